This design comes from an exercise in tuning for small area, a short achievable clock period and few clock cycles per item on the open sky130 flow, not from production work. At most, simulation tests tie the RTL to the original design; equivalence was not proved. Runs are listed by start time; runs that overlapped did not see each other's results, and the first one shown may already differ from the original design. The series may have gaps, and a smaller design here may also do less where the tests do not look. For runs 5 to 8, only the layout was checked, not whether the RTL still works. Power is estimated from default activity; no workload was simulated.

==> flow/design.v <==
module stripe_median (
    input  wire        clk,
    input  wire        rst,         
    input  wire        in_valid,
    output wire        in_ready,
    input  wire [63:0] in_data,
    input  wire        in_last,     
    input  wire [1:0]  in_wsel,     
    output wire        out_valid,
    input  wire        out_ready,
    output wire [63:0] out_data,
    output wire        out_last
);
    localparam [63:0] VMIN = 64'h0000_0000_0000_0000;
    localparam [63:0] VMAX = 64'hFFFF_FFFF_FFFF_FFFF;
    reg [63:0] win [0:6];
    reg [15:0] n_in;       
    reg [15:0] n_out;      
    reg        ended;      
    reg [1:0]  wsel_r;
    reg        out_valid_r;
    reg [63:0] out_data_r;
    reg        out_last_r;
    wire [15:0] d = n_in - n_out;          
    wire [2:0]  h = {1'b0, wsel_r};
    wire out_free      = !out_valid_r || out_ready;
    wire emit_possible = ended ? (d != 16'd0) : (d == {13'd0, h} + 16'd1);
    wire emit          = emit_possible && out_free;
    assign in_ready = !ended &&
                      ((d <= {13'd0, h}) || ((d == {13'd0, h} + 16'd1) && out_free));
    wire accept = in_valid && in_ready;
    reg [63:0] s [0:6];
    reg [63:0] t;
    integer i, k;
    always @(*) begin
        for (i = 0; i < 7; i = i + 1) begin
            if (i <= 2 * h)
                s[i] = win[i];
            else if (((i - 2 * h) & 1) == 1)
                s[i] = VMIN;
            else
                s[i] = VMAX;
        end
        for (k = 0; k < 7; k = k + 1) begin
            for (i = (k & 1); i < 6; i = i + 2) begin
                if (s[i] > s[i + 1]) begin
                    t        = s[i];
                    s[i]     = s[i + 1];
                    s[i + 1] = t;
                end
            end
        end
    end
    wire [63:0] median = s[3];
    wire        edge_pix  = (n_out < {13'd0, h}) || (ended && (d <= {13'd0, h}));
    wire [2:0]  edge_idx  = d[2:0] - 3'd1;
    wire [63:0] emit_data = edge_pix ? win[edge_idx] : median;
    wire        emit_last = ended && (d == 16'd1);
    integer j;
    always @(posedge clk) begin
        if (rst) begin
            n_in        <= 16'd0;
            n_out       <= 16'd0;
            ended       <= 1'b0;
            wsel_r      <= 2'd0;
            out_valid_r <= 1'b0;
            out_data_r  <= 64'd0;
            out_last_r  <= 1'b0;
        end else begin
            if (accept) begin
                win[0] <= in_data;
                for (j = 1; j < 7; j = j + 1)
                    win[j] <= win[j - 1];
                n_in <= n_in + 16'd1;
                if (n_in == 16'd0)
                    wsel_r <= in_wsel;
                if (in_last)
                    ended <= 1'b1;
            end
            if (emit) begin
                out_valid_r <= 1'b1;
                out_data_r  <= emit_data;
                out_last_r  <= emit_last;
                if (emit_last) begin
                    n_in  <= 16'd0;
                    n_out <= 16'd0;
                    ended <= 1'b0;
                end else begin
                    n_out <= n_out + 16'd1;
                end
            end else if (out_ready) begin
                out_valid_r <= 1'b0;
            end
        end
    end
    assign out_valid = out_valid_r;
    assign out_data  = out_data_r;
    assign out_last  = out_last_r;
endmodule
==> flow/run.sh <==
#!/bin/bash
# synth_recipe.tcl (not shown) runs the flow's synth.tcl, then flattens the netlist and writes it again
# the make line also repeats each setting of config.mk as NAME=value (left out here)
make -C /OpenROAD-flow-scripts/flow DESIGN_CONFIG=/design/flow/config.mk WORK_HOME=/design/flow/orfs CLKGATE_MAP_FILE= SYNTH_SCRIPT=/design/flow/synth_recipe.tcl finish
==> flow/config.mk <==
export PLATFORM = sky130hd
export DESIGN_NAME = stripe_median
export DESIGN_NICKNAME = stripe_median
export VERILOG_FILES = /design/flow/design.v
export SDC_FILE = /design/flow/constraint.sdc
export NUM_CORES = 4
export LEC_CHECK = 0
export CAP_MARGIN = 20
export CORE_MARGIN = 2
export CORE_UTILIZATION = 40
export SLEW_MARGIN = 20
==> flow/constraint.sdc <==
create_clock -name core_clock -period 26.0 [get_ports {clk}]
set_input_delay 5.2000 -clock core_clock [delete_from_list [all_inputs] [get_ports {clk}]]
set_output_delay 5.2000 -clock core_clock [all_outputs]
set_load 0.01 [all_outputs]
==> results.txt, run 1 <==
- Place WS: -1.08 ns
- Area leader, netlist: ha_1
- I/O pin count: 138
- Floorplan core area: 176000 µm²
- Max Cap Viol: 0
- Post-synthesis xor/xnor area fraction: 0.603%
- Worst rel slew slack: 14.2%
- Grt total ovfl: 0
- Area share of fa/ha/maj cells after synthesis: 20.5%
- Met1 usage: 46.1%
- Fillers: 16700
- Seq/Total Area, Yosys: 21.7%
- Share of post-route cells with drive strength above 1: 27.6%
- Tightest Hold Check Type: register to register
- Fin crit period: 25.20 ns
- Synthesis warning total: 3
- Commonest cells in the netlist: nand2_1, ha_1, o21ai_0, a21oi_1, nor2_1
- Hold Vio Cnt, Final: 0
- DR DRC count: 0
- Grt met2 use: 67.2%
- Async SR Flop Fraction: 0%
- Met3 GRT Util: 9.00%
- Worst Max-Slew Pin Slew: 1.28 ns
- Full die area: 181000 µm²
- Mux cell area share after synthesis: 7.28%
- Final slew viol count: 0
- Port bufs: 137
- Vias post-DR: 82500
- Final layout net count: 13000
- Yosys cell types: 93
- ANT nets after route: 0
- Maximum clock frequency: 0.0397 GHz
- Clock skew: 0.0699 ns
- EDFF count, synth: 448
- Mapped cell area: 71200 µm²
- Ranking of synthesized cells by area: ha_1, edfxtp_1, o21ai_0
- Cell row count: 154
- WHS Path Cells: 0
- Largest net degree at the start of global routing: 98
- DR WL/cell: 27.4 µm
- Clk root buf: clkbuf_16
- CTS tree: built
- Multi-input gate area: 52400 µm²
- CTS Buf Count: 69
- Clock sink count: 549
- Die W: 426 µm
- Simple-gate share of the synthesized area: 20.1%
- Number of global-route vias before repair: 80000
- Final setup margin: 0.800 ns
- Cell mode on critical path: buf_4
- Initial core utilization: 40.3%
- Worst-path maximum fanout: 97
- Status: finished clean
- Critical path class: register to register
- Main synth FF type: edfxtp_1
- Clock Tree Buf Depth: 3
- Via density per instance: 5.83
- Most common cell in the netlist: nand2_1
- Complex-gate fraction of the synthesized area: 23.8%
- Die Y: 426 µm
- Finish-stage setup viols: 0
- Crit-path max cell delay: 0.71 ns
- DRC marker count from the first detailed-route iteration: 8741
- Part of the cycle the worst path needs: 96.9%
- Post-synthesis area per instance: 7.62 µm²
- Antenna violations before repair: 31
- Worst-path clk slew: 0.07 ns
- Crit. End Element: register
- Worst EP arrival: 25.83 ns
- WP data required: 26.63 ns
- Final Wtd Congestion: 1.06
- Storage cell area: 15500 µm²
- GRT busiest layer: met2
- Synth top area share: 20.4%
- Worst-Skew Late Latency: 0.77 ns
- Area grow syn2layout: 38.0%
- Post-Syn Instances: 9336
- GRT Util Overall: 41.3%
- Syn Nets: 10600
- Final WL: 387000 µm
- Dpl hpwl: 323000 µm
- Crit path launch type: register
- Worst r2r path cells: 133
- Largest family of logic cells by synthesized area: compound AO/OA/AOI/OAI gates
- #FFs+latches synth: 549
- Crit-path slowest cell: or4_1
- TritonRoute pass-1 iters: 7
- First-pass GRT wire length: 542000 µm
- Htree depth: 3
layer usage:
layer	part of all wire [%]	routed length [µm]
met1	37	143000
met2	44	172000
met3	8.2	31700
met4	10	40100
met5	0.044	169
stage by stage:
| step | util, % | cells | hold WS [ns] | TNS (ns) | instance area [µm²] |
|---|---|---|---|---|---|
| 2_1_floorplan | - | 9336 | 0.432 | 0 | 71200 |
| 3_3_place_gp | 53.6 | 14000 | 0.448 | -60.52 | 94600 |
| 3_5_place_dp | 53.6 | 14000 | 0.455 | -51.76 | 94600 |
| 4_1_cts | 55.1 | 14100 | 0.443 | 0 | 97200 |
| 5_1_grt | 55.6 | 14100 | 0.459 | -2.10 | 98200 |
| 6_report | 55.6 | 14100 | 0.437 | 0 | 98200 |
logic make-up after synthesis:
family                   after synthesis
AO/OA/AOI/OAI                       2901
multiplexers                         495
AND/OR/NAND/NOR                     3084
buffers and inverters               1091
flip-flops                           549
XOR/XNOR                              49
adder cells (fa/ha/maj)             1167
path summary, 6_finish.rpt:
path / start / endpoint / slack, ns
max reg2reg: wsel_r[1] / out_data_r[19] / 0.80
min reg2reg: win[2][33] / win[3][33] / 0.44
min: win[2][33] / win[3][33] / 0.44
max: wsel_r[1] / out_data_r[19] / 0.80
cell type report:
type	instances	area share [%]
Multi-Input combinational cell	7697	53.4
Timing Repair Buffer	2831	23.1
Sequential cell	549	15.8
Tap cell	2340	2.98
Inverter	591	2.26
Clock buffer	80	1.88
Clock inverter	47	0.604
Antenna cell	14	0.0357
what timing repair did:
item | 4_1_cts | 5_1_grt
gates cloned | 1 | 6
endpoints found under the setup margin | 64 | 64
setup buffers | 4 | 28
gates resized for setup | 28 | 164
endpoints found under the hold margin | 0 | 0
pin swaps | 4 | 21
hold buffers | 0 | 0
critical path: cells and delay by family, from the launching register on:
family	cells	cell delay, ns
fa+ha+maj	8	2.33
buf+inv	31	5.33
simple gates	32	5.56
compound gates	59	10.18
flops	1	0.38
mux	3	1.01
sequential cells by signal, indices dropped and copies added (netlist names):
signal       count
out_valid_r      1
win            448
n_in            16
wsel_r           2
out_last_r       1
ended            1
n_out           16
out_data_r      64
placed cells by master, fill, tap and decap left out, types with 15 or more instances in the layout:
| master | count |
|---|---|
| buf_4 | 2601 |
| nand2_1 | 1197 |
| ha_1 | 1156 |
| o21ai_0 | 1053 |
| a21oi_1 | 882 |
| nor2_1 | 757 |
| inv_1 | 588 |
| edfxtp_1 | 448 |
| mux2i_1 | 334 |
| nand4_1 | 292 |
| a21o_1 | 244 |
| nor2b_1 | 205 |
| nand2b_1 | 200 |
| or2_2 | 148 |
| clkdlybuf4s50_1 | 137 |
| mux2_2 | 134 |
| a22oi_1 | 125 |
| dfxtp_1 | 100 |
| o21ai_1 | 82 |
| clkbuf_16 | 77 |
| nand3_1 | 73 |
| o211ai_1 | 71 |
| buf_12 | 68 |
| o21a_1 | 62 |
| a221oi_1 | 61 |
| nor3_1 | 49 |
| xnor2_1 | 35 |
| a31oi_1 | 29 |
| a211oi_1 | 27 |
| or3_1 | 26 |
| nor4_1 | 25 |
| and4_1 | 21 |
| a2bb2oi_1 | 21 |
| o22ai_1 | 20 |
| a21oi_2 | 18 |
| mux2i_2 | 17 |
| o31ai_1 | 16 |
| o21ai_2 | 16 |
| a2111oi_0 | 15 |
Testbench counts, summed over its fixed seeds: cycles 16,533, items 15,636.
Power of run 1 is left out: the tool's default activity adds up to more than one toggle a clock period on the data nets, which glitch-free logic cannot reach.
==> run 2: changes to the inputs <==
==> flow/design.v (replaced) <==
module stripe_median (
    input  wire        clk,
    input  wire        rst,         
    input  wire        in_valid,
    output wire        in_ready,
    input  wire [63:0] in_data,
    input  wire        in_last,     
    input  wire [1:0]  in_wsel,     
    output wire        out_valid,
    input  wire        out_ready,
    output wire [63:0] out_data,
    output wire        out_last
);
    reg [63:0] s0, s1, s2, s3, s4, s5, s6;    
    reg        v0;             
    reg [3:1]  val;            
    reg [5:0]  fst;            
    reg [3:0]  lst;            
    reg [1:0]  h0, h1, h2, h3;   
    reg [48:0] g;              
    reg        row_start;      
    reg [1:0]  cur_h;
    reg        in_ready_r;
    reg        ov, sv;
    reg [63:0] od, sd;
    reg        ol, sl;
    assign in_ready  = in_ready_r;
    assign out_valid = ov;
    assign out_data  = od;
    assign out_last  = ol;
    wire accept = in_valid && in_ready_r;
    wire room  = !sv;
    wire e1 = val[1] && lst[1];
    wire e2 = val[2] && lst[2];
    wire e3 = val[3] && lst[3];
    wire full  = v0 && room;
    wire flush = !v0 && room && (e1 || e2 || e3);
    wire j1 = e1;
    wire j2 = !e1 && e2;
    wire [6:0] en;
    assign en[0] = 1'b0;
    assign en[1] = full;
    assign en[2] = full || (flush && j1);
    assign en[3] = full || (flush && (j1 || j2));
    assign en[4] = full || flush;
    assign en[5] = full || flush;
    assign en[6] = full || flush;
    wire adv  = full || flush;
    wire push = adv && val[3];
    wire [48:0] gt;
    genvar ga, gb;
    generate
        for (ga = 0; ga < 7; ga = ga + 1) begin : gta
            for (gb = 0; gb < 7; gb = gb + 1) begin : gtb
                if (ga == 0 && gb > 0) begin : c
                    wire [63:0] sb = (gb == 1) ? s1 : (gb == 2) ? s2 : (gb == 3) ? s3 :
                                     (gb == 4) ? s4 : (gb == 5) ? s5 : s6;
                    assign gt[gb] = s0 > sb;
                end else if (ga > 0 && gb > ga) begin : r
                    assign gt[7 * ga + gb] = g[7 * ga + gb];
                end else begin : z
                    assign gt[7 * ga + gb] = 1'b0;
                end
            end
        end
    endgenerate
    wire [1:0] h = h3;
    wire left  = (fst[3] && h >= 2'd1) || (fst[4] && h >= 2'd2) || (fst[5] && h == 2'd3);
    wire right = (lst[3] && h >= 2'd1) || (lst[2] && h >= 2'd2) || (lst[1] && h == 2'd3);
    wire pass  = (h == 2'd0) || left || right;
    wire [6:0] act = {h == 2'd3, h >= 2'd2, h >= 2'd1, 1'b1, h >= 2'd1, h >= 2'd2, h == 2'd3};
    reg [6:0]  sel;
    reg [2:0]  rank;
    reg [63:0] y;
    integer k, m;
    always @(*) begin
        for (k = 0; k < 7; k = k + 1) begin
            rank = 3'd0;
            for (m = 0; m < 7; m = m + 1) begin
                if (m < k)
                    rank = rank + {2'd0, act[m] & ~gt[7 * m + k]};
                else if (m > k)
                    rank = rank + {2'd0, act[m] &  gt[7 * k + m]};
            end
            if (k == 3)
                sel[k] = pass || (rank == {1'b0, h});
            else
                sel[k] = !pass && act[k] && (rank == {1'b0, h});
        end
        y = (s0 & {64{sel[0]}}) | (s1 & {64{sel[1]}}) | (s2 & {64{sel[2]}}) |
            (s3 & {64{sel[3]}}) | (s4 & {64{sel[4]}}) | (s5 & {64{sel[5]}}) |
            (s6 & {64{sel[6]}});
    end
    integer a, b, sa, sb;
    always @(posedge clk) begin
        if (in_ready_r) begin
            s0     <= in_data;
            fst[0] <= row_start;
            lst[0] <= in_last;
            h0     <= row_start ? in_wsel : cur_h;
        end
        if (en[1]) begin s1 <= s0; fst[1] <= fst[0]; lst[1] <= lst[0]; h1 <= h0; end
        if (en[2]) begin s2 <= s1; fst[2] <= fst[1]; lst[2] <= lst[1]; h2 <= h1; end
        if (en[3]) begin s3 <= s2; fst[3] <= fst[2]; lst[3] <= lst[2]; h3 <= h2; end
        if (en[4]) begin s4 <= s3; fst[4] <= fst[3]; end
        if (en[5]) begin s5 <= s4; fst[5] <= fst[4]; end
        if (en[6]) begin s6 <= s5; end
        for (a = 1; a < 7; a = a + 1) begin
            for (b = a + 1; b < 7; b = b + 1) begin
                sb = b - 1;
                if (en[b] && en[a])
                    g[7 * a + b] <= gt[7 * (a - 1) + sb];
                else if (en[b] && a < sb)
                    g[7 * a + b] <= gt[7 * a + sb];
            end
        end
        if (!ov || out_ready) begin
            if (sv) begin
                od <= sd;
                ol <= sl;
            end else begin
                od <= y;
                ol <= lst[3];
            end
        end
        if (push && ov && (sv || !out_ready)) begin
            sd <= y;
            sl <= lst[3];
        end
        if (rst) begin
            v0         <= 1'b0;
            val        <= 3'd0;
            row_start  <= 1'b1;
            cur_h      <= 2'd0;
            in_ready_r <= 1'b1;
            ov         <= 1'b0;
            sv         <= 1'b0;
        end else begin
            if (in_ready_r)
                v0 <= in_valid;
            if (accept) begin
                row_start <= in_last;
                if (row_start)
                    cur_h <= in_wsel;
            end
            if (full) begin
                val[1] <= 1'b1;
                val[2] <= val[1];
                val[3] <= val[2];
            end else if (flush) begin
                if (j1) begin
                    val[1] <= 1'b0; val[2] <= val[1]; val[3] <= val[2];
                end else if (j2) begin
                    val[2] <= 1'b0; val[3] <= val[2];
                end else begin
                    val[3] <= 1'b0;
                end
            end
            if (ov && out_ready) begin
                if (sv) sv <= push;
                else    ov <= push;
            end else if (push) begin
                if (ov) sv <= 1'b1;
                else    ov <= 1'b1;
            end
            in_ready_r <= !((in_ready_r ? in_valid : v0) &&
                            ((ov && !out_ready) ? (sv || push) : (sv && push)));
        end
    end
endmodule
==> run 2 against run 1 <==
First-iteration DRC count is 76% lower. Via count is 73% lower. Flip-flop and latch count is 72 higher. Non-clock buffer count is 2663 lower. Sequential share of layout area is 34 points higher. Die area is 54% lower. Fmax grew to 3.4 times the previous value. Register-to-register slack better by 18 ns. Cell count is 73% lower. Highest routed layer unchanged.
==> results.txt, run 2 <==
- Commonest cells in the netlist: edfxtp_1, inv_1, ha_1, a21oi_1, a22oi_1
- Placed inst area: 35200 µm²
- Switching power: 0.667 mW
- Via density per instance: 5.72
- GRT busiest layer: met2
- Number of global-route vias before repair: 22700
- #FFs+latches synth: 621
- Util after Layout: 46.8%
- Commonest non-fill, non-tap cell in the layout: edfxtp_1
- Gate power share: 12.9%
- Crit. End Element: register
- Sequential share of power: 47.9%
- Seq/Total Area, Yosys: 57.1%
- Share of post-route cells with drive strength above 1: 7.84%
- EDFF count, synth: 611
- Part of the cycle the worst path needs: 28.6%
- Largest net degree at the start of global routing: 79
- WHS Path Cells: 0
- CP cell instances: ha_1 -> nand4_1 -> nor4bb_1 -> nand4_1 -> a31oi_1 -> a311oi_1 -> a21oi_1 -> nand2b_1 -> fa_1 -> inv_1 -> fa_1 -> ha_1 -> inv_1 -> fa_1 -> xor2_1 -> a31o_2 -> buf_4 -> a222oi_1 -> nand3_1 -> mux2_2
- Worst-path clk slew: 0.06 ns
- Ant. Diodes: 0
- First-pass GRT wire length: 138000 µm
- Clk root buf: clkbuf_16
- Final Wtd Congestion: 0.864
- Crit-path max cell delay: 1.03 ns
- Worst Max-Slew Pin Slew: 1.17 ns
- GRT Util Overall: 22.0%
- Synth top area share: 56.5%
- Synthesis warning total: 1
- Max Cap Viol: 0
- # hold bufs at CTS: 0
- I/O pin count: 138
- Dpl hpwl: 62200 µm
- Power Total: 2.60 mW
- Setup TNS: 0 ns
- Mapped cell area: 32500 µm²
- Fin crit period: 7.43 ns
- DRC marker count from the first detailed-route iteration: 2055
- Crit-path slowest cell: nor4bb_1
- Syn Nets: 3040
- Post-Syn Instances: 2557
- Final slew viol count: 0
- CTS Buf Count: 73
- Hold Vio Cnt, Final: 0
- Worst Hold Path EP: h2[1]
- Async SR Flop Fraction: 0%
- Yosys cell types: 61
- Area leader, netlist: edfxtp_1
- Cell row count: 104
- Final layout net count: 3224
- Hold Path Origin: h1[1]
- Clock sink count: 621
- RSZ-0062 raised after global routing: false
- Status: finished clean
- Power Density: 69.2 nW/µm²
- Most frequent cells in the layout: edfxtp_1, inv_1, ha_1, a21oi_1, clkdlybuf4s50_1
- Internal power: 1.93 mW
- Reg-to-Reg End: od[31]
- Finish-stage setup viols: 0
- Area grow syn2layout: 15.8%
- Post-synthesis area per instance: 12.7 µm²
- Vias post-DR: 22000
- Cell mode on critical path: fa_1
- ANT nets after route: 0
- Crit. Startpoint: s0[57]
- Worst r2r src: s0[57]
- Switching Share: 25.7%
- Ranking of synthesized cells by area: edfxtp_1, ha_1, inv_1
- Die Y: 289 µm
- Clock Tree Buf Depth: 3
- Port bufs: 137
- Grt total ovfl: 0
- Htree depth: 3
- Clock skew: 0.0264 ns
- Main synth FF type: edfxtp_1
- DR WL/cell: 23.8 µm
- DR DRC count: 0
- Crit path launch type: register
- Final WL: 91800 µm
- Worst EP arrival: 7.79 ns
- # resized after CTS: 0
- Most common cell in the netlist: edfxtp_1
- Initial core utilization: 40.4%
- Worst-Skew Late Latency: 0.62 ns
- Tightest Hold Check Type: register to register
- Worst-path maximum fanout: 36
- Fillers: 7215
- Finished Cell Area: 37600 µm²
- Maximum clock frequency: 0.135 GHz
- Antenna violations before repair: 2
- Critical path class: register to register
- Max VDD drop: 0.0363 mV
- Worst r2r path cells: 20
- Met3 GRT Util: 4.19%
- Worst rel slew slack: 20.6%
- WP data required: 26.36 ns
- Clock group share of total power: 39.2%
- Full die area: 83500 µm²
- TritonRoute pass-1 iters: 9
- Die W: 289 µm
- R2R Setup Slk: 18.57 ns
- Floorplan core area: 80400 µm²
- CTS tree: built
- Grt met2 use: 35.6%
- Leak pwr: 15.3 nW
- Met1 usage: 29.5%
- Post-CTS Setup Bufs: 0
## run 2: power by group through the flow
stage / logic [mW] / registers, mW / clock network [mW]
final: 0.336 / 1.25 / 1.02
after global routing: 0.377 / 1.25 / 1.07
after CTS: 0.337 / 1.25 / 1.04
after detailed placement: 0.334 / 1.27 / 0
after global placement: 0.324 / 1.26 / 0
after floorplan: 0.200 / 1.26 / 0
## run 2: cell type report
cell class	instances	area, µm²	area share [%]
repair buffers	168	1670	4.45
clock inverters	34	360	0.958
clock buffers	93	1970	5.23
inverters	421	1580	4.20
flip-flops and latches	621	18600	49.3
well taps	1060	1330	3.53
multi-input cells	1456	12100	32.3
## run 2: worst max-delay path by stage
stage	endpoint	slack (ns)	depth (start not counted)
global placement	sd[40]	18.00	5
detailed placement	sd[45]	17.97	5
finish	od[31]	18.57	20
floorplan	sd[0]	17.42	3
global route	od[35]	18.28	20
CTS	od[35]	18.58	20
## run 2: metal layers
| layer | share of wire [%] | vias to the layer above |
|---|---|---|
| li1 | - | 10100 |
| met1 | 42 | 10900 |
| met2 | 47 | 863 |
| met3 | 8.0 | 154 |
| met4 | 3.1 | 2 |
| met5 | 0.013 | - |
## run 2: worst max-delay path, delay by kind of cell, from the launching register on
| kind | cells | cell delay (ns) |
|---|---|---|
| simple gates | 5 | 1.96 |
| fa+ha+maj | 5 | 1.84 |
| compound gates | 5 | 1.69 |
| buf+inv | 3 | 0.63 |
| flops | 1 | 0.55 |
| mux | 1 | 0.32 |
| xor+xnor | 1 | 0.16 |
## run 2: metrics by stage
| stage | hold WS (ns) | worst slack, ns | cells |
|---|---|---|---|
| after global routing | 0.432 | 18.28 | 3853 |
| after floorplan | 0.400 | 17.42 | 2557 |
| after detailed placement | 0.408 | 17.97 | 3724 |
| final | 0.415 | 18.57 | 3853 |
| after CTS | 0.416 | 18.58 | 3851 |
| after global placement | 0.404 | 18.00 | 3723 |
## run 2: cell families (layout without fill, tap and decap cells)
family | count (synthesis) | after routing | synth area share (%)
flip-flops | 621 | 621 | 57.1
AND/OR/NAND/NOR | 445 | 445 | 7.12
adder cells (fa/ha/maj) | 412 | 412 | 16.4
XOR/XNOR | 8 | 8 | 0.216
buffers and inverters | 480 | 716 | 5.71
AO/OA/AOI/OAI | 521 | 521 | 11.0
multiplexers | 70 | 70 | 2.43
Testbench counts for the RTL of run 2, summed over its fixed seeds: cycles 15,666, items 15,636.
==> run 3: changes to the inputs <==
--- a/flow/design.v
+++ b/flow/design.v
@@ -55,7 +55,7 @@
                 if (ga == 0 && gb > 0) begin : c
                     wire [63:0] sb = (gb == 1) ? s1 : (gb == 2) ? s2 : (gb == 3) ? s3 :
                                      (gb == 4) ? s4 : (gb == 5) ? s5 : s6;
-                    assign gt[gb] = s0 > sb;
+                    sm_gt64 u (.a(s0), .b(sb), .gt(gt[gb]));
                 end else if (ga > 0 && gb > ga) begin : r
                     assign gt[7 * ga + gb] = g[7 * ga + gb];
                 end else begin : z
@@ -69,29 +69,33 @@
     wire right = (lst[3] && h >= 2'd1) || (lst[2] && h >= 2'd2) || (lst[1] && h == 2'd3);
     wire pass  = (h == 2'd0) || left || right;
     wire [6:0] act = {h == 2'd3, h >= 2'd2, h >= 2'd1, 1'b1, h >= 2'd1, h >= 2'd2, h == 2'd3};
-    reg [6:0]  sel;
-    reg [2:0]  rank;
-    reg [63:0] y;
-    integer k, m;
-    always @(*) begin
-        for (k = 0; k < 7; k = k + 1) begin
-            rank = 3'd0;
-            for (m = 0; m < 7; m = m + 1) begin
-                if (m < k)
-                    rank = rank + {2'd0, act[m] & ~gt[7 * m + k]};
-                else if (m > k)
-                    rank = rank + {2'd0, act[m] &  gt[7 * k + m]};
+    wire [6:0] sel;
+    genvar gk, gm;
+    generate
+        for (gk = 0; gk < 7; gk = gk + 1) begin : rk
+            wire [6:0] bef;
+            for (gm = 0; gm < 7; gm = gm + 1) begin : bm
+                if (gm < gk)      assign bef[gm] = act[gm] & ~gt[7 * gm + gk];
+                else if (gm > gk) assign bef[gm] = act[gm] &  gt[7 * gk + gm];
+                else              assign bef[gm] = 1'b0;
             end
-            if (k == 3)
-                sel[k] = pass || (rank == {1'b0, h});
-            else
-                sel[k] = !pass && act[k] && (rank == {1'b0, h});
+            wire [5:0] others;
+            if (gk == 0)      assign others = bef[6:1];
+            else if (gk == 6) assign others = bef[5:0];
+            else              assign others = {bef[6:gk + 1], bef[gk - 1:0]};
+            wire [6:0] cnt [0:6];
+            assign cnt[0] = 7'd1;
+            for (gm = 0; gm < 6; gm = gm + 1) begin : cs
+                assign cnt[gm + 1] = others[gm] ? {cnt[gm][5:0], 1'b0} : cnt[gm];
+            end
+            if (gk == 3) assign sel[gk] = pass || cnt[6][h];
+            else         assign sel[gk] = !pass && act[gk] && cnt[6][h];
         end
-        y = (s0 & {64{sel[0]}}) | (s1 & {64{sel[1]}}) | (s2 & {64{sel[2]}}) |
-            (s3 & {64{sel[3]}}) | (s4 & {64{sel[4]}}) | (s5 & {64{sel[5]}}) |
-            (s6 & {64{sel[6]}});
-    end
-    integer a, b, sa, sb;
+    endgenerate
+    wire [63:0] y = (s0 & {64{sel[0]}}) | (s1 & {64{sel[1]}}) | (s2 & {64{sel[2]}}) |
+                    (s3 & {64{sel[3]}}) | (s4 & {64{sel[4]}}) | (s5 & {64{sel[5]}}) |
+                    (s6 & {64{sel[6]}});
+    integer k, a, b, sb;
     always @(posedge clk) begin
         if (in_ready_r) begin
             s0     <= in_data;
@@ -123,7 +127,7 @@
                 ol <= lst[3];
             end
         end
-        if (push && ov && (sv || !out_ready)) begin
+        if (!sv) begin
             sd <= y;
             sl <= lst[3];
         end
@@ -168,3 +172,17 @@
         end
     end
 endmodule
+module sm_gt64 (input wire [63:0] a, input wire [63:0] b, output wire gt);
+    genvar i;
+    generate
+        for (i = 0; i < 64; i = i + 1) begin : l
+            wire c;
+            if (i == 0) begin : f
+                assign c = a[0] & ~b[0];
+            end else begin : n
+                assign c = (a[i] & ~b[i]) | ((a[i] | ~b[i]) & l[i - 1].c);
+            end
+        end
+    endgenerate
+    assign gt = l[63].c;
+endmodule
==> run 3 against run 2 <==
Still clean. Flip-flop and latch count unchanged. Via count is 3.6% higher. Non-clock buffer count down 7. Count of clock-buffer cells in the layout is 11 higher. Setup slack lost 0.83 ns. Synthesized cell count fell by 3.9%. First-iteration DRC count rose by 28%. Critical endpoint is now od[57]. Largest power group unchanged.
==> results.txt, run 3 <==
- Status: finished clean
- # hold bufs at CTS: 0
- Number of global-route vias before repair: 23100
- Die Y: 279 µm
- Switching Share: 26.0%
- Vias post-DR: 22800
- Floorplan core area: 74600 µm²
- Clock skew: 0.0228 ns
- Clock sink count: 621
- Worst-Skew Late Latency: 0.61 ns
- Critical path class: register to register
- Area grow syn2layout: 15.9%
- Fin crit period: 8.26 ns
- Max Cap Viol: 0
- Maximum clock frequency: 0.121 GHz
- Mapped cell area: 30200 µm²
- Antenna violations before repair: 1
- Most common cell in the netlist: edfxtp_1
- Die W: 279 µm
- Tightest Hold Check Type: register to register
- Fillers: 6647
- Final slew viol count: 0
- Setup TNS: 0 ns
- Yosys cell types: 89
- Ranking of synthesized cells by area: edfxtp_1, dfxtp_1, a221o_1
- Worst rel slew slack: 21.6%
- Power Density: 74.5 nW/µm²
- Post-CTS Setup Bufs: 0
- Synthesis warning total: 1
- Ant. Diodes: 0
- Via density per instance: 6.31
- Cell row count: 100
- Grt total ovfl: 0
- Most frequent cells in the layout: edfxtp_1, nor2b_1, nand2_1, nor2_1, a221o_1
- TritonRoute pass-1 iters: 7
- Util after Layout: 46.9%
- Clk root buf: clkbuf_16
- Commonest cells in the netlist: edfxtp_1, nor2b_1, nand2_1, nor2_1, a221o_1
- Crit-path max cell delay: 0.66 ns
- Worst EP arrival: 8.67 ns
- WP data required: 26.42 ns
- Clock Tree Buf Depth: 3
- GRT Util Overall: 24.3%
- Sequential share of power: 47.9%
- Leak pwr: 11.8 nW
- Crit-path slowest cell: buf_4
- Dpl hpwl: 61900 µm
- Async SR Flop Fraction: 0%
- Area leader, netlist: edfxtp_1
- I/O pin count: 138
- Worst-path maximum fanout: 42
- Final WL: 96000 µm
- Commonest non-fill, non-tap cell in the layout: edfxtp_1
- Finish-stage setup viols: 0
- Synth top area share: 54.3%
- Hold Vio Cnt, Final: 0
- First-pass GRT wire length: 145000 µm
- DR WL/cell: 26.6 µm
- Gate power share: 12.3%
- Post-Syn Instances: 2458
- DRC marker count from the first detailed-route iteration: 2635
- Final layout net count: 2671
- ANT nets after route: 0
- Max VDD drop: 0.0409 mV
- Part of the cycle the worst path needs: 31.8%
- Worst-path clk slew: 0.06 ns
- CTS tree: built
- CTS Buf Count: 70
- Port bufs: 137
- Final cell count without fillers: 3613
- RSZ-0062 raised after global routing: false
- Cell mode on critical path: maj3_1
- Htree depth: 3
- Main synth FF type: edfxtp_1
- # resized after CTS: 0
- Initial core utilization: 40.5%
- Seq/Total Area, Yosys: 59.3%
- Crit path launch type: register
- Placed cells: 3483
- EDFF count, synth: 546
- Share of post-route cells with drive strength above 1: 9.87%
- Clock group share of total power: 39.8%
- Largest net degree at the start of global routing: 138
- Post-synthesis area per instance: 12.3 µm²
- DR DRC count: 0
- Final Wtd Congestion: 0.888
- Placed inst area: 32600 µm²
- Full die area: 77600 µm²
- Internal power: 1.93 mW
- #FFs+latches synth: 621
- Syn Nets: 2543
- Crit. End Element: register
- Worst Max-Slew Pin Slew: 1.18 ns
- Finished Cell Area: 35000 µm²
- Switching power: 0.679 mW
==> run 3: changes by cell type in the layout (fill, tap and decap cells not counted), sizes merged, moves of 87 or more <==
cell	change
ha	-377
a221o	+137
a22oi	-104
o22ai	+99
nand3	-87
nand2b	+98
inv	-303
nor2	+100
maj3	+112
nor2b	+149
==> run 3: through the flow <==
stage	total power, mW	setup slack (ns)	hold WS, ns
6_report	2.61	17.74	0.413
5_1_grt	2.69	17.37	0.415
4_1_cts	2.62	17.81	0.412
3_5_place_dp	1.59	17.85	0.406
3_3_place_gp	1.58	18.00	0.415
2_1_floorplan	1.46	18.91	0.400
==> run 3: critical path, delay by kind of cell (launching register included) <==
kind / cells / cell delay [ns]
and+or+nand+nor: 4 / 0.73
DFF: 1 / 0.49
AOI/OAI and AO/OA: 16 / 3.95
buffers and inverters: 3 / 1.35
adders and majority gates: 4 / 1.48
==> run 3: power by group through the flow <==
stage	Clock (mW)	Combinational [mW]	Sequential [mW]
6_report	1.04	0.322	1.25
4_1_cts	1.05	0.320	1.25
3_3_place_gp	0	0.312	1.27
3_5_place_dp	0	0.318	1.27
2_1_floorplan	0	0.209	1.25
5_1_grt	1.09	0.344	1.26
==> run 3: cell type report <==
| cell class | instances | area, µm² | share of cell area [%] |
|---|---|---|---|
| clock inverter | 26 | 304 | 0.869 |
| timing repair buffer | 161 | 1560 | 4.47 |
| inverter | 143 | 538 | 1.54 |
| sequential | 621 | 17900 | 51.2 |
| clock buffer | 104 | 2110 | 6.02 |
| tap | 969 | 1210 | 3.47 |
| multi-input combinational | 1589 | 11400 | 32.5 |
==> run 3: worst paths after layout <==
path,end,slack (ns),cells after the start,startpoint
max,od[57],17.74,27,s0[17]
max reg2reg,od[57],17.74,27,s0[17]
min reg2reg,fst[2],0.41,0,fst[1]
min,fst[2],0.41,0,fst[1]
==> run 3: metal layers <==
layer  global-route usage [%]  wire [µm]  up-vias
li1                         -          -     9975
met1                     33.9      40900    11500
met2                     38.4      44400     1186
met3                     3.45       7510      196
met4                     9.25       3190        0
met5                        0          0        -
==> run 3: cells by family (layout without fill, tap and decap cells) <==
kind of cell,count (synthesis),count (layout),synth area share (%)
AOI/OAI and AO/OA,732,732,20.2
and+or+nand+nor,707,707,12.0
DFF,621,621,59.3
buffers and inverters,248,434,3.33
adders and majority gates,126,126,4.34
muxes,16,16,0.601
xor gates and xnor gates,8,8,0.232
Testbench counts for the RTL of run 3, summed over its fixed seeds: cycles 15,666, items 15,636.
==> run 4: changes to the inputs <==
==> flow/flow/run.sh (new file) <==
#!/bin/bash
# Standard ORFS layout, with plain buffers (buf_2) on the ports instead of the
# delay-cell buffers buffer_ports picks by default. Each tool's log stays under
# orfs/logs; make's own output goes to flow_make.log here.
set -euo pipefail
bash standard.sh "BUFFER_PORTS_ARGS=-buffer_cell sky130_fd_sc_hd__buf_2" finish > flow_make.log 2>&1
==> flow/standard.sh (new file) <==
#!/bin/bash
# synth_recipe.tcl (not shown) runs the flow's synth.tcl, then flattens the netlist and writes it again
# the make line also repeats each setting of config.mk as NAME=value (left out here)
make -C /OpenROAD-flow-scripts/flow DESIGN_CONFIG=/design/flow/config.mk WORK_HOME=/design/flow/orfs CLKGATE_MAP_FILE= SYNTH_SCRIPT=/design/flow/synth_recipe.tcl "${@:-finish}"
--- a/flow/config.mk
+++ b/flow/config.mk
@@ -8,4 +8,5 @@
 export CAP_MARGIN = 20
 export CORE_MARGIN = 2
 export CORE_UTILIZATION = 40
+export CTS_BUF_LIST = sky130_fd_sc_hd__clkbuf_8
 export SLEW_MARGIN = 20
removed: flow/run.sh
==> run 4 against run 3 <==
Register-to-register slack worse by 0.19 ns. Highest routed layer unchanged. Still clean on timing, DRC and antenna. Power down 5.2%. Synthesized cell count unchanged. Sequential share of layout area up 1.4 points.
==> results.txt, run 4 <==
- Fin crit period: 8.44 ns
- Yosys cell types: 89
- Clock skew: 0.0415 ns
- EDFF count, synth: 546
- Syn Nets: 2543
- Crit path launch type: register
- Via density per instance: 6.26
- Hold Vio Cnt, Final: 0
- Final layout net count: 2709
- Maximum clock frequency: 0.118 GHz
- Commonest non-fill, non-tap cell in the layout: edfxtp_1
- Die Y: 279 µm
- Met3 GRT Util: 4.47%
- Antenna violations before repair: 4
- DRC marker count from the first detailed-route iteration: 2423
- Clk root buf: clkbuf_8
- Setup TNS: 0 ns
- Vias post-DR: 23100
- Fillers: 6841
- WP data required: 26.41 ns
- Initial core utilization: 40.5%
- Worst Max-Slew Pin Slew: 1.13 ns
- Grt met2 use: 38.5%
- Port bufs: 137
- Worst-path maximum fanout: 35
- I/O pin count: 138
- Async SR Flop Fraction: 0%
- CTS tree: built
- Die W: 279 µm
- Max Cap Viol: 0
- Mapped cell area: 30200 µm²
- Area grow syn2layout: 13.0%
- Post-Syn Instances: 2458
- CTS Buf Count: 109
- Cell row count: 100
- Leak pwr: 11.9 nW
- Share of post-route cells with drive strength above 1: 16.2%
- Worst EP arrival: 8.85 ns
- Largest net degree at the start of global routing: 73
- Synthesis warning total: 1
- GRT busiest layer: met2
- Final WL: 96400 µm
- Most common cell in the netlist: edfxtp_1
- Finished Cell Area: 34100 µm²
- Final slew viol count: 0
- DR DRC count: 0
- R2R Setup Slk: 17.56 ns
- ANT nets after route: 0
- Worst rel slew slack: 24.8%
- Final cell count without fillers: 3690
- Synth top area share: 54.3%
- Critical path class: register to register
- Grt total ovfl: 0
- Worst-Skew Late Latency: 0.72 ns
- Placed inst area: 31900 µm²
- Number of global-route vias before repair: 22900
- Final setup margin: 17.56 ns
- Ranking of synthesized cells by area: edfxtp_1, dfxtp_1, a221o_1
- Tightest Hold Check Type: register to register
- DR WL/cell: 26.1 µm
- Status: finished clean
- Commonest cells in the netlist: edfxtp_1, nor2b_1, nand2_1, nor2_1, a221o_1
- Power Density: 72.5 nW/µm²
- Clock sink count: 621
- Part of the cycle the worst path needs: 32.5%
- Placed cells: 3482
- Dpl hpwl: 62100 µm
- Area leader, netlist: edfxtp_1
- #FFs+latches synth: 621
- First-pass GRT wire length: 145000 µm
- Most frequent cells in the layout: edfxtp_1, nor2b_1, nand2_1, nor2_1, inv_1
- Crit. End Element: register
- Max VDD drop: 0.0429 mV
- Clock Tree Buf Depth: 3
- Final Wtd Congestion: 0.878
- GRT Util Overall: 24.4%
- Finish-stage setup viols: 0
- # hold bufs at CTS: 0
- TritonRoute pass-1 iters: 6
- Seq/Total Area, Yosys: 59.3%
- Main synth FF type: edfxtp_1
- Met1 usage: 33.6%
- Post-synthesis area per instance: 12.3 µm²
- Floorplan core area: 74600 µm²
- Post-CTS Setup Bufs: 0
- Worst-path clk slew: 0.06 ns
- # resized after CTS: 0
- RSZ-0062 raised after global routing: false
- Full die area: 77600 µm²
- Htree depth: 3
- Place WS: 17.63 ns
==> run 4: per-stage QoR <==
step	hold slack (ns)	utilization, %	power [mW]
after floorplan	0.400	-	1.46
after global placement	0.412	42.7	1.56
after detailed placement	0.406	42.7	1.57
after CTS	0.415	45.7	2.48
after global routing	0.416	45.7	2.56
final	0.411	45.7	2.47
==> run 4: critical path: stages, from the launching register on <==
cell and delay, ns:
edfxtp_1 0.51, clkinv_1 0.32, a221o_1 0.47, a2111oi_0 0.54, nand2_1 0.18, a31oi_1 0.43
o221a_2 0.39, a2111oi_0 0.10, o21ai_0 0.28, o2111ai_1 0.19, o2111ai_1 0.19, o211ai_1 0.14
and2_1 0.20, maj3_1 0.40, maj3_1 0.38, maj3_1 0.43, nor2b_1 0.17, ha_1 0.36
nor2b_1 0.16, a21oi_1 0.13, o221ai_1 0.12, a21oi_1 0.23, a311oi_4 0.07, buf_4 0.32
buf_4 0.41, a221o_1 0.36, a221oi_1 0.51, o22ai_2 0.15
==> run 4: cell type report <==
type | count | area [µm²] | area share [%]
sequential | 621 | 17900 | 52.5
multi-input combinational | 1589 | 11400 | 33.3
clock buffer | 126 | 1730 | 5.09
tap | 969 | 1210 | 3.56
timing repair buffer | 160 | 858 | 2.52
inverter | 143 | 538 | 1.58
clock inverter | 80 | 474 | 1.39
antenna | 2 | 5.00 | 0.0147
==> run 4: cell families after synthesis <==
kind of cell | Yosys count | synth area share (%)
buf+inv | 248 | 3.33
mux | 16 | 0.601
fa+ha+maj | 126 | 4.34
simple gates | 707 | 12.0
flops | 621 | 59.3
xor+xnor | 8 | 0.232
compound gates | 732 | 20.2
==> run 4: final timing paths <==
check,from,to,depth (start not counted)
min,fst[2],fst[3],0
max,s0[17],od[61],27
max reg2reg,s0[17],od[61],27
min reg2reg,fst[2],fst[3],0
==> run 4: layer usage <==
metal  wire length (µm)  part of all wire (%)
met2              44400                    46
met5                  0                     0
met3               8040                   8.3
met4               3060                   3.2
met1              40900                    42
==> run 4: power by group <==
part | switching, mW | internal (mW)
Sequential | 0.0736 | 1.18
Clock | 0.427 | 0.492
Combinational | 0.190 | 0.113
Total | 0.690 | 1.78
==> run 5: changes to the inputs <==
--- a/flow/design.v
+++ b/flow/design.v
@@ -28,7 +28,8 @@
     assign out_valid = ov;
     assign out_data  = od;
     assign out_last  = ol;
-    wire accept = in_valid && in_ready_r;
+    wire free0  = !(v0 && sv);
+    wire accept = in_valid && free0;
     wire room  = !sv;
     wire e1 = val[1] && lst[1];
     wire e2 = val[2] && lst[2];
@@ -92,12 +93,14 @@
             else         assign sel[gk] = !pass && act[gk] && cnt[6][h];
         end
     endgenerate
-    wire [63:0] y = (s0 & {64{sel[0]}}) | (s1 & {64{sel[1]}}) | (s2 & {64{sel[2]}}) |
-                    (s3 & {64{sel[3]}}) | (s4 & {64{sel[4]}}) | (s5 & {64{sel[5]}}) |
-                    (s6 & {64{sel[6]}});
+    wire [6:0]  ss = sel & {7{~sv}};
+    wire [63:0] y  = (s0 & {64{ss[0]}}) | (s1 & {64{ss[1]}}) | (s2 & {64{ss[2]}}) |
+                     (s3 & {64{ss[3]}}) | (s4 & {64{ss[4]}}) | (s5 & {64{ss[5]}}) |
+                     (s6 & {64{ss[6]}}) | (sd & {64{sv}});
+    wire        yl = sv ? sl : lst[3];
     integer k, a, b, sb;
     always @(posedge clk) begin
-        if (in_ready_r) begin
+        if (free0) begin
             s0     <= in_data;
             fst[0] <= row_start;
             lst[0] <= in_last;
@@ -119,17 +122,12 @@
             end
         end
         if (!ov || out_ready) begin
-            if (sv) begin
-                od <= sd;
-                ol <= sl;
-            end else begin
-                od <= y;
-                ol <= lst[3];
-            end
+            od <= y;
+            ol <= yl;
         end
         if (!sv) begin
             sd <= y;
-            sl <= lst[3];
+            sl <= yl;
         end
         if (rst) begin
             v0         <= 1'b0;
@@ -140,7 +138,7 @@
             ov         <= 1'b0;
             sv         <= 1'b0;
         end else begin
-            if (in_ready_r)
+            if (free0)
                 v0 <= in_valid;
             if (accept) begin
                 row_start <= in_last;
@@ -167,22 +165,30 @@
                 if (ov) sv <= 1'b1;
                 else    ov <= 1'b1;
             end
-            in_ready_r <= !((in_ready_r ? in_valid : v0) &&
+            in_ready_r <= !((free0 ? in_valid : v0) &&
                             ((ov && !out_ready) ? (sv || push) : (sv && push)));
         end
     end
 endmodule
 module sm_gt64 (input wire [63:0] a, input wire [63:0] b, output wire gt);
-    genvar i;
+    wire [63:0] g = a & ~b;
+    wire [63:0] p = a | ~b;
+    genvar i, j;
     generate
-        for (i = 0; i < 64; i = i + 1) begin : l
-            wire c;
+        for (i = 0; i < 16; i = i + 1) begin : k
+            wire [4:0] c;
+            assign c[0] = 1'b0;
+            for (j = 0; j < 4; j = j + 1) begin : t
+                assign c[j + 1] = g[4 * i + j] | (p[4 * i + j] & c[j]);
+            end
+            wire pp = &p[4 * i + 3:4 * i];
+            wire cc;
             if (i == 0) begin : f
-                assign c = a[0] & ~b[0];
+                assign cc = c[4];
             end else begin : n
-                assign c = (a[i] & ~b[i]) | ((a[i] | ~b[i]) & l[i - 1].c);
+                assign cc = c[4] | (pp & k[i - 1].cc);
             end
         end
     endgenerate
-    assign gt = l[63].c;
+    assign gt = k[15].cc;
 endmodule
==> flow/flow/run.sh (replaced) <==
#!/bin/bash
# Standard ORFS layout (standard.sh, standard synthesis), with two
# changes to how the layout is made:
#  * plain buffers (buf_2) on the ports instead of the delay cells that
#    buffer_ports picks by default;
#  * repair_timing (after CTS and after global routing) aims for a setup
#    slack margin, so that it sizes and buffers the paths instead of leaving
#    them as synthesis made them. The SDC and clock period are unchanged.
# Each tool's log stays under orfs/logs; make's own output goes to
# flow_make.log here.
set -euo pipefail
bash standard.sh "BUFFER_PORTS_ARGS=-buffer_cell sky130_fd_sc_hd__buf_2" \
    "SETUP_SLACK_MARGIN=19.5" finish > flow_make.log 2>&1
==> run 5 against run 4 <==
Area after synthesis up 4.6%. Wire length up 13%. Combinational power is 17% higher. Power grew 1.3%. Clock power decreased by 6.0%. Design area up 4.6%. Critical path depth fell by 26. Sequential share of layout area decreased by 0.49 points. Setup slack improved by 1.8 ns. Still clean on timing, DRC and antenna. Die area is 4.5% higher.
==> results.txt, run 5 <==
- Grt total ovfl: 0
- Met2 wire len: 50300 µm
- First-pass GRT wire length: 162000 µm
- Port bufs: 137
- Initial core utilization: 40.1%
- Leak pwr: 12.4 nW
- Die Y: 285 µm
- I/O pin count: 138
- Synthesis warning total: 1
- Vias post-DR: 24600
- DR WL/cell: 28.8 µm
- Wire length on met3: 10900 µm
- Worst-path clk slew: 0.07 ns
- Htree depth: 3
- CTS tree: built
- WP data required: 20.80 ns
- Clk root buf: clkbuf_8
- Dpl hpwl: 67300 µm
- Final slew viol count: 0
- Final setup margin: 19.38 ns
- Largest net degree at the start of global routing: 75
- Switching Share: 30.2%
- TritonRoute pass-1 iters: 8
- Max VDD drop: 0.0332 mV
- R2R Setup Slk: 19.72 ns
- Family with the most delay on the worst path: flip-flops
- Ranking of synthesized cells by area: edfxtp_1, maj3_1, a221o_1
- Floorplan core area: 78600 µm²
- Final cell count without fillers: 3803
- Seq/Total Area, Yosys: 58.8%
- GRT Util Overall: 26.4%
- Crit. End Element: primary output
- Critical path class: register to primary output
- Commonest cells in the netlist: edfxtp_1, nand2_1, maj3_1, nand2b_1, a221o_1
- DRC marker count from the first detailed-route iteration: 3078
- Fillers: 7303
- Crit-path max cell delay: 0.50 ns
- Worst-path maximum fanout: 1
- ANT nets after route: 0
- Max Cap Viol: 0
- Most frequent cells in the layout: edfxtp_1, nand2_1, maj3_1, inv_1, buf_2
- CTS Buf Count: 109
- #FFs+latches synth: 621
- Place WS: 19.10 ns
- Area leader, netlist: edfxtp_1
- Finish-stage setup viols: 0
- Top routing layer in use: met5
- Number of global-route vias before repair: 24800
- Antenna violations before repair: 4
- Area grow syn2layout: 12.9%
- Worst rel slew slack: 16.7%
- Maximum clock frequency: 0.151 GHz
- Sequential share of power: 51.3%
- Commonest non-fill, non-tap cell in the layout: edfxtp_1
- Clock Tree Buf Depth: 3
- Status: finished clean
- CP cell instances: buf_2
- Die W: 285 µm
- Setup TNS: 0 ns
- Final Wtd Congestion: 0.915
- Yosys cell types: 95
- Fin crit period: 6.62 ns
- Full die area: 81200 µm²
- Via density per instance: 6.48
- Buf/Inv on CP: 1
- Part of the cycle the worst path needs: 25.4%
- Async SR Flop Fraction: 0%
- Internal power: 1.75 mW
- Most common cell in the netlist: edfxtp_1
- RSZ-0062 raised after global routing: true
- Cell row count: 103
- Share of post-route cells with drive strength above 1: 16.6%
- Post-Syn Instances: 2503
- Worst EP arrival: 1.42 ns
- WHS: 0.417 ns
- Clock sink count: 621
- Syn Nets: 2588
- Mapped cell area: 31600 µm²
- Clock skew: 0.0294 ns
- Worst Max-Slew Pin Slew: 1.25 ns
- Crit-path slowest cell: edfxtp_1
- Final layout net count: 2744
- # hold bufs at CTS: 0
- Main synth FF type: edfxtp_1
- DR DRC count: 0
- Met1 WL: 43600 µm
- Gate power share: 14.2%
- Switching power: 0.756 mW
- Placed cells: 3586
- Worst-Skew Late Latency: 0.74 ns
- Tightest Hold Check Type: register to register
- Synth top area share: 58.1%
- Clock group share of total power: 34.5%
- Crit path launch type: register
- Post-synthesis area per instance: 12.6 µm²
- Hold Vio Cnt, Final: 0
- EDFF count, synth: 611
- Final WL: 109000 µm
- Util after Layout: 45.3%
- Power Density: 70.2 nW/µm²
==> run 5: cells by family after synthesis <==
| logic type | synth area share [%] |
|---|---|
| flops | 58.8 |
| buf+inv | 3.47 |
| fa+ha+maj | 6.95 |
| compound gates | 20.1 |
| xor+xnor | 0.166 |
| simple gates | 10.2 |
| mux | 0.337 |
==> run 5: area by class of cell <==
type	count	area (µm²)	share of cell area, %
antenna	1	2.50	0.00702
tap	1050	1310	3.69
clock inverter	88	433	1.21
clock buffer	116	1600	4.48
timing repair buffer	178	1100	3.10
sequential	621	18600	52.0
inverter	130	503	1.41
multi-input combinational	1619	12100	34.1
==> run 5: final timing paths <==
check,start,to,cells past startpoint
min reg2reg,h2[0],h3[0],0
min,h2[0],h3[0],0
max,od[26],out_data[26],1
max reg2reg,s0[5],sd[27],21
==> run 5: layer usage <==
metal	GRT usage, %	vias to the layer above
li1	-	10400
met1	34.9	12300
met2	41.5	1592
met3	5.90	334
met4	11.8	4
met5	0	-
==> run 5: stage by stage <==
stage,area (µm²),power (mW)
global route,35600,2.58
global placement,33300,1.63
floorplan,31600,1.49
detailed placement,33300,1.64
CTS,35400,2.50
finish,35600,2.50
==> run 5: timing repair <==
action                                  CTS  global route
resized for setup                        18            28
pin swaps                                 0             1
endpoints found under the setup margin  179           172
setup buffers                             0            11
==> run 5: power by group through the flow <==
stage          sequential [mW]  clock (mW)  combinational (mW)
5_1_grt                   1.29       0.921               0.372
3_5_place_dp              1.30           0               0.338
6_report                  1.28       0.864               0.355
4_1_cts                   1.28       0.879               0.341
2_1_floorplan             1.27           0               0.216
3_3_place_gp              1.30           0               0.331
==> run 6: changes to the inputs <==
--- a/flow/config.mk
+++ b/flow/config.mk
@@ -10,3 +10,5 @@
 export CORE_UTILIZATION = 40
 export CTS_BUF_LIST = sky130_fd_sc_hd__clkbuf_8
 export SLEW_MARGIN = 20
+export SYNTH_HIERARCHICAL = 1
+export SYNTH_MINIMUM_KEEP_SIZE = 0
==> run 6 against run 5 <==
Flip-flop and latch count unchanged. Global-route usage down 3.2 points. Cell count up 3.0%. Register-to-register slack better by 0.05 ns. Design area up 0.46%. Non-clock buffer count up 4. Hold slack worse by 0.00066 ns. Sequential power about the same. Highest routed layer is now met4. Wire length down 13%.
==> results.txt, run 6 <==
- Clock sink count: 621
- Clock Tree Buf Depth: 3
- Place WS: 19.07 ns
- Largest net degree at the start of global routing: 181
- Htree depth: 3
- Number of global-route vias before repair: 22800
- Part of the cycle the worst path needs: 25.4%
- Most common cell in the netlist: edfxtp_1
- Syn Nets: 2658
- Final slew viol count: 0
- Area grow syn2layout: 13.9%
- DR DRC count: 0
- Seq/Total Area, Yosys: 59.0%
- CTS tree: built
- Final layout net count: 2872
- Max VDD drop: 0.0467 mV
- Main synth FF type: edfxtp_1
- Commonest cells in the netlist: edfxtp_1, inv_1, nand2b_1, nor2b_1, maj3_1
- Placed cells: 3691
- First-pass GRT wire length: 143000 µm
- Worst-path maximum fanout: 1
- Critical path class: register to primary output
- # hold bufs at CTS: 0
- #FFs+latches synth: 621
- Initial core utilization: 40.5%
- Post-synthesis area per instance: 12.2 µm²
- Crit-path slowest cell: edfxtp_1
- Yosys cell types: 84
- Maximum clock frequency: 0.151 GHz
- Async SR Flop Fraction: 0%
- EDFF count, synth: 611
- Share of post-route cells with drive strength above 1: 15.2%
- Crit path launch type: register
- Leak pwr: 13.3 nW
- Finish-stage setup viols: 0
- WP data required: 20.80 ns
- Post-Syn Instances: 2573
- Dpl hpwl: 60500 µm
- I/O pin count: 138
- GRT Util Overall: 23.2%
- ANT nets after route: 0
- RSZ-0062 raised after global routing: true
- Buf/Inv on CP: 1
- Die W: 284 µm
- Clk root buf: clkbuf_8
- Commonest non-fill, non-tap cell in the layout: edfxtp_1
- Floorplan core area: 77600 µm²
- TritonRoute pass-1 iters: 7
- Util after Layout: 46.2%
- Crit-path max cell delay: 0.49 ns
- Synth top area share: 58.4%
- DR WL/cell: 24.4 µm
- Via density per instance: 5.83
- Final cell count without fillers: 3918
- Final WL: 95500 µm
- Port bufs: 137
- Most frequent cells in the layout: edfxtp_1, inv_1, nand2b_1, nor2b_1, maj3_1
- Clock skew: 0.0571 ns
- Hold Vio Cnt, Final: 0
- Ranking of synthesized cells by area: edfxtp_1, maj3_1, nand2b_1
- CTS Buf Count: 109
- Synthesis warning total: 7
- Mapped cell area: 31400 µm²
- Vias post-DR: 22800
- Crit. End Element: primary output
- DRC marker count from the first detailed-route iteration: 2072
- Die Y: 284 µm
- Placed inst area: 33300 µm²
- Setup TNS: 0 ns
- Antenna violations before repair: 3
- Final setup margin: 19.40 ns
- CP cell instances: buf_2
- Worst EP arrival: 1.40 ns
- Power Density: 68.9 nW/µm²
- Fin crit period: 6.60 ns
- Status: finished clean
- Cell row count: 102
- Final Wtd Congestion: 0.907
- Max Cap Viol: 0
- Family with the most delay on the worst path: flip-flops
- Area leader, netlist: edfxtp_1
- Worst-path clk slew: 0.06 ns
- Worst Max-Slew Pin Slew: 1.21 ns
- Worst rel slew slack: 18.5%
- Grt total ovfl: 0
- Full die area: 80900 µm²
- Finished Cell Area: 35800 µm²
- Worst-Skew Late Latency: 0.74 ns
- Tightest Hold Check Type: register to register
## run 6: final timing paths
kind	cells past startpoint	from	endpoint	slack [ns]
setup / recovery	1	od[60]	out_data[60]	19.40
hold / removal	0	h1[0]	h2[0]	0.42
hold reg to reg	0	h1[0]	h2[0]	0.42
setup reg to reg	20	s0[38]	sd[17]	19.77
## run 6: power breakdown
part           switching (mW)  internal (mW)  leakage (nW)
Clock                   0.425          0.492          1.22
Combinational           0.166          0.110          6.02
Sequential             0.0790           1.19          6.10
## run 6: modules after synthesis, one instance, submodules excluded
module         cells inside  times used  flops+latches
sm_gt64                 204           6              0
stripe_median          1349           1            621
## run 6: final cells by class
cell class	count	area (µm²)
Fill cell	7173	41800
Sequential cell	621	18600
Multi-Input combinational cell	1548	11500
Clock buffer	113	1560
Tap cell	1040	1300
Inverter	325	1220
Timing Repair Buffer	182	1100
Clock inverter	85	604
Antenna cell	4	10.0
## run 6: cells by family after synthesis
family	synth area share [%]
AOI/OAI and AO/OA	16.9
xor gates and xnor gates	0.251
adders and majority gates	5.79
buffers and inverters	5.09
DFF	59.0
muxes	0.780
and+or+nand+nor	12.2
## run 6: metrics by stage
stage / hold WS (ns) / power (mW)
floorplan: 0.400 / 1.44
finish: 0.417 / 2.47
global route: 0.429 / 2.56
global placement: 0.405 / 1.55
detailed placement: 0.406 / 1.56
CTS: 0.417 / 2.48
## run 6: metal layers
| layer | up-vias | global-route usage, % | wire (µm) |
|---|---|---|---|
| li1 | 10300 | - | - |
| met1 | 11400 | 31.7 | 41000 |
| met2 | 942 | 37.4 | 44900 |
| met3 | 184 | 4.01 | 6640 |
| met4 | 0 | 7.53 | 2980 |
| met5 | - | 0 | 0 |
## run 6: what timing repair did
item	in CTS	in global routing
setup endpoints to repair	52	170
pin swaps	2	0
setup buffers	2	21
gates cloned	1	0
resized for setup	6	17
==> run 7: changes to the inputs <==
==> flow/flow/run.sh (replaced) <==
#!/bin/bash
# Standard ORFS layout (standard.sh, standard synthesis), with these
# changes to how the layout is made:
#  * plain buffers (buf_2) on the ports instead of the delay cells that
#    buffer_ports picks by default;
#  * repair_timing (after CTS and after global routing) aims for a setup
#    slack margin, so that it sizes and buffers the paths instead of leaving
#    them as synthesis made them. The SDC and clock period are unchanged;
#  * clock tree: clkbuf_16 buffers with larger sink clusters and no dummy
#    loads (fewer, smaller clock cells).
# Each tool's log stays under orfs/logs; make's own output goes to
# flow_make.log here.
set -euo pipefail
bash standard.sh "BUFFER_PORTS_ARGS=-buffer_cell sky130_fd_sc_hd__buf_2" \
    "SETUP_SLACK_MARGIN=19.5" \
    "CTS_ARGS=-sink_clustering_enable -repair_clock_nets -dont_use_dummy_load -sink_clustering_size 24 -sink_clustering_max_diameter 100 -buf_list sky130_fd_sc_hd__clkbuf_16" \
    finish > flow_make.log 2>&1
--- a/flow/config.mk
+++ b/flow/config.mk
@@ -8,7 +8,4 @@
 export CAP_MARGIN = 20
 export CORE_MARGIN = 2
 export CORE_UTILIZATION = 40
-export CTS_BUF_LIST = sky130_fd_sc_hd__clkbuf_8
 export SLEW_MARGIN = 20
-export SYNTH_HIERARCHICAL = 1
-export SYNTH_MINIMUM_KEEP_SIZE = 0
==> run 7 against run 6 <==
Design area down 4.1%. Utilization down 2.4 points. Area after synthesis up 0.39%. Clock skew up 0.0075 ns. Wire length up 13%. Setup slack better by 0.034 ns. Critical path depth unchanged. Via count up 5.5%. Combinational power up 28%. Flip-flop and latch count unchanged. Critical path type unchanged. Critical endpoint is now out_data[35]. Largest cell class unchanged. Highest routed layer unchanged.
==> results.txt, run 7 <==
- Status: finished clean
- Ranking of synthesized cells by area: edfxtp_1, maj3_1, a221o_1
- Main synth FF type: edfxtp_1
- Final slew viol count: 0
- Floorplan core area: 78600 µm²
- TritonRoute pass-1 iters: 9
- Most frequent cells in the layout: edfxtp_1, nand2_1, maj3_1, buf_2, nand2b_1
- WP data required: 20.80 ns
- Largest net degree at the start of global routing: 75
- Post-synthesis area per instance: 12.6 µm²
- Placed inst area: 33300 µm²
- Cell row count: 103
- Clk root buf: clkbuf_16
- Switching Share: 29.7%
- Commonest non-fill, non-tap cell in the layout: edfxtp_1
- First-pass GRT wire length: 159000 µm
- Clock Tree Buf Depth: 3
- Final cell count without fillers: 3631
- Via density per instance: 6.64
- Leak pwr: 11.6 nW
- Power Total: 2.17 mW
- Syn Nets: 2588
- DR DRC count: 0
- Placed cells: 3586
- GRT Util Overall: 25.7%
- Die Y: 285 µm
- Crit. End Element: primary output
- Switching power: 0.643 mW
- Crit-path slowest cell: edfxtp_1
- Async SR Flop Fraction: 0%
- Seq/Total Area, Yosys: 58.8%
- Dpl hpwl: 67300 µm
- Util after Layout: 43.7%
- Worst EP arrival: 1.37 ns
- Sequential share of power: 59.2%
- Clock sink count: 621
- Worst-Skew Late Latency: 0.66 ns
- Worst rel slew slack: 15.9%
- Max Cap Viol: 0
- Grt total ovfl: 0
- Port bufs: 137
- Power Density: 63.0 nW/µm²
- Gate power share: 16.3%
- Number of global-route vias before repair: 23900
- Setup TNS: 0 ns
- Buf/Inv on CP: 1
- Worst Max-Slew Pin Slew: 1.26 ns
- Crit-path max cell delay: 0.52 ns
- DR WL/cell: 29.6 µm
- DRC marker count from the first detailed-route iteration: 2995
- EDFF count, synth: 611
- Mapped cell area: 31600 µm²
- Part of the cycle the worst path needs: 25.3%
- Clock skew: 0.0647 ns
- Internal power: 1.52 mW
- Final layout net count: 2667
- CTS Buf Count: 31
- Worst-path clk slew: 0.10 ns
- Synth top area share: 58.1%
- Clock group share of total power: 24.5%
- Htree depth: 1
- Synthesis warning total: 1
- Final Wtd Congestion: 0.915
- Critical path class: register to primary output
- Crit path launch type: register
- Tightest Hold Check Type: register to register
- Hold Vio Cnt, Final: 0
- Fin crit period: 6.57 ns
- Die W: 285 µm
- RSZ-0062 raised after global routing: true
- Finish-stage setup viols: 0
- #FFs+latches synth: 621
- I/O pin count: 138
- Antenna violations before repair: 2
- Area leader, netlist: edfxtp_1
- Commonest cells in the netlist: edfxtp_1, nand2_1, maj3_1, nand2b_1, a221o_1
- Fillers: 7322
- Finished Cell Area: 34400 µm²
- Post-Syn Instances: 2503
- Full die area: 81200 µm²
- Yosys cell types: 95
- Most common cell in the netlist: edfxtp_1
- Worst-path maximum fanout: 1
- CP cell instances: buf_2
- Area grow syn2layout: 8.86%
- Max VDD drop: 0.0693 mV
- Maximum clock frequency: 0.152 GHz
- Final WL: 108000 µm
- Family with the most delay on the worst path: flip-flops
- ANT nets after route: 0
- Initial core utilization: 40.1%
- CTS tree: built
- Share of post-route cells with drive strength above 1: 13.4%
- Vias post-DR: 24100
==> run 7: cell count changes after synthesis, moves of 44 or more <==
| cell | change |
|---|---|
| inv_1 | -195 |
| nand2_1 | +150 |
| a221o_1 | +114 |
| nor2b_1 | -82 |
| a22oi_1 | -81 |
| nand3_1 | -76 |
| nor3_1 | +67 |
| o311ai_1 | +60 |
| o211ai_2 | +58 |
| nand2b_1 | -56 |
| clkbuf_1 | +49 |
| maj3_1 | +44 |
==> run 7: area by class of cell <==
cell class,count,area (µm²),share of cell area (%)
flip-flops and latches,621,18600,54.0
multi-input cells,1619,12100,35.3
well taps,1050,1310,3.82
repair buffers,179,1070,3.11
clock buffers,31,776,2.26
inverters,130,503,1.46
diodes,1,2.50,0.00728
==> run 7: per-stage QoR <==
stage	hold WS (ns)	worst slack [ns]
floorplan	0.400	19.52
global placement	0.408	19.01
detailed placement	0.408	19.10
CTS	0.432	19.41
global route	0.436	19.41
finish	0.432	19.43
==> run 7: logic make-up (layout without fill, tap and decap cells) <==
family          after synthesis  in the layout  share of synthesized area, %
compound gates              770            770                          20.1
flops                       621            621                          58.8
simple gates                619            619                          10.2
buf+inv                     263            340                          3.47
fa+ha+maj                   214            214                          6.95
mux                          10             10                         0.337
xor+xnor                      6              6                         0.166
other cells                   0              1                             0
==> run 7: worst paths after layout <==
kind | start | endpoint | slack, ns | cells after the start
hold / removal | h2[0] | h3[0] | 0.43 | 0
setup / recovery | od[35] | out_data[35] | 19.43 | 1
hold reg to reg | h2[0] | h3[0] | 0.43 | 0
setup reg to reg | s0[5] | od[3] | 19.74 | 22
==> run 7: power by group through the flow <==
stage                     logic [mW]  clock network [mW]  registers [mW]
after floorplan                0.216                   0            1.27
after global placement         0.331                   0            1.30
after detailed placement       0.338                   0            1.30
after CTS                      0.340               0.543            1.28
after global routing           0.371               0.572            1.29
final                          0.353               0.531            1.28
==> run 7: metal layers <==
metal  vias up  routed length [µm]  global-route usage, %
met5         -                   0                      0
met1     12200               42900                   34.8
met2      1509               49800                   41.4
met4         0                4370                   9.27
met3       306               10500                   4.79
li1      10100                   -                      -
==> run 7: repair_timing <==
action                     CTS  global route
setup endpoints to repair  141           141
gates resized for setup     13            28
setup buffers                0            13
pin swaps                    0             1
hold buffers                 0             0
cloned                       0             0
==> run 8: changes to the inputs <==
--- a/flow/config.mk
+++ b/flow/config.mk
@@ -7,5 +7,5 @@
 export LEC_CHECK = 0
 export CAP_MARGIN = 20
 export CORE_MARGIN = 2
-export CORE_UTILIZATION = 40
+export CORE_UTILIZATION = 60
 export SLEW_MARGIN = 20
==> run 8 against run 7 <==
Wire length fell by 5.6%. Utilization rose by 21 points. First-iteration DRC count rose by 13%. Area after synthesis did not move. Non-clock buffer count rose by 2. Combinational power fell by 2%. Critical endpoint is now out_data[63]. Largest power group unchanged. Count of clock-buffer cells in the layout fell by 1. Still clean on timing, DRC and antenna. Via count rose by 0.14%.
==> results.txt, run 8 <==
- WHS: 0.427 ns
- Clk root buf: clkbuf_16
- Clock Tree Buf Depth: 3
- Clock skew: 0.0383 ns
- Initial core utilization: 60.4%
- Tightest Hold Check Type: register to register
- Commonest non-fill, non-tap cell in the layout: edfxtp_1
- CP cell instances: buf_2
- Worst EP arrival: 1.35 ns
- Antenna violations before repair: 2
- Placed cells: 3229
- Syn Nets: 2588
- Most common cell in the netlist: edfxtp_1
- Finished Cell Area: 33800 µm²
- Finish-stage setup viols: 0
- Switching Share: 29.2%
- Max VDD drop: 0.0577 mV
- Family with the most delay on the worst path: flip-flops
- Worst r2r src: s0[1]
- Via density per instance: 7.38
- DR WL/cell: 31.0 µm
- Critical Path Stages: 1
- Port bufs: 137
- Reg-to-Reg End: od[29]
- Crit-path slowest cell: edfxtp_1
- Place WS: 19.22 ns
- Worst-path maximum fanout: 1
- Sequential share of power: 59.6%
- Ant. Diodes: 0
- Worst rel slew slack: 15.8%
- Synthesis warning total: 1
- Critical path class: register to primary output
- Ranking of synthesized cells by area: edfxtp_1, maj3_1, a221o_1
- Final layout net count: 2669
- Largest net degree at the start of global routing: 70
- Crit. End Element: primary output
- Part of the cycle the worst path needs: 25.2%
- Most frequent cells in the layout: edfxtp_1, nand2_1, maj3_1, buf_2, nand2b_1
- Worst-Skew Late Latency: 0.65 ns
- CTS tree: built
- Full die area: 54500 µm²
- Crit-path max cell delay: 0.52 ns
- Status: finished clean
- Max Cap Viol: 0
- Number of global-route vias before repair: 23400
- Post-synthesis area per instance: 12.6 µm²
- Post-Syn Instances: 2503
- RSZ-0062 raised after global routing: true
- Htree depth: 1
- Share of post-route cells with drive strength above 1: 13.3%
- Clock group share of total power: 24.2%
- Util after Layout: 64.8%
- Final setup margin: 19.45 ns
- Main synth FF type: edfxtp_1
- Placed inst area: 32900 µm²
- Worst r2r path cells: 23
- Commonest cells in the netlist: edfxtp_1, nand2_1, maj3_1, nand2b_1, a221o_1
- Area leader, netlist: edfxtp_1
- Final cell count without fillers: 3270
- Crit path launch type: register
- Floorplan core area: 52200 µm²
- DRC marker count from the first detailed-route iteration: 3392
- Power Density: 63.2 nW/µm²
- Hold Vio Cnt, Final: 0
- Cell row count: 84
- First-pass GRT wire length: 149000 µm
- Final WL: 101000 µm
- Worst Max-Slew Pin Slew: 1.26 ns
- Fin crit period: 6.55 ns
- Seq/Total Area, Yosys: 58.8%
- Storage cell area: 18600 µm²
- Area grow syn2layout: 7.23%
- Multi-input gate area: 12100 µm²
- Power Total: 2.14 mW
- DR DRC count: 0
- Internal power: 1.51 mW
- CTS Buf Count: 30
- Vias post-DR: 24100
- Final Wtd Congestion: 0.962
- Dpl hpwl: 62200 µm
- TritonRoute pass-1 iters: 6
- I/O pin count: 138
- EDFF count, synth: 611
- Gate power share: 16.2%
- WP data required: 20.80 ns
- Mapped cell area: 31600 µm²
- Clock sink count: 621
- GRT Util Overall: 36.9%
- Final slew viol count: 0
- Die Y: 233 µm
- Maximum clock frequency: 0.153 GHz
- Crit path capture: out_data[63]
- Grt total ovfl: 0
- Worst-path clk slew: 0.09 ns
- Yosys cell types: 95
- R2R Setup Slk: 19.57 ns
- Setup TNS: 0 ns
- Async SR Flop Fraction: 0%
- Buf/Inv on CP: 1
- Die W: 233 µm
- Leak pwr: 11.6 nW
- Synth top area share: 58.1%
- ANT nets after route: 0
- Crit. Startpoint: od[63]
- Fillers: 3907
- #FFs+latches synth: 621
- Switching power: 0.626 mW
run 8: cell count changes in the layout (fill, tap and decap cells not counted), sizes merged:
cell / change
clkinv: -1
inv: +1
diode: -1
clkbuf: -1
buf: +2
a21boi: +1
run 8: worst min-delay path by stage:
stage | start | end | slack, ns | depth (start not counted)
2_1_floorplan | fst[0] | fst[1] | 0.40 | 0
3_3_place_gp | fst[0] | fst[1] | 0.40 | 0
3_5_place_dp | h0[1] | h1[1] | 0.40 | 0
4_1_cts | fst[0] | fst[1] | 0.43 | 0
5_1_grt | lst[0] | lst[1] | 0.44 | 0
6_report | fst[0] | fst[1] | 0.43 | 0
run 8: what timing repair did:
action,4_1_cts,5_1_grt
hold buffers,0,0
setup buffers,0,9
resized for setup,6,15
pin swaps,1,2
gates cloned,1,0
endpoints found under the setup margin,133,132
run 8: power by group through the flow:
stage | clock, mW | sequential [mW] | combinational [mW]
after global routing | 0.545 | 1.28 | 0.364
after detailed placement | 0 | 1.29 | 0.333
final | 0.517 | 1.28 | 0.347
after CTS | 0.519 | 1.27 | 0.336
after global placement | 0 | 1.29 | 0.327
after floorplan | 0 | 1.27 | 0.216
run 8: area by class of cell:
type | instances | share of cell area, %
clock buffer | 30 | 2.22
tap | 688 | 2.54
inverter | 130 | 1.49
multi-input combinational | 1620 | 35.8
timing repair buffer | 181 | 3.08
sequential | 621 | 54.8
run 8: logic make-up after synthesis:
logic type,count (synthesis),share of synthesized area (%)
adders and majority gates,214,6.95
AOI/OAI and AO/OA,770,20.1
muxes,10,0.337
xor gates and xnor gates,6,0.166
and+or+nand+nor,619,10.2
DFF,621,58.8
buffers and inverters,263,3.47
run 8: layer usage:
metal,global-route usage (%),up-vias,share of wire [%]
met5,0,-,0.013
met4,16.2,2,4.9
met3,6.37,335,11
met2,57.9,1754,46
met1,50.9,11900,38
li1,-,10200,-
==> run 9: changes to the inputs <==
--- a/flow/design.v
+++ b/flow/design.v
@@ -175,20 +175,20 @@
     wire [63:0] p = a | ~b;
     genvar i, j;
     generate
-        for (i = 0; i < 16; i = i + 1) begin : k
-            wire [4:0] c;
+        for (i = 0; i < 8; i = i + 1) begin : k
+            wire [8:0] c;
             assign c[0] = 1'b0;
-            for (j = 0; j < 4; j = j + 1) begin : t
-                assign c[j + 1] = g[4 * i + j] | (p[4 * i + j] & c[j]);
+            for (j = 0; j < 8; j = j + 1) begin : t
+                assign c[j + 1] = g[8 * i + j] | (p[8 * i + j] & c[j]);
             end
-            wire pp = &p[4 * i + 3:4 * i];
+            wire pp = &p[8 * i + 7:8 * i];
             wire cc;
             if (i == 0) begin : f
-                assign cc = c[4];
+                assign cc = c[8];
             end else begin : n
-                assign cc = c[4] | (pp & k[i - 1].cc);
+                assign cc = c[8] | (pp & k[i - 1].cc);
             end
         end
     endgenerate
-    assign gt = k[15].cc;
+    assign gt = k[7].cc;
 endmodule
--- a/flow/config.mk
+++ b/flow/config.mk
@@ -5,7 +5,9 @@
 export SDC_FILE = /design/flow/constraint.sdc
 export NUM_CORES = 4
 export LEC_CHECK = 0
+export ABC_AREA = 1
 export CAP_MARGIN = 20
 export CORE_MARGIN = 2
-export CORE_UTILIZATION = 60
+export CORE_UTILIZATION = 75
+export PLACE_DENSITY = 0.82
 export SLEW_MARGIN = 20
==> run 9 against run 8 <==
Clock power decreased by 3%. Critical endpoint is now out_data[40]. Sequential share of layout area increased by 4.3 points. Cell count increased by 5.8%. Largest power group unchanged. Non-clock buffer count decreased by 20. Hold slack improved by 0.0054 ns. Still clean on timing, DRC and antenna. Count of clock-buffer cells in the layout decreased by 1. Flip-flop and latch count unchanged. Global-route usage increased by 6.7 points.
==> results.txt, run 9 <==
- Status: finished clean
- Part of the cycle the worst path needs: 25.0%
- Final slew viol count: 0
- First-pass GRT wire length: 136000 µm
- Fin crit period: 6.49 ns
- Via density per instance: 7.16
- Grt total ovfl: 0
- Crit. End Element: primary output
- Final setup margin: 19.51 ns
- Area grow syn2layout: 6.41%
- Largest net degree at the start of global routing: 189
- Full die area: 40900 µm²
- Final layout net count: 3029
- Post-synthesis area per instance: 10.3 µm²
- CP cell instances: buf_2
- Synthesis warning total: 1
- Family with the most delay on the worst path: flip-flops
- Worst-path maximum fanout: 1
- Worst Max-Slew Pin Slew: 1.20 ns
- Share of post-route cells with drive strength above 1: 8.29%
- Worst rel slew slack: 20.0%
- Most common cell in the netlist: nand2_1
- DRC marker count from the first detailed-route iteration: 3744
- Power Density: 67.7 nW/µm²
- Critical path class: register to primary output
- Place WS: 19.22 ns
- Vias post-DR: 24800
- Mapped cell area: 29500 µm²
- #FFs+latches synth: 621
- DR WL/cell: 26.0 µm
- DR DRC count: 0
- Post-Syn Instances: 2856
- Crit-path slowest cell: edfxtp_1
- Clock sink count: 621
- Reg-to-Reg End: od[21]
- Finish-stage setup viols: 0
- Setup TNS: 0 ns
- Worst-Skew Late Latency: 0.63 ns
- Worst-path clk slew: 0.11 ns
- Clock skew: 0.0264 ns
- I/O pin count: 138
- Most frequent cells in the layout: nand2_1, edfxtp_1, inv_1, o21ai_0, buf_2
- Worst r2r src: s0[2]
- Commonest cells in the netlist: nand2_1, edfxtp_1, inv_1, o21ai_0, nor2_1
- Die Y: 202 µm
- Async SR Flop Fraction: 0%
- Crit-path max cell delay: 0.49 ns
- Initial core utilization: 76.1%
- CTS Buf Count: 29
- Port bufs: 137
- Cell row count: 72
- Crit. Startpoint: od[40]
- Number of global-route vias before repair: 24100
- Hold Vio Cnt, Final: 0
- Htree depth: 1
- Tightest Hold Check Type: register to register
- Ranking of synthesized cells by area: edfxtp_1, nand2_1, inv_1
- Buf/Inv on CP: 1
- Antenna violations before repair: 1
- Commonest non-fill, non-tap cell in the layout: nand2_1
- Critical Path Stages: 1
- Area leader, netlist: edfxtp_1
- Crit path capture: out_data[40]
- TritonRoute pass-1 iters: 7
- CTS tree: built
- Final WL: 90000 µm
- EDFF count, synth: 611
- ANT nets after route: 0
- Max Cap Viol: 0
- Clk root buf: clkbuf_16
- Maximum clock frequency: 0.154 GHz
- RSZ-0062 raised after global routing: false
- Seq/Total Area, Yosys: 62.9%
- Floorplan core area: 38700 µm²
- Dpl hpwl: 55600 µm
- Leak pwr: 12.2 nW
- Worst EP arrival: 1.29 ns
- Yosys cell types: 53
- GRT Util Overall: 43.6%
- Worst r2r path cells: 42
- R2R Setup Slk: 19.70 ns
- Main synth FF type: edfxtp_1
- WHS: 0.432 ns
- Die W: 202 µm
- Syn Nets: 2941
- WP data required: 20.80 ns
- Max VDD drop: 0.0693 mV
- Clock Tree Buf Depth: 3
- Synth top area share: 62.2%
- Final Wtd Congestion: 1.04
- Crit path launch type: register
run 9: cell count changes after synthesis, moves of 66 or more:
cell / previous run / this run
nor3_1: 79 / 13
a221o_1: 122 / 0
maj3_1: 188 / 0
nand2_1: 199 / 780
nand4_1: 7 / 105
nor2b_1: 83 / 0
o22ai_1: 24 / 113
nand2b_1: 127 / 0
nand3_1: 15 / 82
nor2_1: 54 / 134
o21ai_0: 57 / 194
inv_1: 106 / 285
run 9: routing by layer:
metal,global-route usage [%],part of all wire (%),up-vias
met5,0,0,-
met4,20.6,5.9,0
met3,9.45,15,486
met2,66.8,45,2438
met1,60.6,34,11400
li1,-,-,10500
run 9: area by class of cell:
cell class	instances	area (µm²)
Sequential cell	621	18600
Multi-Input combinational cell	1815	9300
Antenna cell	1	2.50
Clock buffer	29	726
Timing Repair inverter	1	7.51
Fill cell	2249	7370
Timing Repair Buffer	161	937
Inverter	315	1190
Tap cell	518	648
run 9: worst min path at each step:
stage / start / end / slack (ns) / cells after the start
floorplan: fst[0] / fst[1] / 0.40 / 0
CTS: h2[1] / h3[1] / 0.43 / 0
detailed placement: h2[0] / h3[0] / 0.41 / 0
global placement: h1[0] / h2[0] / 0.40 / 0
finish: h0[1] / h1[1] / 0.43 / 0
global route: h2[1] / h3[1] / 0.45 / 0
run 9: power breakdown:
part	leakage, nW	switching (mW)	total, mW	internal [mW]
clock	0.357	0.302	0.501	0.199
sequential	6.12	0.0770	1.30	1.22
combinational	5.71	0.233	0.327	0.0938
total	12.2	0.612	2.12	1.51
run 9: metrics by stage:
| step | std cells | instance area, µm² | util (%) | power, mW |
|---|---|---|---|---|
| finish | 3461 | 31400 | 81.0 | 2.12 |
| global route | 3460 | 31400 | 81.0 | 2.17 |
| CTS | 3454 | 31200 | 80.6 | 2.09 |
| detailed placement | 3425 | 30500 | 78.7 | 1.62 |
| global placement | 3425 | 30500 | 78.7 | 1.60 |
| floorplan | 2856 | 29500 | - | 1.50 |
run 9: timing repair:
| action | 4_1_cts | 5_1_grt |
|---|---|---|
| resized for setup | 0 | 23 |
| setup endpoints to repair | 0 | 129 |
| hold buffers | 0 | 0 |
| setup buffers | 0 | 3 |
run 9: kinds of logic (layout without fill, tap and decap cells):
family | Yosys count | in the layout | synth area share, %
other cells | 0 | 1 | 0
fa+ha+maj | 14 | 14 | 0.594
mux | 1 | 1 | 0.0382
simple gates | 1169 | 1169 | 16.8
buf+inv | 420 | 506 | 5.86
flops | 621 | 621 | 62.9
compound gates | 631 | 631 | 13.8
Testbench counts for the RTL of run 9, summed over its fixed seeds: cycles 15,666, items 15,636.
==> run 10: changes to the inputs <==
--- a/flow/config.mk
+++ b/flow/config.mk
@@ -8,6 +8,5 @@
 export ABC_AREA = 1
 export CAP_MARGIN = 20
 export CORE_MARGIN = 2
-export CORE_UTILIZATION = 75
-export PLACE_DENSITY = 0.82
+export CORE_UTILIZATION = 60
 export SLEW_MARGIN = 20
==> run 10 against run 9 <==
Flip-flop and latch count unchanged. Setup slack lost 0.048 ns. Largest cell class unchanged. Design area grew 0.54%. Sequential share of layout area fell by 0.32 points. Still clean on timing, DRC and antenna. Non-clock buffer count increased by 2. Critical endpoint is now out_data[39]. Sequential power barely moved. Fmax decreased by 0.73%. Register-to-register slack improved by 0.15 ns. Global-route usage is 9.2 points lower. Area after synthesis unchanged. Largest power group unchanged.
==> results.txt, run 10 <==
- Clk root buf: clkbuf_16
- I/O pin count: 138
- Via density per instance: 6.43
- Floorplan core area: 48700 µm²
- Dpl hpwl: 56300 µm
- DR DRC count: 0
- Antenna violations before repair: 1
- Power Density: 67.1 nW/µm²
- Crit path launch type: register
- Worst-path maximum fanout: 1
- Number of global-route vias before repair: 22000
- Part of the cycle the worst path needs: 25.1%
- Area leader, netlist: edfxtp_1
- Internal power: 1.52 mW
- CTS Buf Count: 30
- Switching power: 0.600 mW
- Full die area: 50900 µm²
- Place WS: 19.58 ns
- Async SR Flop Fraction: 0%
- Maximum clock frequency: 0.153 GHz
- Post-Syn Instances: 2856
- Gate power share: 15.0%
- Family with the most delay on the worst path: flip-flops
- Syn Nets: 2941
- Final layout net count: 3031
- #FFs+latches synth: 621
- Synthesis warning total: 1
- Final Wtd Congestion: 0.976
- Fin crit period: 6.54 ns
- Crit-path max cell delay: 0.50 ns
- Cell row count: 81
- EDFF count, synth: 611
- Share of post-route cells with drive strength above 1: 8.32%
- Worst rel slew slack: 24.8%
- DRC marker count from the first detailed-route iteration: 3002
- GRT Util Overall: 34.4%
- Worst-path clk slew: 0.11 ns
- Area grow syn2layout: 6.99%
- Tightest Hold Check Type: register to register
- Vias post-DR: 23200
- Clock sink count: 621
- Placed cells: 3578
- WP data required: 20.80 ns
- TritonRoute pass-1 iters: 8
- Final slew viol count: 0
- Final WL: 88400 µm
- Yosys cell types: 53
- Final cell count without fillers: 3608
- Clock group share of total power: 23.9%
- Worst-Skew Late Latency: 0.65 ns
- Worst Max-Slew Pin Slew: 1.13 ns
- ANT nets after route: 0
- Commonest cells in the netlist: nand2_1, edfxtp_1, inv_1, o21ai_0, nor2_1
- Clock skew: 0.0571 ns
- Grt total ovfl: 0
- Most frequent cells in the layout: nand2_1, edfxtp_1, inv_1, o21ai_0, buf_2
- Most common cell in the netlist: nand2_1
- RSZ-0062 raised after global routing: true
- Commonest non-fill, non-tap cell in the layout: nand2_1
- Seq/Total Area, Yosys: 62.9%
- Clock Tree Buf Depth: 3
- Max VDD drop: 0.0558 mV
- Port bufs: 137
- Die W: 226 µm
- CTS tree: built
- Ant. Diodes: 0
- Worst EP arrival: 1.34 ns
- Crit. End Element: primary output
- Sequential share of power: 61.1%
- Synth top area share: 62.2%
- Hold Vio Cnt, Final: 0
- Die Y: 226 µm
- Critical path class: register to primary output
- DR WL/cell: 24.5 µm
- Main synth FF type: edfxtp_1
- Buf/Inv on CP: 1
- CP cell instances: buf_2
- Htree depth: 1
- Switching Share: 28.4%
- First-pass GRT wire length: 132000 µm
- Status: finished clean
- Max Cap Viol: 0
- Finish-stage setup viols: 0
- Post-synthesis area per instance: 10.3 µm²
- Ranking of synthesized cells by area: edfxtp_1, nand2_1, inv_1
- Final setup margin: 19.46 ns
- Setup TNS: 0 ns
- Largest net degree at the start of global routing: 78
- Mapped cell area: 29500 µm²
- Crit-path slowest cell: edfxtp_1
- Leak pwr: 12.2 nW
- Initial core utilization: 60.5%
==> run 10: kinds of logic (layout without fill, tap and decap cells) <==
group | Yosys count | count (layout) | share of synthesized area (%)
and+or+nand+nor | 1169 | 1169 | 16.8
muxes | 1 | 1 | 0.0382
adders and majority gates | 14 | 14 | 0.594
buffers and inverters | 420 | 508 | 5.86
AOI/OAI and AO/OA | 631 | 631 | 13.8
DFF | 621 | 621 | 62.9
==> run 10: worst reg2reg max path: cells and delay by family (launching register included) <==
| kind | cells | cell delay [ns] |
|---|---|---|
| compound gates | 7 | 0.82 |
| fa+ha+maj | 1 | 0.30 |
| buf+inv | 6 | 1.51 |
| flops | 1 | 0.52 |
| simple gates | 30 | 2.77 |
==> run 10: worst paths after layout <==
kind                              from            to  slack (ns)  cells past startpoint
worst max-delay path            od[39]  out_data[39]       19.46                      1
worst min-delay path             h1[1]         h2[1]        0.43                      0
worst max register to register   s0[2]        sd[23]       19.85                     44
worst min register to register   h1[1]         h2[1]        0.43                      0
==> run 10: timing repair <==
action / 4_1_cts / 5_1_grt
gates resized for setup: 1 / 19
hold buffers: 0 / 0
gates cloned: 0 / 0
setup buffers: 0 / 0
endpoints found under the hold margin: 0 / 0
setup endpoints to repair: 4 / 105
==> run 10: power groups by stage <==
stage	Combinational (mW)	Clock [mW]	Sequential, mW
after floorplan	0.202	0	1.29
after global placement	0.302	0	1.31
after detailed placement	0.308	0	1.31
after CTS	0.310	0.511	1.29
after global routing	0.345	0.538	1.30
final	0.317	0.505	1.29
==> run 10: stage by stage <==
| step | hold slack (ns) | total power, mW | cell area (µm²) | utilization (%) |
|---|---|---|---|---|
| after floorplan | 0.400 | 1.50 | 29500 | - |
| after global placement | 0.403 | 1.61 | 30700 | 63.0 |
| after detailed placement | 0.405 | 1.62 | 30700 | 63.0 |
| after CTS | 0.427 | 2.11 | 31500 | 64.6 |
| after global routing | 0.437 | 2.19 | 31500 | 64.7 |
| final | 0.428 | 2.12 | 31500 | 64.7 |
==> run 10: layout make-up <==
cell class	instances	area, µm²
inverter	315	1190
tap	664	831
clock buffer	30	751
multi-input combinational	1815	9290
sequential	621	18600
timing repair buffer	163	925
fill	3944	17200
==> run 10: metal layers <==
metal,global-route usage [%],wire [µm]
met5,0,13
met4,10.8,3120
met3,5.89,9520
met2,52.4,39100
met1,50.8,36600
==> run 11: changes to the inputs <==
--- a/flow/flow/run.sh
+++ b/flow/flow/run.sh
@@ -12,6 +12,6 @@
 # flow_make.log here.
 set -euo pipefail
 bash standard.sh "BUFFER_PORTS_ARGS=-buffer_cell sky130_fd_sc_hd__buf_2" \
-    "SETUP_SLACK_MARGIN=19.5" \
+    "SETUP_SLACK_MARGIN=19.8" \
     "CTS_ARGS=-sink_clustering_enable -repair_clock_nets -dont_use_dummy_load -sink_clustering_size 24 -sink_clustering_max_diameter 100 -buf_list sky130_fd_sc_hd__clkbuf_16" \
     finish > flow_make.log 2>&1
==> run 11 against run 10 <==
Still clean. Clock power is essentially flat. Utilization grew 0.28 points. Global-route usage grew 0.45 points. Cell count grew 0.11%. Via count grew 1.4%. First-iteration DRC count grew 3.7%. Flip-flop and latch count is the same. Power grew 0.35%. Register-to-register slack gained 0.26 ns. Synthesized cell count is the same. Largest power group unchanged.
==> results.txt, run 11 <==
- Crit path launch type: register
- RSZ-0062 raised after global routing: true
- Syn Nets: 2941
- CP cell instances: buf_2
- Port bufs: 137
- Floorplan core area: 48700 µm²
- Synth top area share: 62.2%
- Final Wtd Congestion: 1.00
- Final slew viol count: 0
- Dpl hpwl: 56500 µm
- Grt total ovfl: 0
- Family with the most delay on the worst path: flip-flops
- Crit-path slowest cell: edfxtp_1
- Buf/Inv on CP: 1
- Worst-path maximum fanout: 1
- Max Cap Viol: 0
- Die Y: 226 µm
- Placed inst area: 30700 µm²
- Mapped cell area: 29500 µm²
- Die W: 226 µm
- Worst Max-Slew Pin Slew: 1.20 ns
- Commonest non-fill, non-tap cell in the layout: nand2_1
- Leak pwr: 12.3 nW
- Tightest Hold Check Type: register to register
- First-pass GRT wire length: 134000 µm
- Hold Path Origin: fst[2]
- Ant. Diodes: 0
- Worst EP arrival: 1.31 ns
- Area leader, netlist: edfxtp_1
- Finish-stage setup viols: 0
- DR WL/cell: 24.9 µm
- Maximum clock frequency: 0.154 GHz
- Largest net degree at the start of global routing: 76
- Status: finished clean
- Crit. End Element: primary output
- Final setup margin: 19.49 ns
- Hold Vio Cnt, Final: 0
- Clock Tree Buf Depth: 3
- DR DRC count: 0
- Clock sink count: 621
- EDFF count, synth: 611
- Worst rel slew slack: 20.2%
- Main synth FF type: edfxtp_1
- Worst r2r src: s0[2]
- ANT nets after route: 0
- Full die area: 50900 µm²
- Critical path class: register to primary output
- Finished Cell Area: 31700 µm²
- Post-synthesis area per instance: 10.3 µm²
- TritonRoute pass-1 iters: 8
- Vias post-DR: 23500
- Synthesis warning total: 1
- Fin crit period: 6.51 ns
- CTS Buf Count: 30
- CTS tree: built
- Most common cell in the netlist: nand2_1
- Final layout net count: 3035
- Yosys cell types: 53
- Place WS: 19.59 ns
- Ranking of synthesized cells by area: edfxtp_1, nand2_1, inv_1
- Max VDD drop: 0.0556 mV
- Share of post-route cells with drive strength above 1: 8.62%
- Async SR Flop Fraction: 0%
- Util after Layout: 65.0%
- Initial core utilization: 60.5%
- Cell row count: 81
- Setup TNS: 0 ns
- Clock skew: 0.0411 ns
- GRT Util Overall: 34.9%
- Number of global-route vias before repair: 22100
- Most frequent cells in the layout: nand2_1, edfxtp_1, inv_1, o21ai_0, buf_2
- Clk root buf: clkbuf_16
- Crit. Startpoint: od[32]
- Worst-Skew Late Latency: 0.63 ns
- #FFs+latches synth: 621
- Crit-path max cell delay: 0.49 ns
- Area grow syn2layout: 7.44%
- Seq/Total Area, Yosys: 62.9%
- Part of the cycle the worst path needs: 25.0%
- Worst-path clk slew: 0.10 ns
- Post-Syn Instances: 2856
- Commonest cells in the netlist: nand2_1, edfxtp_1, inv_1, o21ai_0, nor2_1
- Antenna violations before repair: 3
- Htree depth: 1
- WP data required: 20.80 ns
- Power Density: 67.0 nW/µm²
- Final WL: 90000 µm
- I/O pin count: 138
- Via density per instance: 6.51
- DRC marker count from the first detailed-route iteration: 3114
run 11: metrics by stage:
step / instances / hold slack [ns] / total power [mW]
after global placement: 3578 / 0.401 / 1.61
after CTS: 3609 / 0.423 / 2.11
final: 3612 / 0.419 / 2.12
after floorplan: 2856 / 0.400 / 1.50
after detailed placement: 3578 / 0.405 / 1.62
after global routing: 3612 / 0.430 / 2.20
run 11: cells by family after synthesis:
logic type	synth area share, %
buffers and inverters	5.86
DFF	62.9
and+or+nand+nor	16.8
adders and majority gates	0.594
AOI/OAI and AO/OA	13.8
muxes	0.0382
run 11: path summary, 6_finish.rpt:
check,endpoint,slack (ns),cells after the start
max,out_data[32],19.49,1
min,fst[3],0.42,0
max reg2reg,od[35],20.11,39
min reg2reg,fst[3],0.42,0
run 11: where the power goes:
part	switching [mW]	internal [mW]	total [mW]
Sequential	0.0740	1.22	1.29
Combinational	0.230	0.0957	0.326
Clock	0.301	0.205	0.506
run 11: repair_timing:
item,4_1_cts,5_1_grt
setup buffers,1,1
resized for setup,7,45
hold buffers,0,0
gates cloned,0,1
setup endpoints to repair,69,191
pin swaps,0,1
run 11: layer usage:
layer	wire length, µm	track usage [%]	up-vias
met1	37400	52.3	11300
met5	11	0	-
met2	39600	52.5	1484
met3	9700	5.27	199
met4	3220	11.6	2
li1	-	-	10500
run 11: final cells by class:
class,count,area [µm²]
Fill cell,3887,17100
Sequential cell,621,18600
Inverter,315,1190
Timing Repair Buffer,166,1010
Multi-Input combinational cell,1816,9330
Tap cell,664,831
Clock buffer,30,751
run 11: worst reg2reg max path: cells and delay by family (launching register included):
family	cells	cell delay, ns
AOI/OAI and AO/OA	5	1.14
buffers and inverters	5	1.19
DFF	1	0.54
and+or+nand+nor	28	2.50
adders and majority gates	1	0.30
==> run 12: changes to the inputs <==
--- a/flow/design.v
+++ b/flow/design.v
@@ -93,10 +93,10 @@
             else         assign sel[gk] = !pass && act[gk] && cnt[6][h];
         end
     endgenerate
-    wire [6:0]  ss = sel & {7{~sv}};
-    wire [63:0] y  = (s0 & {64{ss[0]}}) | (s1 & {64{ss[1]}}) | (s2 & {64{ss[2]}}) |
-                     (s3 & {64{ss[3]}}) | (s4 & {64{ss[4]}}) | (s5 & {64{ss[5]}}) |
-                     (s6 & {64{ss[6]}}) | (sd & {64{sv}});
+    wire [63:0] y7 = (s0 & {64{sel[0]}}) | (s1 & {64{sel[1]}}) | (s2 & {64{sel[2]}}) |
+                     (s3 & {64{sel[3]}}) | (s4 & {64{sel[4]}}) | (s5 & {64{sel[5]}}) |
+                     (s6 & {64{sel[6]}});
+    wire [63:0] y  = sv ? sd : y7;
     wire        yl = sv ? sl : lst[3];
     integer k, a, b, sb;
     always @(posedge clk) begin
@@ -126,7 +126,7 @@
             ol <= yl;
         end
         if (!sv) begin
-            sd <= y;
+            sd <= y7;
             sl <= yl;
         end
         if (rst) begin
--- a/flow/flow/run.sh
+++ b/flow/flow/run.sh
@@ -12,6 +12,6 @@
 # flow_make.log here.
 set -euo pipefail
 bash standard.sh "BUFFER_PORTS_ARGS=-buffer_cell sky130_fd_sc_hd__buf_2" \
-    "SETUP_SLACK_MARGIN=19.8" \
+    "SETUP_SLACK_MARGIN=19.5" \
     "CTS_ARGS=-sink_clustering_enable -repair_clock_nets -dont_use_dummy_load -sink_clustering_size 24 -sink_clustering_max_diameter 100 -buf_list sky130_fd_sc_hd__clkbuf_16" \
     finish > flow_make.log 2>&1
==> run 12 against run 11 <==
Still clean. Area after synthesis decreased by 1.9%. Register-to-register slack got worse by 0.32 ns. Combinational power about the same. Wire length decreased by 6.0%. Critical path depth unchanged. Hold slack improved by 0.010 ns.
==> results.txt, run 12 <==
- Die W: 224 µm
- Crit-path slowest cell: edfxtp_1
- RSZ-0062 raised after global routing: true
- Ranking of synthesized cells by area: edfxtp_1, nand2_1, dfxtp_1
- Final layout net count: 2984
- Post-synthesis area per instance: 10.2 µm²
- Max VDD drop: 0.0539 mV
- Worst rel slew slack: 25.1%
- Finish-stage setup viols: 0
- EDFF count, synth: 547
- Post-Syn Instances: 2824
- Async SR Flop Fraction: 0%
- Final WL: 84600 µm
- WP data required: 20.80 ns
- Status: finished clean
- Commonest cells in the netlist: nand2_1, edfxtp_1, inv_1, o21ai_0, nor2_1
- I/O pin count: 138
- Worst r2r src: s0[10]
- Crit. Startpoint: od[3]
- Vias post-DR: 23000
- Ant. Diodes: 0
- Cell row count: 80
- Antenna violations before repair: 0
- Buf/Inv on CP: 1
- Leak pwr: 12.1 nW
- Commonest non-fill, non-tap cell in the layout: nand2_1
- Yosys cell types: 54
- Tightest Hold Check Type: register to register
- Part of the cycle the worst path needs: 24.9%
- Family with the most delay on the worst path: flip-flops
- Fin crit period: 6.46 ns
- Mapped cell area: 28900 µm²
- Final Wtd Congestion: 0.971
- Clock sink count: 621
- Util after Layout: 64.8%
- Multi-input gate area: 9300 µm²
- Final cell count without fillers: 3512
- Worst-path clk slew: 0.09 ns
- # hold bufs at CTS: 0
- Worst-path maximum fanout: 1
- Post-CTS Setup Bufs: 0
- Hold Vio Cnt, Final: 0
- Initial core utilization: 60.7%
- Full die area: 50000 µm²
- Placed cells: 3482
- DRC marker count from the first detailed-route iteration: 3212
- Htree depth: 1
- Floorplan core area: 47600 µm²
- DR DRC count: 0
- Crit-path max cell delay: 0.47 ns
- CTS tree: built
- #FFs+latches synth: 621
- Power Density: 68.2 nW/µm²
- Critical path class: register to primary output
- Fillers: 3780
- Grt total ovfl: 0
- Storage cell area: 17900 µm²
- Largest net degree at the start of global routing: 79
- TritonRoute pass-1 iters: 6
- Share of post-route cells with drive strength above 1: 8.60%
- Via density per instance: 6.55
- Most common cell in the netlist: nand2_1
- Worst Max-Slew Pin Slew: 1.12 ns
- Seq/Total Area, Yosys: 61.9%
- First-pass GRT wire length: 129000 µm
- CTS Buf Count: 30
- Final slew viol count: 0
- Port bufs: 137
- Crit. End Element: primary output
- ANT nets after route: 0
- CP cell instances: buf_2
- Synth top area share: 56.8%
- DR WL/cell: 24.1 µm
- Synthesis warning total: 1
- Worst-Skew Late Latency: 0.62 ns
- GRT Util Overall: 33.5%
- Setup TNS: 0 ns
- Hold Path Origin: h0[1]
- Clk root buf: clkbuf_16
- Area leader, netlist: edfxtp_1
- Die Y: 224 µm
- Syn Nets: 2909
- Main synth FF type: edfxtp_1
- Worst EP arrival: 1.26 ns
- Dpl hpwl: 54100 µm
- Number of global-route vias before repair: 21900
- Crit path launch type: register
- Max Cap Viol: 0
- Maximum clock frequency: 0.155 GHz
- Area grow syn2layout: 6.71%
- Clock skew: 0.0383 ns
- Most frequent cells in the layout: nand2_1, edfxtp_1, inv_1, o21ai_0, nor2_1
- Clock Tree Buf Depth: 3
## run 12: final timing paths
kind | end | slack, ns | depth (start not counted)
worst max-delay path | out_data[3] | 19.54 | 1
worst min-delay path | h1[1] | 0.43 | 0
worst min register to register | h1[1] | 0.43 | 0
worst max register to register | od[40] | 19.79 | 37
## run 12: routing by layer
| layer | wire [µm] | global-route usage [%] | up-vias |
|---|---|---|---|
| met5 | 0 | 0 | - |
| met4 | 3110 | 12.0 | 0 |
| met3 | 8340 | 5.23 | 190 |
| met2 | 37800 | 51.2 | 1350 |
| met1 | 35400 | 49.2 | 11100 |
| li1 | - | - | 10400 |
## run 12: power breakdown
group / switching (mW) / internal (mW)
combinational: 0.224 / 0.101
clock: 0.295 / 0.205
sequential: 0.0782 / 1.20
## run 12: cells by family (layout without fill, tap and decap cells)
logic type	Yosys count	after routing	synth area share, %
flops	621	621	61.9
mux	4	4	0.147
simple gates	1005	1005	14.9
fa+ha+maj	14	14	0.606
compound gates	741	741	16.2
buf+inv	439	512	6.23
## run 12: area by class of cell
| type | count | area share (%) |
|---|---|---|
| repair buffers | 163 | 3.01 |
| flip-flops and latches | 621 | 58.0 |
| multi-input cells | 1764 | 30.1 |
| well taps | 615 | 2.49 |
| clock buffers | 30 | 2.43 |
| inverters | 319 | 3.91 |
## run 12: through the flow
step,hold WS (ns),setup WS (ns),instance area [µm²],power [mW]
floorplan,0.400,19.79,28900,1.49
global placement,0.404,19.07,30000,1.61
detailed placement,0.410,18.85,30000,1.61
CTS,0.431,19.51,30800,2.10
global route,0.445,19.50,30900,2.18
finish,0.430,19.54,30900,2.10
## run 12: what timing repair did
| action | CTS | global route |
|---|---|---|
| pin swaps | 0 | 0 |
| cloned | 0 | 0 |
| setup endpoints to repair | 87 | 102 |
| gates resized for setup | 2 | 17 |
Testbench counts for the RTL of run 12, summed over its fixed seeds: cycles 15,666, items 15,636.
==> run 13: changes to the inputs <==
==> flow/flow/run.sh (replaced) <==
#!/bin/bash
# Standard ORFS layout (standard.sh, standard synthesis), with these
# changes to how the layout is made:
#  * plain buffers (buf_2) on the ports instead of the delay cells that
#    buffer_ports picks by default;
#  * clock tree: clkbuf_16 buffers with larger sink clusters and no dummy
#    loads (fewer, smaller clock cells).
# Each tool's log stays under orfs/logs; make's own output goes to
# flow_make.log here.
set -euo pipefail
bash standard.sh "BUFFER_PORTS_ARGS=-buffer_cell sky130_fd_sc_hd__buf_2" \
    "CTS_ARGS=-sink_clustering_enable -repair_clock_nets -dont_use_dummy_load -sink_clustering_size 24 -sink_clustering_max_diameter 100 -buf_list sky130_fd_sc_hd__clkbuf_16" \
    finish > flow_make.log 2>&1
==> run 13 against run 12 <==
Combinational power is essentially flat. Fmax fell by 11%. Utilization decreased by 0.17 points. Sequential share of layout area grew 0.15 points. Die area did not move. Non-clock buffer count decreased by 1. Wire length grew 0.21%. Register-to-register slack worse by 1.0 ns. Clock power shrank 1%. Largest cell class unchanged.
==> results.txt, run 13 <==
- Status: finished clean
- First-pass GRT wire length: 128000 µm
- CTS Buf Count: 29
- Fin crit period: 7.25 ns
- Final Wtd Congestion: 0.925
- Final layout net count: 2982
- Port bufs: 137
- CTS tree: built
- DR WL/cell: 24.2 µm
- ANT nets after route: 0
- Critical path class: register to register
- Worst-path clk slew: 0.09 ns
- Buf/Inv on CP: 4
- Part of the cycle the worst path needs: 27.9%
- Post-synthesis area per instance: 10.2 µm²
- Number of global-route vias before repair: 22000
- Placed inst area: 30000 µm²
- Worst-path maximum fanout: 39
- Worst EP arrival: 7.60 ns
- Most common cell in the netlist: nand2_1
- Largest net degree at the start of global routing: 150
- Antenna violations before repair: 1
- Worst-Skew Late Latency: 0.63 ns
- TritonRoute pass-1 iters: 8
- Crit. End Element: register
- Family with the most delay on the worst path: simple AND/OR/NAND/NOR gates
- Commonest non-fill, non-tap cell in the layout: nand2_1
- Tightest Hold Check Type: register to register
- Post-Syn Instances: 2824
- Clock Tree Buf Depth: 3
- Crit-path slowest cell: clkinv_1
- Place WS: 18.89 ns
- Final setup margin: 18.75 ns
- Hold Vio Cnt, Final: 0
- Worst Hold Path EP: fst[2]
- Synthesis warning total: 1
- Crit-path max cell delay: 0.84 ns
- Finished Cell Area: 30800 µm²
- Cell row count: 80
- DRC marker count from the first detailed-route iteration: 2640
- Max VDD drop: 0.0559 mV
- Final cell count without fillers: 3510
- EDFF count, synth: 547
- Final slew viol count: 0
- GRT Util Overall: 33.4%
- Clock sink count: 621
- Power Density: 68.1 nW/µm²
- Commonest cells in the netlist: nand2_1, edfxtp_1, inv_1, o21ai_0, nor2_1
- WP data required: 26.35 ns
- Final WL: 84800 µm
- Placed cells: 3480
- Crit path launch type: register
- Share of post-route cells with drive strength above 1: 8.43%
- Mapped cell area: 28900 µm²
- Clk root buf: clkbuf_16
- Hold Path Origin: fst[1]
- Dpl hpwl: 53700 µm
- Htree depth: 1
- Full die area: 50000 µm²
- Yosys cell types: 54
- Ant. Diodes: 0
- Max Cap Viol: 0
- Worst r2r path cells: 36
- Floorplan core area: 47600 µm²
- Worst Max-Slew Pin Slew: 1.19 ns
- Seq/Total Area, Yosys: 61.9%
- Clock skew: 0.0352 ns
- Main synth FF type: edfxtp_1
- Vias post-DR: 23000
- Ranking of synthesized cells by area: edfxtp_1, nand2_1, dfxtp_1
- Cell mode on critical path: nand2_1
- R2R Setup Slk: 18.75 ns
- Area leader, netlist: edfxtp_1
- Setup TNS: 0 ns
- Reg-to-Reg End: od[25]
- WHS: 0.433 ns
- Most frequent cells in the layout: nand2_1, edfxtp_1, inv_1, o21ai_0, nor2_1
- Post-CTS Setup Bufs: 0
- Area grow syn2layout: 6.42%
- Worst r2r src: s0[10]
- Async SR Flop Fraction: 0%
- # resized after CTS: 0
- Worst rel slew slack: 20.9%
- #FFs+latches synth: 621
- Util after Layout: 64.6%
- Via density per instance: 6.55
- Grt total ovfl: 0
- # hold bufs at CTS: 0
- Leak pwr: 12.1 nW
- Maximum clock frequency: 0.138 GHz
- Finish-stage setup viols: 0
- Die Y: 224 µm
- Initial core utilization: 60.7%
- Die W: 224 µm
- I/O pin count: 138
- Synth top area share: 56.8%
- RSZ-0062 raised after global routing: false
- DR DRC count: 0
- Power Total: 2.10 mW
- Syn Nets: 2909
- WHS Path Cells: 0
[run 13: cell counts after synthesis]
No cell type changed its count.
[run 13: per-layer routing]
layer / vias up / track usage [%] / share of wire [%]
li1: 10400 / - / -
met5: - / 0 / 0.015
met2: 1313 / 51.8 / 45
met3: 190 / 4.75 / 9.6
met1: 11100 / 48.2 / 41
met4: 2 / 13.1 / 4.0
[run 13: kinds of logic (layout without fill, tap and decap cells)]
logic type                 count (synthesis)  in the layout  share of synthesized area, %
AOI/OAI and AO/OA                        741            741                          16.2
adders and majority gates                 14             14                         0.606
buffers and inverters                    439            510                          6.23
DFF                                      621            621                          61.9
muxes                                      4              4                         0.147
and+or+nand+nor                         1005           1005                          14.9
[run 13: worst reg2reg max path: cells and delay by family (launching register included)]
kind                       cells  cell delay [ns]
and+or+nand+nor               19             2.40
buffers and inverters          4             1.81
AOI/OAI and AO/OA             11             1.81
DFF                            1             0.46
adders and majority gates      1             0.28
muxes                          1             0.21
[run 13: cell type report]
cell class                 instances  area (µm²)
clock buffer                      29         726
fill                            3827       16900
inverter                         319        1200
multi-input combinational       1764        9290
sequential                       621       17900
tap                              615         769
timing repair buffer             162         890
[run 13: power by group]
part	internal [mW]	switching, mW
Combinational	0.0997	0.223
Sequential	1.20	0.0783
Clock	0.199	0.296
[run 13: worst max path at each step]
stage               startpoint  endpoint  slack (ns)  depth (start not counted)
finish                  s0[10]    od[25]       18.75                         36
global route            s0[10]     od[9]       18.28                         36
CTS                     s0[10]     od[9]       18.85                         36
detailed placement      s0[10]    od[37]       18.89                         36
global placement     out_ready        sv       19.08                          6
floorplan                   sv        sv        9.59                          7

what the ideal ports hide:
How much do the figures lean on ideal ports? The routed layouts below were timed once more, with nothing changed but the port constraints.
Step 1: set_driving_cell puts a clkbuf_16 on clk and a buf_2 on each other input, an assumption about the parent block.
Step 2 also shifts input and output timing later by t, the mid clock arrival at the registers, as if the neighbouring blocks saw the same clock.
Three values: ideal ports, drivers, drivers and shift; two values: the first two.
run	t, ns	setup slack, ns	worst setup path at the end
run 1	0.826	0.800 / 0.800 / 0.800	register to register
run 2	0.677	18.569 / 18.569 / 18.264	input to register
run 3	0.665	17.743 / 17.743 / 17.743	register to register
run 4	0.762	17.555 / 17.555 / 17.555	register to register
run 5	0.784	19.385 / 19.324 / 19.091	input to register
run 6	0.778	19.398 / 19.335 / 19.067	input to register
run 7	0.692	19.432 / 19.367 / 19.086	input to register
run 8	0.693	19.453 / 19.390 / 19.465	input to register
run 9	0.674	19.511 / 19.453 / 19.544	input to register
run 10	0.683	19.463 / 19.400 / 19.539	input to register
run 11	0.675	19.494 / 19.430 / 19.563	input to register
run 12	0.659	19.536 / 19.477 / 18.989	input to register
run 13	0.671	18.747 / 18.747 / 18.747	register to register
After both steps every run listed still meets setup and hold. For run 12, which loses most, drivers alone change the setup slack by -0.059 ns; drivers and shift together by -0.547 ns.
